Source: an optimization exercise on an open RTL-to-GDS flow (aim: small area, a short achievable clock period and few clock cycles). Production flows keep margins and buffers that such runs may drop.
The RTL was checked by simulation tests, not by an equivalence proof against the original design.
Runs are listed by start time; runs that overlapped did not see each other's results, and the first one shown may already differ from the original design.
Some runs may be left out. An edit can pass the tests and still lose a function that they never use.
Power is estimated from default activity; no workload was simulated.

File: flow/config.mk
export PLATFORM = sky130hd
export DESIGN_NAME = cat64_core
export DESIGN_NICKNAME = cat64_core
export VERILOG_FILES = /design/flow/design.v
export SDC_FILE = /design/flow/constraint.sdc
export NUM_CORES = 4
export LEC_CHECK = 0
export CAP_MARGIN = 20
export CORE_MARGIN = 2
export CORE_UTILIZATION = 25
export PLACE_DENSITY = 0.35
export SLEW_MARGIN = 20
File: flow/constraint.sdc
create_clock -name core_clock -period 10.0 [get_ports {clk}]
set_input_delay 2.0000 -clock core_clock [delete_from_list [all_inputs] [get_ports {clk}]]
set_output_delay 2.0000 -clock core_clock [all_outputs]
set_load 0.01 [all_outputs]
File: flow/design.v
module cat64_addrspace #(
    parameter integer S    = 128,
    parameter integer NREG = 8,
    parameter [31:0]  COLOR = 32'hFF3366CC
) (
    input  wire        clk,
    input  wire        rst,
    input  wire [31:0] x_addr,
    input  wire [31:0] x_data,
    input  wire        x_wmem,       
    input  wire        x_wreg,       
    input  wire        x_rreg,       
    input  wire        fill,         
    input  wire [4:0]  rd_row0,
    input  wire [4:0]  rd_row1,
    input  wire [4:0]  rd_row2,
    input  wire [4:0]  rd_row3,
    input  wire [1:0]  rd_rot,
    output wire [31:0] rd_bytes,     
    output wire [31:0] reg_word      
);
    localparam integer ROWS = S / 4;
    localparam integer NFILL = 24;           
    wire [4:0] wr = x_addr[6:2];
    wire [1:0] ws = x_addr[1:0];
    reg [ROWS-1:0] wr_oh;
    integer i;
    always @(*) begin
        wr_oh = {ROWS{1'b0}};
        for (i = 0; i < ROWS; i = i + 1)
            if (wr == i) wr_oh[i] = 1'b1;
    end
    wire [7:0] rbyte [0:3];
    genvar b, r;
    generate
        for (b = 0; b < 4; b = b + 1) begin : g_bank
            wire [1:0] k     = b[1:0] - ws;
            wire [7:0] wbyte = x_data[31 - 8*k -: 8];
            wire [7:0] dbyte = rst ? 8'd0 : (fill ? COLOR[31 - 8*b -: 8] : wbyte);
            wire       carry = (ws > b);
            wire [7:0] row_q [0:ROWS-1];
            for (r = 0; r < ROWS; r = r + 1) begin : g_row
                if (4*r + b < S - 1) begin : g_st
                    wire hit = carry ? ((r > 0) ? wr_oh[(r > 0) ? r - 1 : 0] : 1'b0) : wr_oh[r];
                    wire en  = rst | (x_wmem & hit) | (fill && r < NFILL);
                    reg [7:0] q;
                    always @(posedge clk)
                        if (en) q <= dbyte;
                    assign row_q[r] = q;
                end else begin : g_zero
                    assign row_q[r] = 8'd0;
                end
            end
            wire [4:0] rrow = (b == 0) ? rd_row0 : (b == 1) ? rd_row1 : (b == 2) ? rd_row2 : rd_row3;
            assign rbyte[b] = row_q[rrow];
        end
    endgenerate
    assign rd_bytes[31:24] = rbyte[rd_rot];
    assign rd_bytes[23:16] = rbyte[rd_rot + 2'd1];
    assign rd_bytes[15:8]  = rbyte[rd_rot + 2'd2];
    assign rd_bytes[7:0]   = rbyte[rd_rot + 2'd3];
    reg [31:0]     reg_addr [0:NREG-1];
    reg [31:0]     reg_val  [0:NREG-1];
    reg [NREG-1:0] reg_vld;
    wire [NREG-1:0] hit_vec;
    genvar c;
    generate
        for (c = 0; c < NREG; c = c + 1) begin : g_hit
            assign hit_vec[c] = reg_vld[c] && (reg_addr[c] == x_addr);
        end
    endgenerate
    wire any_hit = |hit_vec;
    wire [NREG-1:0] free_lowest = ~reg_vld & {reg_vld[NREG-2:0], 1'b1};
    integer q;
    always @(posedge clk) begin
        if (rst)
            reg_vld <= {NREG{1'b0}};
        else if (x_wreg && !any_hit)
            reg_vld <= {reg_vld[NREG-2:0], 1'b1};
    end
    always @(posedge clk) begin
        for (q = 0; q < NREG; q = q + 1) begin
            if (x_wreg && (hit_vec[q] || (!any_hit && free_lowest[q])))
                reg_val[q] <= x_data;
            if (x_wreg && !any_hit && free_lowest[q])
                reg_addr[q] <= x_addr;
        end
    end
    reg [31:0] rw;
    always @(*) begin
        rw = 32'd0;
        for (q = 0; q < NREG; q = q + 1)
            rw = rw | (reg_val[q] & {32{x_rreg & hit_vec[q]}});
    end
    assign reg_word = rw;
endmodule
module cat64_sched (
    input  wire        clk,
    input  wire        rst,
    input  wire        do_start,
    input  wire        do_stop,
    input  wire        do_pause,
    input  wire        do_resume,
    input  wire        sec_evt,
    input  wire        tick_evt,
    output wire        live,         
    output wire        running,      
    output reg  [15:0] rate,
    output wire        busy_next     
);
    localparam [1:0] ST_IDLE    = 2'd0,
                     ST_RUNNING = 2'd1,
                     ST_PAUSED  = 2'd2,
                     ST_STOPPED = 2'd3;
    reg [1:0]  state;
    reg [15:0] frames;
    reg [7:0]  secs;
    reg        div_run;
    reg [3:0]  div_cnt;
    reg [7:0]  div_r;
    reg [7:0]  div_d;
    assign live    = (state == ST_RUNNING) || (state == ST_PAUSED);
    assign running = (state == ST_RUNNING);
    wire        div_start = tick_evt && live && (secs != 8'd0);
    wire [15:0] frames_inc = frames + 16'd1;
    wire [8:0]  div_trial  = {div_r, rate[15]};
    wire        div_ge     = div_trial >= {1'b0, div_d};
    wire [8:0]  div_diff   = div_trial - {1'b0, div_d};
    assign busy_next = div_start || (div_run && div_cnt != 4'd15);
    always @(posedge clk) begin
        if (rst) begin
            state   <= ST_IDLE;
            frames  <= 16'd0;
            secs    <= 8'd0;
            rate    <= 16'd0;
            div_run <= 1'b0;
        end else begin
            if (do_start) begin
                if (state == ST_IDLE || state == ST_STOPPED) begin
                    state  <= ST_RUNNING;
                    frames <= 16'd0;
                    secs   <= 8'd0;
                end
            end else if (do_stop) begin
                if (live)
                    state <= ST_STOPPED;
            end else if (do_pause) begin
                if (state == ST_RUNNING)
                    state <= ST_PAUSED;
            end else if (do_resume) begin
                if (state == ST_PAUSED)
                    state <= ST_RUNNING;
            end else if (sec_evt) begin
                if (live && secs != 8'hFF)
                    secs <= secs + 8'd1;
            end else if (tick_evt) begin
                if (live) begin
                    if (secs != 8'd0) begin
                        frames <= 16'd0;
                        secs   <= 8'd0;
                    end else
                        frames <= frames_inc;
                end
            end
            if (div_start) begin
                div_run <= 1'b1;
                rate    <= frames_inc;
            end else if (div_run) begin
                rate <= {rate[14:0], div_ge};
                if (div_cnt == 4'd15)
                    div_run <= 1'b0;
            end
        end
    end
    always @(posedge clk) begin
        if (div_start) begin
            div_cnt <= 4'd0;
            div_r   <= 8'd0;
            div_d   <= secs;
        end else if (div_run) begin
            div_cnt <= div_cnt + 4'd1;
            div_r   <= div_ge ? div_diff[7:0] : div_trial[7:0];
        end
    end
endmodule
module cat64_core #(
    parameter integer S     = 128,
    parameter integer W     = 8,
    parameter integer H     = 3,
    parameter integer NREG  = 8,
    parameter [31:0]  COLOR = 32'hFF3366CC
) (
    input  wire        clk,
    input  wire        rst,
    input  wire        cmd_valid,
    output wire        cmd_ready,
    input  wire [7:0]  cmd_op,
    input  wire [31:0] cmd_addr,
    input  wire [31:0] cmd_data,
    input  wire        tick,
    input  wire        sec,
    output reg         rsp_valid,
    output wire [7:0]  rsp_status,
    output wire [31:0] rsp_value,
    output wire        pix_valid,
    output wire [23:0] pix_rgb
);
    localparam integer NPIX = W * H;
    localparam [7:0] OP_READ32        = 8'h01,
                     OP_WRITE32       = 8'h02,
                     OP_STEP          = 8'h10,
                     OP_START         = 8'h20,
                     OP_STOP          = 8'h21,
                     OP_PAUSE         = 8'h22,
                     OP_RESUME        = 8'h23,
                     OP_GET_RATE      = 8'h24,
                     OP_GET_ISRUNNING = 8'h25,
                     OP_RENDER        = 8'h30,
                     OP_SET_FB_BASE   = 8'h31;
    reg busy;                        
    assign cmd_ready = !busy;
    wire accept   = cmd_valid && cmd_ready;
    wire tick_acc = tick && !cmd_valid && cmd_ready;
    wire sec_acc  = sec && !cmd_valid && !tick && cmd_ready;
    wire op_read   = cmd_op == OP_READ32;
    wire op_write  = cmd_op == OP_WRITE32;
    wire op_step   = cmd_op == OP_STEP;
    wire op_start  = cmd_op == OP_START;
    wire op_stop   = cmd_op == OP_STOP;
    wire op_pause  = cmd_op == OP_PAUSE;
    wire op_resume = cmd_op == OP_RESUME;
    wire op_rate   = cmd_op == OP_GET_RATE;
    wire op_isrun  = cmd_op == OP_GET_ISRUNNING;
    wire op_render = cmd_op == OP_RENDER;
    wire op_setfb  = cmd_op == OP_SET_FB_BASE;
    wire op_known  = op_read | op_write | op_step | op_start | op_stop | op_pause |
                     op_resume | op_rate | op_isrun | op_render | op_setfb;
    wire in_mem = (cmd_addr[31:7] == 25'd0) && (cmd_addr[6:2] != 5'd31);
    reg [31:0] x_addr, x_data;       
    reg        x_wmem, x_wreg, x_rmem, x_rreg, x_step, x_start, x_stop,
               x_pause, x_resume, x_isrun, x_tick, x_sec;
    reg        rsp_ref;              
    reg        rate_sel;             
    always @(posedge clk) begin
        x_addr <= cmd_addr;
        x_data <= cmd_data;
    end
    always @(posedge clk) begin
        if (rst) begin
            x_wmem <= 1'b0; x_wreg <= 1'b0; x_rmem <= 1'b0; x_rreg <= 1'b0;
            x_step <= 1'b0; x_start <= 1'b0; x_stop <= 1'b0; x_pause <= 1'b0;
            x_resume <= 1'b0; x_isrun <= 1'b0; x_tick <= 1'b0; x_sec <= 1'b0;
            rsp_ref <= 1'b0; rate_sel <= 1'b0;
        end else begin
            x_wmem   <= accept && op_write && in_mem;
            x_wreg   <= accept && op_write && !in_mem;
            x_rmem   <= accept && op_read && in_mem;
            x_rreg   <= accept && op_read && !in_mem;
            x_step   <= accept && op_step;
            x_start  <= accept && op_start;
            x_stop   <= accept && op_stop;
            x_pause  <= accept && op_pause;
            x_resume <= accept && op_resume;
            x_isrun  <= accept && op_isrun;
            x_tick   <= tick_acc;
            x_sec    <= sec_acc;
            if (accept) begin
                rsp_ref  <= !op_known;
                rate_sel <= op_rate;
            end
        end
    end
    wire        live, running, rate_busy;
    wire [15:0] rate;
    cat64_sched u_sched (
        .clk       (clk),
        .rst       (rst),
        .do_start  (x_start),
        .do_stop   (x_stop),
        .do_pause  (x_pause),
        .do_resume (x_resume),
        .sec_evt   (x_sec),
        .tick_evt  (x_tick),
        .live      (live),
        .running   (running),
        .rate      (rate),
        .busy_next (rate_busy)
    );
    wire fill = (x_step && live) || (x_tick && running);
    reg [7:0]  fbp;
    reg        fb_far;
    always @(posedge clk) begin
        if (rst) begin
            fbp    <= 8'd1;
            fb_far <= 1'b0;
        end else if (accept && op_setfb) begin
            fbp    <= {1'b0, cmd_addr[6:0]} + 8'd1;
            fb_far <= cmd_addr[31:7] != 25'd0;
        end
    end
    reg        rend;                 
    reg [4:0]  pcnt;                 
    wire       rend_start = accept && op_render;
    wire       rend_more  = rend && pcnt != NPIX - 1;
    always @(posedge clk) begin
        if (rst) begin
            rend <= 1'b0;
            pcnt <= 5'd0;
        end else if (rend_start) begin
            rend <= 1'b1;
            pcnt <= 5'd0;
        end else if (rend) begin
            pcnt <= pcnt + 5'd1;
            if (!rend_more)
                rend <= 1'b0;
        end
    end
    reg  [7:0] ra;                   
    reg        ra_far;
    reg  [4:0] row0, row1, row2, row3;
    reg  [1:0] rot;
    reg  [2:0] pmask;                
    wire [7:0] ra_n = rend_start ? fbp : rend_more ? ra + 8'd4 : {1'b0, cmd_addr[6:0]};
    wire       far_n = rend_start ? fb_far : ra_far;
    always @(posedge clk) begin
        ra     <= ra_n;
        ra_far <= far_n;
        rot    <= ra_n[1:0];
        row0   <= ra_n[6:2] + (ra_n[1:0] > 2'd0);
        row1   <= ra_n[6:2] + (ra_n[1:0] > 2'd1);
        row2   <= ra_n[6:2] + (ra_n[1:0] > 2'd2);
        row3   <= ra_n[6:2];
        pmask  <= {3{!far_n}} & {ra_n < 8'd128, ra_n < 8'd127, ra_n < 8'd126};
    end
    wire [31:0] rd_bytes, reg_word;
    cat64_addrspace #(.S(S), .NREG(NREG), .COLOR(COLOR)) u_as (
        .clk      (clk),
        .rst      (rst),
        .x_addr   (x_addr),
        .x_data   (x_data),
        .x_wmem   (x_wmem),
        .x_wreg   (x_wreg),
        .x_rreg   (x_rreg),
        .fill     (fill),
        .rd_row0  (row0),
        .rd_row1  (row1),
        .rd_row2  (row2),
        .rd_row3  (row3),
        .rd_rot   (rot),
        .rd_bytes (rd_bytes),
        .reg_word (reg_word)
    );
    reg rate_wait;                   
    always @(posedge clk) begin
        if (rst) begin
            rsp_valid <= 1'b0;
            busy      <= 1'b0;
            rate_wait <= 1'b0;
        end else begin
            rsp_valid <= 1'b0;
            if (accept) begin
                if (op_render)
                    busy <= 1'b1;
                else if (op_rate && rate_busy) begin
                    busy      <= 1'b1;
                    rate_wait <= 1'b1;
                end else
                    rsp_valid <= 1'b1;
            end
            if (rend && pcnt == NPIX - 2) begin
                rsp_valid <= 1'b1;
                busy      <= 1'b0;
            end
            if (rate_wait && !rate_busy) begin
                rsp_valid <= 1'b1;
                busy      <= 1'b0;
                rate_wait <= 1'b0;
            end
        end
    end
    assign rsp_status = {8{rsp_ref}};
    assign rsp_value  = (rd_bytes & {32{x_rmem}}) | reg_word |
                        ({16'd0, rate} & {32{rate_sel}}) |
                        {31'd0, (x_step || x_isrun) && live};
    assign pix_valid = rend;
    assign pix_rgb   = {rd_bytes[31:24] & {8{pmask[2]}},
                        rd_bytes[23:16] & {8{pmask[1]}},
                        rd_bytes[15:8]  & {8{pmask[0]}}};
endmodule
File: flow/run.sh
#!/bin/bash
# synth_recipe.tcl (not shown) runs the flow's synth.tcl, then flattens the netlist and writes it again
# the make line also repeats each setting of config.mk as NAME=value (left out here)
make -C /OpenROAD-flow-scripts/flow DESIGN_CONFIG=/design/flow/config.mk WORK_HOME=/design/flow/orfs CLKGATE_MAP_FILE= SYNTH_SCRIPT=/design/flow/synth_recipe.tcl finish
==> metrics.cfg, run 1 <==
[outcome]
status=no timing/DRC/antenna violations

[synth]
avgSynthCellArea_um2=14.23
yosys.area.top_type=edfxtp_1
synth_nets=5146
synth_common_cells=edfxtp_1, nand3_1, nor2_1
ys_seq_area_share_pct=69.56
synth_top_cell_area_share_pct=64.37
synth_edf_count=1536
synth_cell_types=89
ys_top_cells_by_area=edfxtp_1, dfxtp_1, xor2_1, nand3_1, mux2i_1
syn_area_um2=71660
netlist_instances=5037
synthFlopType=edfxtp_1
async_flop_share_pct=0
ys_warn_count=5
synth.most_common_cell=edfxtp_1
synth-seq-cells=1722

[clocking]
cts_buffer_depth=4
root_buffer=clkbuf_16
clock_sinks=1722
cts_setup_buffers=0
hold_buffers=0
ctsResizeCount=0
cts_tree=built
worst_skew_pair.late_latency_ps=890
h-tree-depth=4
numCtsBuffers=206
clkTransAtPathRegs_ps=60

[global_routing]
track_usage_pct=19.67
grt_first_pass_wirelength_um=401800
grt_pass1_vias=46220
grt-ovfl-total=0
antenna_found_initial=15
grt_max_degree=65

[final_layout]
drive_gt1_share_pct=14.14
area_growth_pct=18.93
final_core_utilization_pct=29.88
layout.cells.non_filler=9247
multi_input_area_um2=20520
seqCellArea_um2=49880
final_net_count=5414
fin_area_um2=85220
fill_cells=28552

[timing]
drv_slew=0
setup_viol=0
final.period_utilization_pct=81.63
rsz0062_at_grt=false
fin_skew_ps=64.38
setup_ws_ps=1837
slew_headroom_pct=22.21
worstMarginPinSlew_ps=1164
fin_crit_ps=8163
whs_ps=476.1
fmax_ghz=0.1225
hold_viol_final=0
fin_tns_setup_ps=0

[pwr]
total_power_mw=17.44
comb_power_share_pct=9.6
p_leak_nw=28.99
p_sw_share_pct=25.76
internal_power_mw=12.94
switchingPower_mw=4.491
seq_power_share_pct=48.6
irDropWorstVdd_v=0.0001290
clock_power_share_pct=41.8
power_density_nw_per_um2=204.6

[worst_setup_path]
cp.required_ps=8000
worstSetupPathType=reg2out
startpoint_type=flop
crit_arrival_ps=6160
end_kind=primary output
crit_fanout=20
r2r_cells=10

[route]
antenna_left=0
wl_per_cell_um=31.86
viasPerCell=5.073
vias=46908
first_pass_iters=8
wirelength_um=294600
drc_errors=0
drtIter0Drc=4548

[floorplanning]
rows=196
core_area_um2=285200
dieArea_um2=290900
die_y_um=539.4
start_util_pct=25.13
die_x_um=539.4
num_io_pins=144

[place]
post-dp-hpwl_um=197000
dp_cells=8859
dpl_cell_area_um2=78740
portBuffers=143
pre_cts_ws_ps=2738
place.gp.congestion=0.9117

[hold_path]
hp-class=reg2reg
hold_path_depth=2

[job]
cap_violations=0

-- flip-flops by register name, summed over array words and instances, names as in the netlist, 5 cells and up --
name                      count
u_sched.div_d                 8
u_sched.frames               16
u_as.reg_val                256
u_as.reg_vld                  8
x_data                       32
fbp                           8
u_sched.secs                  8
pcnt                          5
row1                          5
row2                          5
x_addr                       32
u_sched.rate                 16
row0                          5
u_sched.div_r                 8
u_as.g_bank.g_row.g_st.q   1016
u_as.reg_addr               256
-- worst max-delay path, stage by stage, from the launching register on --
cell and delay (ps):
dfxtp_2 670, inv_1 450, ha_1 460, or3_1 390, or4b_1 880, a41o_1 330, mux2_2 280, mux2i_1 820
a211o_1 410, clkdlybuf4s50_1 600
-- cells by family (layout without fill, tap and decap cells) --
| logic type | after synthesis | count (layout) | share of synthesized area (%) |
|---|---|---|---|
| AOI/OAI and AO/OA | 877 | 877 | 8.851 |
| xor gates and xnor gates | 308 | 308 | 3.764 |
| adders and majority gates | 32 | 32 | 0.5692 |
| buffers and inverters | 406 | 836 | 2.425 |
| DFF | 1722 | 1722 | 69.56 |
| muxes | 196 | 196 | 3.408 |
| other | 0 | 18 | 0 |
| and+or+nand+nor | 1496 | 1496 | 11.42 |
-- metal layers --
layer	share of wire [%]	GRT usage, %	up-vias	wire length (um)
met5	0	0	-	0
met4	3.5	6.198	0	10350
met3	4.8	2.615	372	14180
met2	48	32.68	1572	141300
met1	44	26.47	24608	128800
li1	-	-	20356	-
-- power groups by stage --
stage,Combinational [mW],Sequential [mW],Clock (mW)
after CTS,1.69,8.47,7.49
after global routing,1.75,8.49,7.74
after floorplan,0.789,8.49,0
after global placement,1.69,8.62,0
final,1.68,8.47,7.29
after detailed placement,1.69,8.61,0
-- cell type report --
| class | instances | area share (%) |
|---|---|---|
| well taps | 3762 | 5.523 |
| inverters | 65 | 0.2922 |
| repair buffers | 401 | 3.977 |
| clock buffers | 267 | 6.508 |
| multi-input cells | 2909 | 24.08 |
| flip-flops and latches | 1722 | 58.53 |
| diodes | 18 | 0.05285 |
| clock inverters | 103 | 1.041 |
-- layout by cell type, fill, tap and decap left out, drive strengths merged, types with 23 or more instances in the layout --
cell type	netlist	layout
clkbuf	197	267
clkdlybuf4s50	0	142
nor2b	38	38
ha	31	31
nor2	243	243
inv	61	65
and4	23	23
clkinv	4	81
a32oi	73	73
nor3b	29	29
xor2	235	235
dfxtp	186	186
nand3	322	322
a31oi	30	30
nand2	161	161
mux2i	118	118
a22o	50	50
xnor2	73	73
a221oi	37	37
a21o	42	42
nand2b	33	33
and2	73	73
edfxtp	1536	1536
a21oi	103	103
a2111oi	44	44
o21ai	165	165
mux2	44	44
mux4	34	34
nor3	76	76
a211oi	33	33
a22oi	120	120
buf	144	259
and3	153	153
nand4	125	125
nor4	112	112
-- final timing paths --
path,start,end,slack (ps)
worst max-delay path,ra[6],rsp_value[8],1840
worst min-delay path,u_sched.state[1],u_sched.state[1],480
worst max register to register,x_addr[2],u_as.reg_val[0][0],5140
worst min register to register,u_sched.state[1],u_sched.state[1],480
Testbench counts, summed over its fixed seeds: cycles 7,626.
==> run 2: changes to the inputs <==
==> flow/design.v (replaced) <==
module cat64_addrspace #(
    parameter integer S    = 128,
    parameter integer NREG = 8,
    parameter [31:0]  COLOR = 32'hFF3366CC
) (
    input  wire        clk,
    input  wire        rst,
    input  wire [31:0] addr,
    input  wire [31:0] wdata,
    input  wire        wr_mem,       
    input  wire        wr_reg,       
    input  wire        fill,         
    output wire [31:0] reg_word,     
    input  wire        use_p,
    input  wire [6:0]  pa,
    output wire [31:0] rd_bytes
);
    localparam integer ROWS  = S / 4;
    localparam integer NFILL = 24;           
    wire [4:0] wr = addr[6:2];
    wire [1:0] ws = addr[1:0];
    reg [ROWS-1:0] wr_oh, pr_oh;
    integer i;
    always @(*) begin
        wr_oh = {ROWS{1'b0}};
        pr_oh = {ROWS{1'b0}};
        for (i = 0; i < ROWS; i = i + 1) begin
            if (wr == i) wr_oh[i] = 1'b1;
            if (pa[6:2] == i) pr_oh[i] = 1'b1;
        end
    end
    wire [1:0] ps = pa[1:0];
    wire [7:0] rbyte [0:3];
    genvar b, r;
    generate
        for (b = 0; b < 4; b = b + 1) begin : g_bank
            wire [1:0] k     = b[1:0] - ws;
            wire [7:0] wbyte = wdata[31 - 8*k -: 8];
            wire [7:0] dbyte = rst ? 8'd0 : (fill ? COLOR[31 - 8*b -: 8] : wbyte);
            wire       carry = (ws > b);
            wire [7:0] row_q [0:ROWS-1];
            for (r = 0; r < ROWS; r = r + 1) begin : g_row
                if (4*r + b < S - 1) begin : g_st
                    wire hit = carry ? ((r > 0) ? wr_oh[(r > 0) ? r - 1 : 0] : 1'b0) : wr_oh[r];
                    wire en  = rst | (wr_mem & hit) | (fill && r < NFILL);
                    reg [7:0] q;
                    always @(posedge clk)
                        if (en) q <= dbyte;
                    assign row_q[r] = q;
                end else begin : g_zero
                    assign row_q[r] = 8'd0;
                end
            end
            wire pcarry = (ps > b);
            wire [ROWS-1:0] c_sel = carry  ? {wr_oh[ROWS-2:0], wr_oh[ROWS-1]} : wr_oh;
            wire [ROWS-1:0] p_sel = pcarry ? {pr_oh[ROWS-2:0], pr_oh[ROWS-1]} : pr_oh;
            wire [ROWS-1:0] rsel  = use_p ? p_sel : c_sel;
            reg  [7:0] rb;
            integer m;
            always @(*) begin
                rb = 8'd0;
                for (m = 0; m < ROWS; m = m + 1)
                    rb = rb | (row_q[m] & {8{rsel[m]}});
            end
            assign rbyte[b] = rb;
        end
    endgenerate
    wire [1:0] rot = use_p ? ps : ws;
    assign rd_bytes[31:24] = rbyte[rot];
    assign rd_bytes[23:16] = rbyte[rot + 2'd1];
    assign rd_bytes[15:8]  = rbyte[rot + 2'd2];
    assign rd_bytes[7:0]   = rbyte[rot + 2'd3];
    reg [31:0]     reg_addr [0:NREG-1];
    reg [31:0]     reg_val  [0:NREG-1];
    reg [NREG-1:0] reg_vld;
    wire [NREG-1:0] hit_vec;
    genvar c;
    generate
        for (c = 0; c < NREG; c = c + 1) begin : g_hit
            assign hit_vec[c] = reg_vld[c] && (reg_addr[c] == addr);
        end
    endgenerate
    wire any_hit = |hit_vec;
    wire [NREG-1:0] free_lowest = ~reg_vld & {reg_vld[NREG-2:0], 1'b1};
    integer q;
    always @(posedge clk) begin
        if (rst)
            reg_vld <= {NREG{1'b0}};
        else if (wr_reg && !any_hit)
            reg_vld <= {reg_vld[NREG-2:0], 1'b1};
    end
    always @(posedge clk) begin
        for (q = 0; q < NREG; q = q + 1) begin
            if (wr_reg && (hit_vec[q] || (!any_hit && free_lowest[q])))
                reg_val[q] <= wdata;
            if (wr_reg && !any_hit && free_lowest[q])
                reg_addr[q] <= addr;
        end
    end
    reg [31:0] rw;
    always @(*) begin
        rw = 32'd0;
        for (q = 0; q < NREG; q = q + 1)
            rw = rw | (reg_val[q] & {32{hit_vec[q]}});
    end
    assign reg_word = rw;
endmodule
module cat64_sched (
    input  wire        clk,
    input  wire        rst,
    input  wire        do_start,
    input  wire        do_stop,
    input  wire        do_pause,
    input  wire        do_resume,
    input  wire        sec_evt,
    input  wire        tick_evt,
    output wire        live,         
    output wire        running,      
    output reg  [15:0] rate,
    output wire        busy          
);
    localparam [1:0] ST_IDLE    = 2'd0,
                     ST_RUNNING = 2'd1,
                     ST_PAUSED  = 2'd2,
                     ST_STOPPED = 2'd3;
    reg [1:0]  state;
    reg [15:0] frames;
    reg [7:0]  secs;
    reg        div_run;
    reg [3:0]  div_cnt;
    reg [7:0]  div_r;
    reg [7:0]  div_d;
    assign live    = (state == ST_RUNNING) || (state == ST_PAUSED);
    assign running = (state == ST_RUNNING);
    wire        div_start = tick_evt && live && (secs != 8'd0);
    wire [15:0] frames_inc = frames + 16'd1;
    wire [8:0]  div_trial  = {div_r, rate[15]};
    wire        div_ge     = div_trial >= {1'b0, div_d};
    wire [8:0]  div_diff   = div_trial - {1'b0, div_d};
    assign busy = div_run;
    always @(posedge clk) begin
        if (rst) begin
            state   <= ST_IDLE;
            frames  <= 16'd0;
            secs    <= 8'd0;
            rate    <= 16'd0;
            div_run <= 1'b0;
        end else begin
            if (do_start) begin
                if (state == ST_IDLE || state == ST_STOPPED) begin
                    state  <= ST_RUNNING;
                    frames <= 16'd0;
                    secs   <= 8'd0;
                end
            end else if (do_stop) begin
                if (live)
                    state <= ST_STOPPED;
            end else if (do_pause) begin
                if (state == ST_RUNNING)
                    state <= ST_PAUSED;
            end else if (do_resume) begin
                if (state == ST_PAUSED)
                    state <= ST_RUNNING;
            end else if (sec_evt) begin
                if (live && secs != 8'hFF)
                    secs <= secs + 8'd1;
            end else if (tick_evt) begin
                if (live) begin
                    if (secs != 8'd0) begin
                        frames <= 16'd0;
                        secs   <= 8'd0;
                    end else
                        frames <= frames_inc;
                end
            end
            if (div_start) begin
                div_run <= 1'b1;
                rate    <= frames_inc;
            end else if (div_run) begin
                rate <= {rate[14:0], div_ge};
                if (div_cnt == 4'd15)
                    div_run <= 1'b0;
            end
        end
    end
    always @(posedge clk) begin
        if (div_start) begin
            div_cnt <= 4'd0;
            div_r   <= 8'd0;
            div_d   <= secs;
        end else if (div_run) begin
            div_cnt <= div_cnt + 4'd1;
            div_r   <= div_ge ? div_diff[7:0] : div_trial[7:0];
        end
    end
endmodule
module cat64_core #(
    parameter integer S     = 128,
    parameter integer W     = 8,
    parameter integer H     = 3,
    parameter integer NREG  = 8,
    parameter [31:0]  COLOR = 32'hFF3366CC
) (
    input  wire        clk,
    input  wire        rst,
    input  wire        cmd_valid,
    output wire        cmd_ready,
    input  wire [7:0]  cmd_op,
    input  wire [31:0] cmd_addr,
    input  wire [31:0] cmd_data,
    input  wire        tick,
    input  wire        sec,
    output reg         rsp_valid,
    output wire [7:0]  rsp_status,
    output reg  [31:0] rsp_value,
    output reg         pix_valid,
    output reg  [23:0] pix_rgb
);
    localparam integer NPIX = W * H;
    localparam [7:0] OP_READ32        = 8'h01,
                     OP_WRITE32       = 8'h02,
                     OP_STEP          = 8'h10,
                     OP_START         = 8'h20,
                     OP_STOP          = 8'h21,
                     OP_PAUSE         = 8'h22,
                     OP_RESUME        = 8'h23,
                     OP_GET_RATE      = 8'h24,
                     OP_GET_ISRUNNING = 8'h25,
                     OP_RENDER        = 8'h30,
                     OP_SET_FB_BASE   = 8'h31;
    reg rend;                        
    reg rate_wait;                   
    assign cmd_ready = !(rend || rate_wait);
    wire accept   = cmd_valid && cmd_ready;
    wire tick_acc = tick && !cmd_valid && cmd_ready;
    wire sec_acc  = sec && !cmd_valid && !tick && cmd_ready;
    wire op_read   = cmd_op == OP_READ32;
    wire op_write  = cmd_op == OP_WRITE32;
    wire op_step   = cmd_op == OP_STEP;
    wire op_start  = cmd_op == OP_START;
    wire op_stop   = cmd_op == OP_STOP;
    wire op_pause  = cmd_op == OP_PAUSE;
    wire op_resume = cmd_op == OP_RESUME;
    wire op_rate   = cmd_op == OP_GET_RATE;
    wire op_isrun  = cmd_op == OP_GET_ISRUNNING;
    wire op_render = cmd_op == OP_RENDER;
    wire op_setfb  = cmd_op == OP_SET_FB_BASE;
    wire op_known  = op_read | op_write | op_step | op_start | op_stop | op_pause |
                     op_resume | op_rate | op_isrun | op_render | op_setfb;
    wire in_mem = (cmd_addr[31:7] == 25'd0) && (cmd_addr[6:2] != 5'd31);
    wire        live, running, rate_busy;
    wire [15:0] rate;
    cat64_sched u_sched (
        .clk       (clk),
        .rst       (rst),
        .do_start  (accept && op_start),
        .do_stop   (accept && op_stop),
        .do_pause  (accept && op_pause),
        .do_resume (accept && op_resume),
        .sec_evt   (sec_acc),
        .tick_evt  (tick_acc),
        .live      (live),
        .running   (running),
        .rate      (rate),
        .busy      (rate_busy)
    );
    wire fill = (accept && op_step && live) || (tick_acc && running);
    reg  [7:0] fbp, pp;
    reg        fb_far;
    reg  [4:0] pcnt;                 
    always @(posedge clk) begin
        if (rst) begin
            fbp    <= 8'd1;
            fb_far <= 1'b0;
        end else if (accept && op_setfb) begin
            fbp    <= {1'b0, cmd_addr[6:0]} + 8'd1;
            fb_far <= cmd_addr[31:7] != 25'd0;
        end
    end
    wire rend_start = accept && op_render;
    wire [7:0] pa   = rend ? pp : fbp;           
    always @(posedge clk) begin
        if (rst) begin
            rend <= 1'b0;
            pcnt <= 5'd0;
        end else if (rend_start) begin
            rend <= 1'b1;
            pcnt <= 5'd1;
        end else if (rend) begin
            pcnt <= pcnt + 5'd1;
            if (pcnt == NPIX - 1)
                rend <= 1'b0;
        end
    end
    always @(posedge clk)
        pp <= pa + 8'd4;
    wire [31:0] rd_bytes, reg_word;
    cat64_addrspace #(.S(S), .NREG(NREG), .COLOR(COLOR)) u_as (
        .clk      (clk),
        .rst      (rst),
        .addr     (cmd_addr),
        .wdata    (cmd_data),
        .wr_mem   (accept && op_write && in_mem),
        .wr_reg   (accept && op_write && !in_mem),
        .fill     (fill),
        .reg_word (reg_word),
        .use_p    (rend || op_render),
        .pa       (pa[6:0]),
        .rd_bytes (rd_bytes)
    );
    reg rsp_ref;
    assign rsp_status = {8{rsp_ref}};
    wire [2:0] pmask = {3{!fb_far}} & {pa < 8'd128, pa < 8'd127, pa < 8'd126};
    always @(posedge clk) begin
        pix_rgb <= {rd_bytes[31:24] & {8{pmask[2]}},
                    rd_bytes[23:16] & {8{pmask[1]}},
                    rd_bytes[15:8]  & {8{pmask[0]}}};
    end
    always @(posedge clk) begin
        if (rst) begin
            rsp_valid <= 1'b0;
            rsp_ref   <= 1'b0;
            rsp_value <= 32'd0;
            pix_valid <= 1'b0;
            rate_wait <= 1'b0;
        end else begin
            rsp_valid <= 1'b0;
            pix_valid <= rend_start || rend;
            if (accept) begin
                rsp_ref   <= !op_known;
                rsp_value <= (rd_bytes & {32{op_read && in_mem}}) |
                             (reg_word & {32{op_read && !in_mem}}) |
                             ({16'd0, rate} & {32{op_rate}}) |
                             {31'd0, (op_step || op_isrun) && live};
                if (op_rate && rate_busy)
                    rate_wait <= 1'b1;
                else if (!op_render)
                    rsp_valid <= 1'b1;
            end
            if (rend && pcnt == NPIX - 1)
                rsp_valid <= 1'b1;
            if (rate_wait && !rate_busy) begin
                rsp_valid <= 1'b1;
                rsp_value <= {16'd0, rate};
                rate_wait <= 1'b0;
            end
        end
    end
endmodule
--- a/flow/config.mk
+++ b/flow/config.mk
@@ -6,7 +6,9 @@
 export NUM_CORES = 4
 export LEC_CHECK = 0
+export ABC_CLOCK_PERIOD_IN_PS = 3000
 export CAP_MARGIN = 20
 export CORE_MARGIN = 2
-export CORE_UTILIZATION = 25
-export PLACE_DENSITY = 0.35
+export CORE_UTILIZATION = 50
+export PLACE_DENSITY = 0.6
+export SETUP_SLACK_MARGIN = 5
 export SLEW_MARGIN = 20
==> run 2 against run 1 <==
Net effect: still clean; cell area increased by 3.2%; clock-buffer cell count is 49 lower; critical path depth is 4 higher; clock skew is 3.9 ps lower; final cell count decreased by 16%; register-to-register slack lost 140 ps; sequential cell count is 40 lower; critical path type is now in2reg.
==> metrics.cfg, run 2 <==
[outcome]
status=no timing/DRC/antenna violations  ; unchanged

[worst_setup_path]
cp_slowest_cell=or4_4  ; was or4b_1
cp.required_ps=10680  ; was 8000 ps
crit_fanout=16  ; was 20
cpPeakStageDelay_ps=790  ; was 880 ps
end_kind=flop  ; was primary output
crit_arrival_ps=5730  ; was 6160 ps
crit_chain=buf_4, or4bb_4, o21ai_4, buf_4, bufbuf_16, nor3_1, a21oi_1, and4_1, nand4_1, or4_4, mux2i_4, mux2_4, o21ai_2  ; was inv_1, ha_1, or3_1, or4b_1, a41o_1, mux2_2, mux2i_1, a211o_1, clkdlybuf4s50_1
crit_top_cell=buf_4
startpoint_type=primary input  ; was flop
worstSetupPathType=in2reg  ; was reg2out

[route]
viasPerCell=7.130  ; was 5.073
drc_errors=0  ; unchanged
antenna_left=0  ; unchanged
wirelength_um=302500  ; was 294,600 um
first_pass_iters=7  ; was 8
vias=55223  ; was 46,908
drtIter0Drc=9674  ; was 4,548
wl_per_cell_um=39.06  ; was 31.86 um

[synth]
synth_comb_area_leader=compound AO/OA/AOI/OAI gates  ; was simple AND/OR/NAND/NOR gates
synth.area.mux_share_pct=2.893  ; was 3.408%
avgSynthCellArea_um2=14.06  ; was 14.23 um^2
ys_warn_count=5  ; unchanged
async_flop_share_pct=0  ; unchanged
netlist_instances=5177  ; was 5,037
synth_fa_ha_area_share_pct=0.4228  ; was 0.5692%
synth_common_cells=edfxtp_1, o21ai_0, a22oi_1  ; was edfxtp_1, nand3_1, nor2_1
synth_top_cell_area_share_pct=63.36  ; was 64.37%
synthXorXnorAreaFrac_pct=3.561  ; was 3.764%
synth.most_common_cell=edfxtp_1  ; unchanged
ys_seq_area_share_pct=67.37  ; was 69.56%
yosys.area.top_type=edfxtp_1  ; unchanged
synth-seq-cells=1682  ; was 1,722
synthFlopType=edfxtp_1  ; unchanged
ys_top_cells_by_area=edfxtp_1, dfxtp_1, a22oi_1, xor2_1, o21ai_0  ; was edfxtp_1, dfxtp_1, xor2_1, nand3_1, mux2i_1
syn_area_um2=72800  ; was 71,660 um^2
synth_edf_count=1536  ; unchanged
synth_cell_types=103  ; was 89
synth_compound_area_share_pct=14.87  ; was 8.851%
synth_nets=5278  ; was 5,146
synthSimpleGateAreaFrac_pct=8.614  ; was 11.42%

[floorplanning]
die_x_um=385.6  ; was 539.4 um
dieArea_um2=148700  ; was 290,900 um^2
num_io_pins=144  ; unchanged
rows=140  ; was 196
start_util_pct=50.19  ; was 25.13%
core_area_um2=145000  ; was 285,200 um^2
die_y_um=385.6  ; was 539.4 um

[global_routing]
grt-ovfl-total=0  ; unchanged
gr-usage-met2_pct=58.10  ; was 32.68%
grt_max_degree=74  ; was 65
use_met3_pct=12.16  ; was 2.615%
grt-busiest-layer=met2  ; unchanged
antenna_found_initial=14  ; was 15
track_usage_pct=40.10  ; was 19.67%
grt_first_pass_wirelength_um=414900  ; was 401,800 um
use_met1_pct=54.36  ; was 26.47%
grt_pass1_vias=51792  ; was 46,220

[timing]
fin_tns_setup_ps=0  ; unchanged
rsz0062_at_grt=true  ; was false
drv_slew=0  ; unchanged
hold_viol_final=0  ; unchanged
setup_viol=0  ; unchanged
fmax_ghz=0.1979  ; was 0.1225 GHz
fin_skew_ps=60.52  ; was 64.38 ps
worstMarginPinSlew_ps=1220  ; was 1164 ps
fin_crit_ps=5054  ; was 8163 ps
final.period_utilization_pct=50.54  ; was 81.63%
slew_headroom_pct=18.28  ; was 22.21%

[job]
cap_violations=0  ; unchanged

[place]
portBuffers=143  ; unchanged
place.gp.congestion=1.031  ; was 0.9117
post-dp-hpwl_um=202100  ; was 197,000 um
dp_cells=7272  ; was 8,859

[final_layout]
largest-register=u_as.g_bank.g_row.g_st.q  ; unchanged
area_growth_pct=20.77  ; was 18.93%
reg_top3=u_as.g_bank.g_row.g_st.q: 1016 flops, u_as.reg_addr: 256 flops, u_as.reg_val: 256 flops  ; unchanged
final_common_cell=edfxtp_1  ; unchanged
final_net_count=5778  ; was 5,414
layout.cells.non_filler=7745  ; was 9,247
drive_gt1_share_pct=20.84  ; was 14.14%
largest_reg_flops=1016  ; unchanged
final_cell_mix=edfxtp_1, buf_4, a22oi_1, o21ai_0, xor2_1  ; was edfxtp_1, nand3_1, buf_4, xor2_1, nor2_1

[pwr]
p_leak_nw=29.66  ; was 28.99 nW
total_power_mw=16.31  ; was 17.44 mW
irDropWorstVdd_v=0.0001929  ; was 0.0001290 V
power_density_nw_per_um2=185.5  ; was 204.6 nW/um^2

[hold_path]
hp-class=reg2reg  ; unchanged

[clocking]
cts_buffer_depth=3  ; was 4
root_buffer=clkbuf_16  ; unchanged
numCtsBuffers=174  ; was 206
cts_tree=built  ; unchanged
h-tree-depth=4  ; unchanged
clkTransAtPathRegs_ps=60  ; about the same
hold_buffers=0  ; unchanged
clock_sinks=1682  ; was 1,722
worst_skew_pair.late_latency_ps=810  ; was 890 ps

-- run 2: changes by cell type in the layout (fill, tap and decap cells not counted), sizes merged, moves of 40 or more --
| cell | change |
|---|---|
| a211oi | +45 |
| a221oi | +53 |
| a22o | +63 |
| a22oi | +151 |
| a32oi | -44 |
| and3 | -103 |
| buf | +197 |
| clkbuf | -42 |
| dfxtp | -40 |
| nand2 | +70 |
| nand3 | -182 |
| nor2 | -67 |
| o211ai | +42 |
| o21ai | +144 |
-- run 2: critical path: cells and delay by family --
| family | cells | cell delay (ps) |
|---|---|---|
| AO/OA/AOI/OAI | 3 | 450 |
| buffers and inverters | 3 | 630 |
| multiplexers | 2 | 510 |
| AND/OR/NAND/NOR | 5 | 2090 |
-- run 2: layout make-up --
class / count / area [um^2]
Tap cell: 1917 / 2399
Clock buffer: 218 / 4561
Clock inverter: 106 / 1012
Fill cell: 11225 / 57120
Antenna cell: 3 / 7.507
Inverter: 96 / 361.6
Sequential cell: 1682 / 49050
Timing Repair Buffer: 599 / 5809
Multi-Input combinational cell: 3124 / 24720
-- run 2: worst paths after layout --
check             slack [ps]  cells past startpoint                to             start
setup / recovery        4950                     13     rsp_value[29]         cmd_op[6]
hold / removal           480                      2  u_sched.div_r[7]  u_sched.div_r[7]
setup reg to reg        5000                     17     rsp_value[29]              rend
hold reg to reg          480                      2  u_sched.div_r[7]  u_sched.div_r[7]
-- run 2: cell families (layout without fill, tap and decap cells) --
logic type,count (synthesis),count (layout)
buf+inv,378,1019
compound gates,1473,1479
mux,164,164
xor+xnor,296,296
other cells,0,3
simple gates,1160,1161
flops,1682,1682
fa+ha+maj,24,24
-- run 2: metal layers --
metal  part of all wire (%)  vias to the layer above
met3                     13                     1001
li1                       -                    21996
met1                     37                    27735
met2                     43                     4477
met4                    6.6                       14
met5                  0.034                        -
-- run 2: metrics by stage --
stage          instance area, um^2  setup WS (ps)  utilization [%]  hold slack [ps]
5_1_grt                      87910           4983            60.61            513.7
4_1_cts                      87000           4889            59.99            486.5
3_3_place_gp                 78380           2321            54.04            460.5
2_1_floorplan                73170           4168                -            446.7
3_5_place_dp                 78480           2360            54.11            475.9
6_report                     87920           4946            60.62            481.3
-- run 2: power by group --
group / internal (mW) / switching [mW] / leakage [nW]
logic: 0.484 / 1.01 / 11.3
registers: 8.20 / 0.256 / 15.7
clock network: 3.49 / 2.87 / 2.69
total: 12.2 / 4.14 / 29.7
-- run 2: what timing repair did --
| item | CTS | global route |
|---|---|---|
| setup buffers | 93 | 29 |
| setup endpoints to repair | 1594 | 1024 |
| pin swaps | 57 | 45 |
| hold endpoints to repair | 0 | 0 |
| resized for setup | 387 | 160 |
| cloned | 21 | 1 |
Testbench counts for the RTL of run 2, summed over its fixed seeds: cycles 7,626.
==> run 3: changes to the inputs <==
--- a/flow/design.v
+++ b/flow/design.v
@@ -14,5 +14,5 @@
     input  wire        use_p,
     input  wire [6:0]  pa,
-    output wire [31:0] rd_bytes
+    output wire [31:0] bank_bytes    
 );
     localparam integer ROWS  = S / 4;
@@ -31,5 +31,4 @@
     end
     wire [1:0] ps = pa[1:0];
-    wire [7:0] rbyte [0:3];
     genvar b, r;
     generate
@@ -55,5 +54,5 @@
             wire [ROWS-1:0] c_sel = carry  ? {wr_oh[ROWS-2:0], wr_oh[ROWS-1]} : wr_oh;
             wire [ROWS-1:0] p_sel = pcarry ? {pr_oh[ROWS-2:0], pr_oh[ROWS-1]} : pr_oh;
-            wire [ROWS-1:0] rsel  = use_p ? p_sel : c_sel;
+            wire [ROWS-1:0] rsel  = (c_sel & {ROWS{!use_p}}) | (p_sel & {ROWS{use_p}});
             reg  [7:0] rb;
             integer m;
@@ -63,12 +62,7 @@
                     rb = rb | (row_q[m] & {8{rsel[m]}});
             end
-            assign rbyte[b] = rb;
+            assign bank_bytes[8*b +: 8] = rb;
         end
     endgenerate
-    wire [1:0] rot = use_p ? ps : ws;
-    assign rd_bytes[31:24] = rbyte[rot];
-    assign rd_bytes[23:16] = rbyte[rot + 2'd1];
-    assign rd_bytes[15:8]  = rbyte[rot + 2'd2];
-    assign rd_bytes[7:0]   = rbyte[rot + 2'd3];
     reg [31:0]     reg_addr [0:NREG-1];
     reg [31:0]     reg_val  [0:NREG-1];
@@ -213,7 +207,7 @@
     output reg         rsp_valid,
     output wire [7:0]  rsp_status,
-    output reg  [31:0] rsp_value,
+    output wire [31:0] rsp_value,
     output reg         pix_valid,
-    output reg  [23:0] pix_rgb
+    output wire [23:0] pix_rgb
 );
     localparam integer NPIX = W * H;
@@ -231,5 +225,6 @@
     reg rend;                        
     reg rate_wait;                   
-    assign cmd_ready = !(rend || rate_wait);
+    reg ready;                       
+    assign cmd_ready = ready;
     wire accept   = cmd_valid && cmd_ready;
     wire tick_acc = tick && !cmd_valid && cmd_ready;
@@ -295,5 +290,5 @@
     always @(posedge clk)
         pp <= pa + 8'd4;
-    wire [31:0] rd_bytes, reg_word;
+    wire [31:0] bank_bytes, reg_word;
     cat64_addrspace #(.S(S), .NREG(NREG), .COLOR(COLOR)) u_as (
         .clk      (clk),
@@ -305,44 +300,64 @@
         .fill     (fill),
         .reg_word (reg_word),
-        .use_p    (rend || op_render),
+        .use_p    (rend || cmd_op[5]),
         .pa       (pa[6:0]),
-        .rd_bytes (rd_bytes)
+        .bank_bytes (bank_bytes)
     );
     reg rsp_ref;
     assign rsp_status = {8{rsp_ref}};
-    wire [2:0] pmask = {3{!fb_far}} & {pa < 8'd128, pa < 8'd127, pa < 8'd126};
+    wire       rd_mem  = accept && op_read && in_mem;
+    wire [2:0] pmask   = {3{!fb_far}} & {pa < 8'd126, pa < 8'd127, pa < 8'd128};
+    wire [1:0] ca      = cmd_addr[1:0];
+    wire [1:0] ps      = pa[1:0];
+    wire [31:0] other_word = (reg_word & {32{accept && op_read && !in_mem}}) |
+                             ({16'd0, rate} & {32{(accept && op_rate) || rate_wait}}) |
+                             {31'd0, accept && (op_step || op_isrun) && live};
+    reg [31:0] bq;                   
+    reg [31:0] oq;                   
+    reg [3:0]  rsel;                 
+    reg [11:0] psel;                 
+    integer k, j;
     always @(posedge clk) begin
-        pix_rgb <= {rd_bytes[31:24] & {8{pmask[2]}},
-                    rd_bytes[23:16] & {8{pmask[1]}},
-                    rd_bytes[15:8]  & {8{pmask[0]}}};
+        bq   <= bank_bytes;
+        oq   <= other_word;
+        rsel <= rd_mem ? (4'b0001 << ca) : 4'b0000;
+        for (k = 0; k < 3; k = k + 1)
+            for (j = 0; j < 4; j = j + 1)
+                psel[4*k + j] <= pmask[k] && (((ps + k) & 3) == j);
     end
+    reg [31:0] rsp_word;
+    reg [23:0] pix_word;
+    always @(*) begin
+        rsp_word = 32'd0;
+        pix_word = 24'd0;
+        for (k = 0; k < 4; k = k + 1)
+            for (j = 0; j < 4; j = j + 1) begin
+                rsp_word[31 - 8*k -: 8] = rsp_word[31 - 8*k -: 8] |
+                                          (bq[8*j +: 8] & {8{rsel[(j - k) & 3]}});
+                if (k < 3)
+                    pix_word[23 - 8*k -: 8] = pix_word[23 - 8*k -: 8] |
+                                              (bq[8*j +: 8] & {8{psel[4*k + j]}});
+            end
+    end
+    assign rsp_value = rsp_word | oq;
+    assign pix_rgb   = pix_word;
+    wire rend_next      = rend_start || (rend && pcnt != NPIX - 1);
+    wire rate_wait_next = rate_wait ? rate_busy : (accept && op_rate && rate_busy);
     always @(posedge clk) begin
         if (rst) begin
             rsp_valid <= 1'b0;
             rsp_ref   <= 1'b0;
-            rsp_value <= 32'd0;
             pix_valid <= 1'b0;
             rate_wait <= 1'b0;
+            ready     <= 1'b1;
         end else begin
-            rsp_valid <= 1'b0;
+            rsp_valid <= (accept && !op_render && !(op_rate && rate_busy)) ||
+                         (rend && pcnt == NPIX - 1) ||
+                         (rate_wait && !rate_busy);
             pix_valid <= rend_start || rend;
-            if (accept) begin
-                rsp_ref   <= !op_known;
-                rsp_value <= (rd_bytes & {32{op_read && in_mem}}) |
-                             (reg_word & {32{op_read && !in_mem}}) |
-                             ({16'd0, rate} & {32{op_rate}}) |
-                             {31'd0, (op_step || op_isrun) && live};
-                if (op_rate && rate_busy)
-                    rate_wait <= 1'b1;
-                else if (!op_render)
-                    rsp_valid <= 1'b1;
-            end
-            if (rend && pcnt == NPIX - 1)
-                rsp_valid <= 1'b1;
-            if (rate_wait && !rate_busy) begin
-                rsp_valid <= 1'b1;
-                rsp_value <= {16'd0, rate};
-                rate_wait <= 1'b0;
-            end
+            rate_wait <= rate_wait_next;
+            ready     <= !(rend_next || rate_wait_next);
+            if (accept)
+                rsp_ref <= !op_known;
         end
     end
==> flow/flow/run.sh (new file) <==
#!/bin/bash
set -euo pipefail
export SETUP_SLACK_MARGIN=6
export BUFFER_PORTS_ARGS="-buffer_cell sky130_fd_sc_hd__buf_4"
bash standard.sh > standard_flow.log 2>&1
==> flow/standard.sh (new file) <==
#!/bin/bash
# synth_recipe.tcl (not shown) runs the flow's synth.tcl, then flattens the netlist and writes it again
# the make line also repeats each setting of config.mk as NAME=value (left out here)
make -C /OpenROAD-flow-scripts/flow DESIGN_CONFIG=/design/flow/config.mk WORK_HOME=/design/flow/orfs CLKGATE_MAP_FILE= SYNTH_SCRIPT=/design/flow/synth_recipe.tcl "${@:-finish}"
--- a/flow/config.mk
+++ b/flow/config.mk
@@ -6,9 +6,7 @@
 export NUM_CORES = 4
 export LEC_CHECK = 0
-export ABC_CLOCK_PERIOD_IN_PS = 3000
 export CAP_MARGIN = 20
 export CORE_MARGIN = 2
 export CORE_UTILIZATION = 50
 export PLACE_DENSITY = 0.6
-export SETUP_SLACK_MARGIN = 5
 export SLEW_MARGIN = 20
removed: flow/run.sh
==> run 3 against run 2 <==
Net effect: via count fell by 16%; clock power barely moved; highest routed layer unchanged; setup slack improved by 780 ps; largest power group unchanged; combinational power fell by 26%; still clean; register-to-register slack improved by 780 ps.
==> metrics.cfg, run 3 <==
[synth]
async_flop_share_pct=0  ; unchanged
synth_cell_types=95  ; was 103
synth_nets=4484  ; was 5,278
synthFlopType=edfxtp_1  ; unchanged
synth-seq-cells=1707  ; was 1,682
ys_seq_area_share_pct=72.66  ; was 67.37%
avgSynthCellArea_um2=15.56  ; was 14.06 um^2
synth.most_common_cell=edfxtp_1  ; unchanged
syn_area_um2=68190  ; was 72,800 um^2
ys_top_cells_by_area=edfxtp_1, dfxtp_1, a22oi_1, xor2_1, a221oi_1  ; was edfxtp_1, dfxtp_1, a22oi_1, xor2_1, o21ai_0
synth_common_cells=edfxtp_1, a22oi_1, xor2_1  ; was edfxtp_1, o21ai_0, a22oi_1
ys_warn_count=5  ; unchanged
yosys.area.top_type=edfxtp_1  ; unchanged
netlist_instances=4383  ; was 5,177
synth_edf_count=1536  ; unchanged
synth_top_cell_area_share_pct=67.64  ; was 63.36%

[clocking]
hold_buffers=0  ; unchanged
root_buffer=clkbuf_16  ; unchanged
clkTransAtPathRegs_ps=60  ; about the same
h-tree-depth=4  ; unchanged
numCtsBuffers=173  ; was 174
worst_skew_pair.late_latency_ps=830  ; was 810 ps
cts_tree=built  ; unchanged
cts_buffer_depth=3  ; unchanged
clock_sinks=1707  ; was 1,682

[timing]
fin_tns_setup_ps=0  ; unchanged
fin_crit_ps=4274  ; was 5054 ps
drv_slew=0  ; unchanged
fin_skew_ps=35.95  ; was 60.52 ps
final.period_utilization_pct=42.74  ; was 50.54%
rsz0062_at_grt=true  ; unchanged
hold_viol_final=0  ; unchanged
fmax_ghz=0.2340  ; was 0.1979 GHz
setup_viol=0  ; unchanged
worstMarginPinSlew_ps=1147  ; was 1220 ps
slew_headroom_pct=23.52  ; was 18.28%

[route]
vias=46310  ; was 55,223
viasPerCell=6.755  ; was 7.130
first_pass_iters=14  ; was 7
wl_per_cell_um=33.91  ; was 39.06 um
wirelength_um=232500  ; was 302,500 um
drc_errors=0  ; unchanged
drtIter0Drc=7122  ; was 9,674
antenna_left=0  ; unchanged

[final_layout]
final_cell_mix=edfxtp_1, a22oi_1, buf_4, xor2_1, clkbuf_16  ; was edfxtp_1, buf_4, a22oi_1, o21ai_0, xor2_1
largest-register=u_as.g_bank.g_row.g_st.q  ; unchanged
drive_gt1_share_pct=27.08  ; was 20.84%
area_growth_pct=25.72  ; was 20.77%
reg_top3=u_as.g_bank.g_row.g_st.q: 1016 flops, u_as.reg_addr: 256 flops, u_as.reg_val: 256 flops  ; unchanged
final_core_utilization_pct=63.29  ; was 60.62%
final_common_cell=edfxtp_1  ; unchanged
layout.cells.non_filler=6856  ; was 7,745
final_net_count=5031  ; was 5,778
largest_reg_flops=1016  ; unchanged

[global_routing]
grt_first_pass_wirelength_um=324200  ; was 414,900 um
grt-ovfl-total=0  ; unchanged
antenna_found_initial=9  ; was 14
grt_pass1_vias=43522  ; was 51,792
grt_max_degree=65  ; was 74
track_usage_pct=32.31  ; was 40.10%

[floorplanning]
rows=135  ; was 140
die_x_um=373.3  ; was 385.6 um
num_io_pins=144  ; unchanged
die_y_um=373.3  ; was 385.6 um
dieArea_um2=139400  ; was 148,700 um^2
start_util_pct=50.34  ; was 50.19%
core_area_um2=135500  ; was 145,000 um^2

[worst_setup_path]
cp_num_cells=9  ; was 13
r2r_slack_ps=5780  ; was 5000 ps
cpPeakStageDelay_ps=650  ; was 790 ps
critPathBufInv=2  ; was 3
crit_arrival_ps=4680  ; was 5730 ps
worstSetupPathType=in2reg  ; unchanged
crit_fanout=41  ; was 16
r2r_cells=11  ; was 17
critPathTopFamily=simple AND/OR/NAND/NOR gates  ; unchanged
startpoint_type=primary input  ; unchanged
cp_slowest_cell=nand4_1  ; was or4_4
end_kind=flop  ; unchanged
crit_chain=buf_12, nor2_1, nand2_1, o22ai_1, buf_4, a22oi_1, nand3_1, nor3_2, nand4_1  ; was buf_4, or4bb_4, o21ai_4, buf_4, bufbuf_16, nor3_1, a21oi_1, and4_1, nand4_1, or4_4, mux2i_4, mux2_4, o21ai_2
cp.required_ps=10410  ; was 10,680 ps

[place]
dp_cells=6214  ; was 7,272
place.gp.congestion=0.9764  ; was 1.031
portBuffers=143  ; unchanged
post-dp-hpwl_um=140400  ; was 202,100 um

[pwr]
p_leak_nw=28.84  ; was 29.66 nW
irDropWorstVdd_v=0.0001740  ; was 0.0001929 V
power_density_nw_per_um2=186.4  ; was 185.5 nW/um^2

[job]
cap_violations=0  ; unchanged

[hold_path]
hp-class=reg2reg  ; unchanged
hold_path_depth=2  ; unchanged

[outcome]
status=no timing/DRC/antenna violations  ; unchanged

-- run 3: cell types whose count changed in the layout (fill, tap and decap cells not counted), moves of 47 or more --
cell / before / now
inv_1: 93 / 37
clkdlybuf4s50_1: 115 / 0
nand2_1: 209 / 140
o21ai_4: 19 / 113
buf_6: 22 / 73
a22oi_1: 269 / 362
nand3_1: 133 / 58
buf_12: 35 / 114
nor2_1: 154 / 107
o21ai_0: 232 / 40
buf_4: 380 / 327
-- run 3: what timing repair did --
| action | 4_1_cts | 5_1_grt |
|---|---|---|
| setup buffers | 194 | 75 |
| pin swaps | 155 | 88 |
| endpoints found under the setup margin | 1910 | 1214 |
| gates resized for setup | 569 | 136 |
| cloned | 39 | 13 |
-- run 3: layer usage --
layer	GRT usage (%)	share of wire, %	up-vias
met5	0	0.012	-
li1	-	-	19078
met3	7.134	11	568
met2	48.68	45	3061
met1	45.43	39	23599
met4	13.99	5.0	4
-- run 3: final timing paths --
path,startpoint,to
setup reg to reg,rend,bq[9]
setup / recovery,cmd_addr[5],bq[9]
hold reg to reg,fb_far,fb_far
hold / removal,fb_far,fb_far
-- run 3: power breakdown --
| part | internal (mW) | switching [mW] |
|---|---|---|
| clock | 3.64 | 2.73 |
| sequential | 8.28 | 0.215 |
| combinational | 0.358 | 0.752 |
-- run 3: cell families (layout without fill, tap and decap cells) --
group,Yosys count,in the layout,synth area share [%]
adder cells (fa/ha/maj),24,24,0.4514
buffers and inverters,257,926,1.679
other,0,4,0
XOR/XNOR,297,297,3.815
AO/OA/AOI/OAI,1226,1241,13.24
flip-flops,1707,1707,72.66
AND/OR/NAND/NOR,770,774,5.992
multiplexers,102,102,2.165
-- run 3: area by class of cell --
cell class                 instances  area, um^2
timing repair inverter             1       5.005
fill                            9686       49730
sequential                      1707       49610
clock buffer                     232        4766
clock inverter                    84       777.0
multi-input combinational       2438       21250
tap                             1781        2228
inverter                          44       181.4
antenna                            4       10.01
timing repair buffer             565        6908
-- run 3: worst reg2reg max path: cells and delay by family (launching register included) --
family | cells | cell delay, ps
buf+inv | 4 | 860
mux | 2 | 670
simple gates | 3 | 1190
flops | 1 | 400
compound gates | 2 | 720
-- run 3: per-stage QoR --
step	setup slack, ps	total power [mW]	hold slack, ps	cell area [um^2]
3_3_place_gp	3378	9.480	480.9	72380
4_1_cts	5841	15.95	499.9	84100
3_5_place_dp	3242	9.506	487.7	72470
5_1_grt	5784	16.35	522.1	85730
6_report	5726	15.98	497.8	85730
2_1_floorplan	4485	8.978	434.4	69240
Testbench counts for the RTL of run 3, summed over its fixed seeds: cycles 7,626.
==> run 4: changes to the inputs <==
==> flow/run.sh (new file) <==
#!/bin/bash
# synth_recipe.tcl (not shown) runs the flow's synth.tcl, then flattens the netlist and writes it again
# the make line also repeats each setting of config.mk as NAME=value (left out here)
make -C /OpenROAD-flow-scripts/flow DESIGN_CONFIG=/design/flow/config.mk WORK_HOME=/design/flow/orfs CLKGATE_MAP_FILE= SYNTH_SCRIPT=/design/flow/synth_recipe.tcl finish
--- a/flow/config.mk
+++ b/flow/config.mk
@@ -10,3 +10,4 @@
 export CORE_UTILIZATION = 50
 export PLACE_DENSITY = 0.6
+export SETUP_SLACK_MARGIN = 5
 export SLEW_MARGIN = 20
removed: flow/flow/run.sh
removed: flow/standard.sh
==> run 4 against run 3 <==
Net effect: global-route usage down 2.1 points; final cell count down 2.6%; first-iteration DRC count down 1.7%; sequential power about the same; highest routed layer unchanged; area after synthesis unchanged; still clean on timing, DRC and antenna; cell area down 7.4%.
==> metrics.cfg, run 4 <==
[outcome]
status=no timing/DRC/antenna violations  ; unchanged

[final_layout]
area_growth_pct=16.39  ; was 25.72%
drive_gt1_share_pct=16.01  ; was 27.08%
fill_cells=10445  ; was 9,686
reg_top3=u_as.g_bank.g_row.g_st.q: 1016 flops, u_as.reg_addr: 256 flops, u_as.reg_val: 256 flops  ; unchanged
largest_reg_flops=1016  ; unchanged
final_cell_mix=edfxtp_1, a22oi_1, buf_4, xor2_1, clkbuf_16  ; unchanged
final_net_count=4846  ; was 5,031
final_common_cell=edfxtp_1  ; unchanged
largest-register=u_as.g_bank.g_row.g_st.q  ; unchanged
final_core_utilization_pct=58.59  ; was 63.29%

[global_routing]
track_usage_pct=30.24  ; was 32.31%
grt_first_pass_wirelength_um=305400  ; was 324,200 um
grt_max_degree=76  ; was 65
antenna_found_initial=8  ; was 9
grt_pass1_vias=41819  ; was 43,522
grt-ovfl-total=0  ; unchanged

[synth]
ys_seq_area_share_pct=72.66  ; unchanged
synth_nets=4484  ; unchanged
synth_common_cells=edfxtp_1, a22oi_1, xor2_1  ; unchanged
syn_area_um2=68190  ; unchanged
yosys.area.top_type=edfxtp_1  ; unchanged
netlist_instances=4383  ; unchanged
synth_edf_count=1536  ; unchanged
ys_warn_count=5  ; unchanged
async_flop_share_pct=0  ; unchanged
avgSynthCellArea_um2=15.56  ; unchanged
synth_cell_types=95  ; unchanged
synth_top_cell_area_share_pct=67.64  ; unchanged
ys_top_cells_by_area=edfxtp_1, dfxtp_1, a22oi_1, xor2_1, a221oi_1  ; unchanged
synth.most_common_cell=edfxtp_1  ; unchanged
synthFlopType=edfxtp_1  ; unchanged
synth-seq-cells=1707  ; unchanged

[worst_setup_path]
startpoint_type=primary input  ; unchanged
cp.required_ps=10530  ; was 10,410 ps
crit_fanout=33  ; was 41
cpPeakStageDelay_ps=540  ; was 650 ps
worstSetupPathType=in2reg  ; unchanged
end_kind=flop  ; unchanged
crit_chain=buf_2, buf_4, nor2_1, nand2_1, o22ai_1, a22oi_1, nand2_1, nor3_1, nand4_1  ; was buf_12, nor2_1, nand2_1, o22ai_1, buf_4, a22oi_1, nand3_1, nor3_2, nand4_1
cp_slowest_cell=nor3_1  ; was nand4_1
crit_arrival_ps=5600  ; was 4680 ps
crit_top_cell=nand2_1

[clocking]
cts_buffer_depth=3  ; unchanged
hold_buffers=0  ; unchanged
h-tree-depth=4  ; unchanged
clkTransAtPathRegs_ps=70  ; was 60 ps
clock_sinks=1707  ; unchanged
worst_skew_pair.late_latency_ps=820  ; was 830 ps
cts_tree=built  ; unchanged
root_buffer=clkbuf_16  ; unchanged
numCtsBuffers=173  ; unchanged

[floorplanning]
die_y_um=373.3  ; unchanged
rows=135  ; unchanged
num_io_pins=144  ; unchanged
start_util_pct=50.34  ; unchanged
core_area_um2=135500  ; unchanged
die_x_um=373.3  ; unchanged
dieArea_um2=139400  ; unchanged

[pwr]
switchingPower_mw=3.626  ; was 3.701 mW
power_density_nw_per_um2=200.1  ; was 186.4 nW/um^2
comb_power_share_pct=5.8  ; was 6.9%
clock_power_share_pct=40.7  ; was 39.9%
p_leak_nw=26.27  ; was 28.84 nW
p_sw_share_pct=22.83  ; was 23.16%
seq_power_share_pct=53.4  ; was 53.2%
internal_power_mw=12.26  ; was 12.28 mW
total_power_mw=15.88  ; was 15.98 mW
irDropWorstVdd_v=0.0001804  ; was 0.0001740 V

[route]
wl_per_cell_um=32.02  ; was 33.91 um
viasPerCell=6.587  ; was 6.755
antenna_left=0  ; unchanged
first_pass_iters=11  ; was 14
drtIter0Drc=6998  ; was 7,122
vias=43982  ; was 46,310
wirelength_um=213800  ; was 232,500 um
drc_errors=0  ; unchanged

[timing]
drv_slew=0  ; unchanged
hold_viol_final=0  ; unchanged
slew_headroom_pct=19.47  ; was 23.52%
rsz0062_at_grt=true  ; unchanged
fin_tns_setup_ps=0  ; unchanged
final.period_utilization_pct=50.73  ; was 42.74%
worstMarginPinSlew_ps=1208  ; was 1147 ps
fmax_ghz=0.1971  ; was 0.2340 GHz
whs_ps=499.7  ; was 497.8 ps
setup_viol=0  ; unchanged
fin_crit_ps=5073  ; was 4274 ps
fin_skew_ps=35.04  ; was 35.95 ps

[job]
cap_violations=0  ; unchanged

[place]
post-dp-hpwl_um=140400  ; about the same
place.gp.congestion=0.9741  ; was 0.9764
portBuffers=143  ; unchanged

[hold_path]
hp-class=reg2reg  ; unchanged

[run 4: stage by stage]
stage	worst slack, ps	area [um^2]	cells
final	4927	79370	6677
after global placement	2903	72950	6326
after CTS	5030	79060	6660
after global routing	4939	79360	6674
after detailed placement	2872	73010	6332
after floorplan	4485	68450	4383
[run 4: path summary, 6_finish.rpt]
path               startpoint  depth (start not counted)  slack (ps)      to
hold reg to reg         pp[2]                          1         500   pp[2]
setup reg to reg         rend                         13        5080   bq[9]
setup / recovery  cmd_addr[5]                          9        4930  bq[10]
hold / removal          pp[2]                          1         500   pp[2]
[run 4: critical path, delay by kind of cell]
kind,cells,cell delay [ps]
and+or+nand+nor,5,1860
AOI/OAI and AO/OA,2,970
buffers and inverters,2,690
[run 4: timing repair]
action,in CTS,in global routing
setup endpoints to repair,1635,513
pin swaps,5,4
setup buffers,2,12
cloned,5,0
gates resized for setup,121,43
[run 4: cell families after synthesis]
family / Yosys count / synth area share [%]
xor+xnor: 297 / 3.815
mux: 102 / 2.165
simple gates: 770 / 5.992
buf+inv: 257 / 1.679
fa+ha+maj: 24 / 0.4514
flops: 1707 / 72.66
compound gates: 1226 / 13.24
[run 4: layout make-up]
cell class / count / area [um^2] / area share, %
multi-input cells: 2424 / 18390 / 23.17
well taps: 1781 / 2228 / 2.808
repair buffers: 395 / 3349 / 4.220
diodes: 5 / 12.51 / 0.01576
clock buffers: 234 / 4795 / 6.041
inverters: 44 / 165.2 / 0.2081
flip-flops and latches: 1707 / 49550 / 62.43
clock inverters: 87 / 879.6 / 1.108
[run 4: metal layers]
metal,wire length (um),up-vias,track usage [%]
met1,85640,22366,42.63
met2,99070,2537,46.90
li1,-,18635,-
met5,22,-,0
met4,7997,4,10.92
met3,21080,440,6.094
[run 4: power groups by stage]
stage / combinational (mW) / clock [mW] / sequential, mW
2_1_floorplan: 0.410 / 0 / 8.54
3_3_place_gp: 0.886 / 0 / 8.61
3_5_place_dp: 0.894 / 0 / 8.63
4_1_cts: 0.905 / 6.54 / 8.48
5_1_grt: 0.963 / 6.82 / 8.51
6_report: 0.927 / 6.47 / 8.49
==> run 5: changes to the inputs <==
==> flow/flow/run.sh (new file) <==
#!/bin/bash
set -euo pipefail
export SETUP_SLACK_MARGIN=6
export BUFFER_PORTS_ARGS="-buffer_cell sky130_fd_sc_hd__buf_4"
bash standard.sh > standard_flow.log 2>&1
==> flow/standard.sh (new file) <==
#!/bin/bash
# synth_recipe.tcl (not shown) runs the flow's synth.tcl, then flattens the netlist and writes it again
# the make line also repeats each setting of config.mk as NAME=value (left out here)
make -C /OpenROAD-flow-scripts/flow DESIGN_CONFIG=/design/flow/config.mk WORK_HOME=/design/flow/orfs CLKGATE_MAP_FILE= SYNTH_SCRIPT=/design/flow/synth_recipe.tcl "${@:-finish}"
--- a/flow/config.mk
+++ b/flow/config.mk
@@ -8,6 +8,5 @@
 export CAP_MARGIN = 20
 export CORE_MARGIN = 2
-export CORE_UTILIZATION = 50
-export PLACE_DENSITY = 0.6
-export SETUP_SLACK_MARGIN = 5
+export CORE_UTILIZATION = 62
+export PLACE_DENSITY = 0.72
 export SLEW_MARGIN = 20
removed: flow/run.sh
==> run 5 against run 4 <==
Net effect: clock skew shrank 6.6 ps; via count increased by 9.2%; maximum frequency rose by 21%; clock power fell by 3.4%; highest routed layer unchanged; routed wire length grew 8.4%; largest power group unchanged; largest cell class unchanged; register-to-register slack improved by 870 ps; die area decreased by 19%; combinational power is 17% higher; utilization up 19 points; area after synthesis is the same; critical path depth increased by 2; sequential power grew 0.6%.
==> metrics.cfg, run 5 <==
[synth]
syn_area_um2=68190  ; unchanged
ys_seq_area_share_pct=72.66  ; unchanged
synth_common_cells=edfxtp_1, a22oi_1, xor2_1  ; unchanged
ys_top_cells_by_area=edfxtp_1, dfxtp_1, a22oi_1, xor2_1, a221oi_1  ; unchanged
synth_top_cell_area_share_pct=67.64  ; unchanged
synthFlopType=edfxtp_1  ; unchanged
avgSynthCellArea_um2=15.56  ; unchanged
netlist_instances=4383  ; unchanged
synth_cell_types=95  ; unchanged
ys_warn_count=5  ; unchanged
synth_nets=4484  ; unchanged
synth-seq-cells=1707  ; unchanged
synth_edf_count=1536  ; unchanged
async_flop_share_pct=0  ; unchanged
synth.most_common_cell=edfxtp_1  ; unchanged
yosys.area.top_type=edfxtp_1  ; unchanged

[global_routing]
grt-ovfl-total=0  ; unchanged
grt_max_degree=64  ; was 76
antenna_found_initial=9  ; was 8
grt_pass1_vias=43977  ; was 41,819
grt_first_pass_wirelength_um=314600  ; was 305,400 um
track_usage_pct=39.20  ; was 30.24%

[clocking]
hold_buffers=0  ; unchanged
worst_skew_pair.late_latency_ps=800  ; was 820 ps
cts_tree=built  ; unchanged
clkTransAtPathRegs_ps=60  ; was 70 ps
cts_buffer_depth=3  ; unchanged
clock_sinks=1707  ; unchanged
root_buffer=clkbuf_16  ; unchanged
numCtsBuffers=163  ; was 173
h-tree-depth=4  ; unchanged

[worst_setup_path]
r2r_slack_ps=5950  ; was 5080 ps
startpoint_type=primary input  ; unchanged
crit_arrival_ps=4660  ; was 5600 ps
cp.required_ps=10470  ; was 10,530 ps
r2r_cells=13  ; unchanged
r2r_start=rend  ; unchanged
end_kind=flop  ; unchanged
reg2reg_to=bq[12]  ; was bq[9]
worstSetupPathType=in2reg  ; unchanged
crit_fanout=17  ; was 33

[final_layout]
final_cell_mix=edfxtp_1, a22oi_1, buf_4, xor2_1, clkbuf_16  ; unchanged
area_growth_pct=24.36  ; was 16.39%
largest_reg_flops=1016  ; unchanged
final_core_utilization_pct=77.80  ; was 58.59%
drive_gt1_share_pct=26.39  ; was 16.01%
reg_top3=u_as.g_bank.g_row.g_st.q: 1016 flops, u_as.reg_addr: 256 flops, u_as.reg_val: 256 flops  ; unchanged
multi_input_area_um2=21070  ; was 18,390 um^2
fill_cells=5782  ; was 10,445
final_common_cell=edfxtp_1  ; unchanged
largest-register=u_as.g_bank.g_row.g_st.q  ; unchanged
final_net_count=4996  ; was 4,846
seqCellArea_um2=49600  ; was 49,550 um^2
layout.cells.non_filler=6450  ; was 6,677

[place]
post-dp-hpwl_um=132800  ; was 140,400 um
portBuffers=143  ; unchanged
dp_cells=5831  ; was 6,332
place.gp.congestion=1.019  ; was 0.9741

[timing]
final.period_utilization_pct=41.91  ; was 50.73%
fin_crit_ps=4191  ; was 5073 ps
slew_headroom_pct=17.02  ; was 19.47%
fin_skew_ps=28.39  ; was 35.04 ps
worstMarginPinSlew_ps=1245  ; was 1208 ps
drv_slew=0  ; unchanged
setup_viol=0  ; unchanged
fin_tns_setup_ps=0  ; unchanged
fmax_ghz=0.2386  ; was 0.1971 GHz
rsz0062_at_grt=true  ; unchanged
hold_viol_final=0  ; unchanged

[job]
cap_violations=0  ; unchanged

[route]
drtIter0Drc=10047  ; was 6,998
wirelength_um=231800  ; was 213,800 um
viasPerCell=7.449  ; was 6.587
vias=48044  ; was 43,982
dr_wl_met3_um=35240  ; was 21,080 um
wl_met1_um=81550  ; was 85,640 um
wl_per_cell_um=35.94  ; was 32.02 um
dr.max_layer_used=met5  ; unchanged
detailroute.wirelength.met2_um=100400  ; was 99,070 um
first_pass_iters=14  ; was 11
antenna_left=0  ; unchanged
drc_errors=0  ; unchanged

[floorplanning]
die_y_um=335.6  ; was 373.3 um
num_io_pins=144  ; unchanged
die_x_um=335.6  ; was 373.3 um
start_util_pct=62.56  ; was 50.34%
dieArea_um2=112700  ; was 139,400 um^2
core_area_um2=109000  ; was 135,500 um^2
rows=121  ; was 135

[pwr]
p_leak_nw=28.57  ; was 26.27 nW
total_power_mw=15.87  ; was 15.88 mW
power_density_nw_per_um2=187.1  ; was 200.1 nW/um^2
irDropWorstVdd_v=0.0001738  ; was 0.0001804 V

[hold_path]
hp-start=u_sched.rate[3]  ; was pp[2]
hp-class=reg2reg  ; unchanged
hold_path_depth=1  ; unchanged
hold_end=oq[3]  ; was pp[2]

[outcome]
status=no timing/DRC/antenna violations  ; unchanged

==> run 5: cell count changes in the layout (fill, tap and decap cells not counted), moves of 21 or more <==
cell,before,now
nand2_1,169,143
buf_12,0,133
clkdlybuf4s50_1,120,0
o22ai_1,67,39
o21ai_4,4,111
o21ai_0,128,40
buf_4,240,290
dfxtp_1,166,145
buf_6,10,73
==> run 5: layout make-up <==
class / count / share of cell area, %
flip-flops and latches: 1707 / 58.48
diodes: 4 / 0.01180
multi-input cells: 2435 / 24.84
repair inverters: 1 / 0.005902
clock buffers: 223 / 5.341
repair buffers: 543 / 8.049
clock inverters: 79 / 0.9694
well taps: 1414 / 2.086
inverters: 44 / 0.2125
==> run 5: how the worst max path moves through the flow <==
stage / endpoint / from / depth (start not counted)
final: u_as.g_bank[2].g_row[26].g_st.q[1] / cmd_addr[24] / 11
after global routing: u_as.reg_val[7][4] / cmd_addr[24] / 15
after CTS: u_as.reg_val[6][13] / cmd_op[6] / 13
after detailed placement: u_as.reg_val[0][0] / cmd_addr[6] / 8
after global placement: u_as.reg_val[0][13] / cmd_addr[6] / 8
after floorplan: u_as.reg_val[1][0] / cmd_op[3] / 9
==> run 5: where the power goes <==
part,switching (mW),internal [mW],total (mW)
clock network,2.71,3.55,6.25
logic,0.729,0.352,1.08
registers,0.251,8.28,8.54
total,3.69,12.2,15.9
==> run 5: cell families after synthesis <==
kind of cell | synth area share [%]
AND/OR/NAND/NOR | 5.992
adder cells (fa/ha/maj) | 0.4514
flip-flops | 72.66
buffers and inverters | 1.679
multiplexers | 2.165
AO/OA/AOI/OAI | 13.24
XOR/XNOR | 3.815
==> run 5: repair_timing <==
item	4_1_cts	5_1_grt
pin swaps	122	123
gates resized for setup	462	207
cloned	30	16
setup buffers	149	118
endpoints found under the setup margin	2182	1586
==> run 5: per-layer routing <==
layer,vias to the layer above,track usage [%]
met5,-,0
met4,12,18.68
met3,919,10.71
met2,4623,56.89
met1,23510,55.43
li1,18980,-
==> run 5: critical path: stages <==
cell and delay (ps):
buf_4 210, nor4_1 400, nand3_1 230, nor2_4 260
nand2_1 220, nor3_4 280, buf_12 260, buf_4 170
nand2b_2 140, o21ai_1 190, buf_4 260
==> run 5: stage by stage <==
| stage | area (um^2) | setup WS (ps) | hold slack [ps] |
|---|---|---|---|
| 2_1_floorplan | 69240 | 4485 | 434.4 |
| 3_3_place_gp | 71820 | 3626 | 473.3 |
| 3_5_place_dp | 71900 | 3546 | 469.2 |
| 4_1_cts | 82020 | 5809 | 485.6 |
| 5_1_grt | 84790 | 5739 | 503.2 |
| 6_report | 84800 | 5809 | 482.6 |
==> run 6: changes to the inputs <==
--- a/flow/config.mk
+++ b/flow/config.mk
@@ -8,5 +8,6 @@
 export CAP_MARGIN = 20
 export CORE_MARGIN = 2
-export CORE_UTILIZATION = 62
-export PLACE_DENSITY = 0.72
+export CORE_UTILIZATION = 50
+export PLACE_DENSITY = 0.6
 export SLEW_MARGIN = 20
+export TNS_END_PERCENT = 10
==> run 6 against run 5 <==
Net effect: still clean on timing, DRC and antenna; first-iteration DRC count is 28% lower; power is 1.2% higher; via count is 5.1% lower.
==> metrics.cfg, run 6 <==
[timing]
fin_tns_setup_ps=0  ; unchanged
hold_viol_final=0  ; unchanged
slew_headroom_pct=20.43  ; was 17.02%
setup_viol=0  ; unchanged
rsz0062_at_grt=true  ; unchanged
drv_slew=0  ; unchanged
final.period_utilization_pct=42.83  ; was 41.91%
fin_crit_ps=4283  ; was 4191 ps
fin_skew_ps=37.57  ; was 28.39 ps
fmax_ghz=0.2335  ; was 0.2386 GHz
worstMarginPinSlew_ps=1193  ; was 1245 ps

[clocking]
h-tree-depth=4  ; unchanged
hold_buffers=0  ; unchanged
clkTransAtPathRegs_ps=60  ; about the same
clock_sinks=1707  ; unchanged
root_buffer=clkbuf_16  ; unchanged
cts_buffer_depth=3  ; unchanged
worst_skew_pair.late_latency_ps=820  ; was 800 ps
numCtsBuffers=174  ; was 163
cts_tree=built  ; unchanged

[synth]
synth_fa_ha_area_share_pct=0.4514  ; unchanged
synth_common_cells=edfxtp_1, a22oi_1, xor2_1  ; unchanged
ys_top_cells_by_area=edfxtp_1, dfxtp_1, a22oi_1, xor2_1, a221oi_1  ; unchanged
synthSimpleGateAreaFrac_pct=5.992  ; unchanged
synth_top_cell_area_share_pct=67.64  ; unchanged
ys_seq_area_share_pct=72.66  ; unchanged
netlist_instances=4383  ; unchanged
synth_cell_types=95  ; unchanged
syn_area_um2=68190  ; unchanged
synthXorXnorAreaFrac_pct=3.815  ; unchanged
synth.area.mux_share_pct=2.165  ; unchanged
yosys.area.top_type=edfxtp_1  ; unchanged
synth_edf_count=1536  ; unchanged
ys_warn_count=5  ; unchanged
synth_comb_area_leader=compound AO/OA/AOI/OAI gates  ; unchanged
synth_nets=4484  ; unchanged
synth.most_common_cell=edfxtp_1  ; unchanged
synthFlopType=edfxtp_1  ; unchanged
synth-seq-cells=1707  ; unchanged
async_flop_share_pct=0  ; unchanged
synth_compound_area_share_pct=13.24  ; unchanged
avgSynthCellArea_um2=15.56  ; unchanged

[global_routing]
antenna_found_initial=11  ; was 9
grt_pass1_vias=42186  ; was 43,977
grt_max_degree=81  ; was 64
grt_first_pass_wirelength_um=313400  ; was 314,600 um
track_usage_pct=31.30  ; was 39.20%
grt-ovfl-total=0  ; unchanged

[route]
wirelength_um=225900  ; was 231,800 um
first_pass_iters=9  ; was 14
drtIter0Drc=7249  ; was 10,047
vias=45590  ; was 48,044
viasPerCell=6.699  ; was 7.449
wl_per_cell_um=33.20  ; was 35.94 um
drc_errors=0  ; unchanged
antenna_left=0  ; unchanged

[worst_setup_path]
crit_chain=a22oi_1, nand2_1, buf_4  ; was buf_4, nor4_1, nand3_1, nor2_4, nand2_1, nor3_4, buf_12, buf_4, nand2b_2, o21ai_1, buf_4
cp_slowest_cell=dfxtp_1  ; was nor4_1
cpPeakStageDelay_ps=800  ; was 400 ps
crit_arrival_ps=2280  ; was 4660 ps
cp.required_ps=8000  ; was 10,470 ps
end_kind=primary output  ; was flop
critPathTopFamily=flip-flops  ; was simple AND/OR/NAND/NOR gates
worstSetupPathType=reg2out  ; was in2reg
startpoint_type=flop  ; was primary input
critPathBufInv=1  ; was 4
crit_fanout=7  ; was 17

[pwr]
internal_power_mw=12.36  ; was 12.18 mW
clock_power_share_pct=41.0  ; was 39.4%
power_density_nw_per_um2=196.3  ; was 187.1 nW/um^2
irDropWorstVdd_v=0.0001499  ; was 0.0001738 V
p_sw_share_pct=23.06  ; was 23.22%
p_leak_nw=27.61  ; was 28.57 nW
comb_power_share_pct=6.0  ; was 6.8%
seq_power_share_pct=53.0  ; was 53.8%
switchingPower_mw=3.705  ; was 3.685 mW

[floorplanning]
start_util_pct=50.34  ; was 62.56%
dieArea_um2=139400  ; was 112,700 um^2
die_x_um=373.3  ; was 335.6 um
rows=135  ; was 121
num_io_pins=144  ; unchanged
core_area_um2=135500  ; was 109,000 um^2
die_y_um=373.3  ; was 335.6 um

[place]
post-dp-hpwl_um=141100  ; was 132,800 um
place.gp.congestion=0.9472  ; was 1.019
portBuffers=143  ; unchanged

[final_layout]
fill_cells=10227  ; was 5,782
antenna_cells=0  ; was 4
final_core_utilization_pct=60.41  ; was 77.80%
largest-register=u_as.g_bank.g_row.g_st.q  ; unchanged
final_common_cell=edfxtp_1  ; unchanged
seqCellArea_um2=49600  ; about the same
reg_top3=u_as.g_bank.g_row.g_st.q: 1016 flops, u_as.reg_addr: 256 flops, u_as.reg_val: 256 flops  ; unchanged
drive_gt1_share_pct=22.59  ; was 26.39%
final_net_count=4975  ; was 4,996
multi_input_area_um2=19290  ; was 21,070 um^2
largest_reg_flops=1016  ; unchanged
final_cell_mix=edfxtp_1, buf_4, a22oi_1, xor2_1, clkbuf_16  ; was edfxtp_1, a22oi_1, buf_4, xor2_1, clkbuf_16
area_growth_pct=20.02  ; was 24.36%

[job]
cap_violations=0  ; unchanged

[outcome]
status=no timing/DRC/antenna violations  ; unchanged

[hold_path]
hp-class=reg2reg  ; unchanged

run 6: cell count changes in the layout (fill, tap and decap cells not counted), moves of 12 or more:
cell / before / now
buf_4: 290 / 425
buf_12: 133 / 34
o21ai_4: 111 / 13
o21ai_0: 40 / 121
buf_6: 73 / 23
o22ai_1: 39 / 64
o22ai_2: 38 / 23
dfxtp_2: 20 / 6
nor2_4: 23 / 9
buf_16: 14 / 2
buf_8: 13 / 1
nor2_2: 11 / 23
run 6: per-layer routing:
layer / global-route usage (%) / wire length [um] / up-vias
met5: 0 / 86 / -
met4: 12.49 / 9668 / 12
met3: 5.993 / 24590 / 507
met2: 47.49 / 102200 / 3033
met1: 44.78 / 89360 / 23083
li1: - / - / 18955
run 6: stage by stage:
step / total power [mW] / setup slack (ps) / instance area, um^2 / std cells / hold WS [ps]
2_1_floorplan: 8.946 / 4485 / 68410 / 4383 / 434.4
3_3_place_gp: 9.491 / 3520 / 72710 / 6339 / 486.8
3_5_place_dp: 9.519 / 3487 / 72740 / 6341 / 488.0
4_1_cts: 16.04 / 5649 / 80460 / 6737 / 501.6
5_1_grt: 16.46 / 5740 / 81840 / 6805 / 530.3
6_report: 16.06 / 5717 / 81840 / 6805 / 509.3
run 6: cell families (layout without fill, tap and decap cells):
| family | Yosys count | in the layout |
|---|---|---|
| flops | 1707 | 1707 |
| compound gates | 1226 | 1243 |
| simple gates | 770 | 775 |
| xor+xnor | 297 | 297 |
| buf+inv | 257 | 876 |
| mux | 102 | 102 |
| fa+ha+maj | 24 | 24 |
run 6: layout make-up:
| type | instances | share of cell area (%) |
|---|---|---|
| timing repair buffer | 505 | 5.750 |
| clock inverter | 84 | 1.215 |
| sequential | 1707 | 60.60 |
| timing repair inverter | 1 | 0.006115 |
| multi-input combinational | 2441 | 23.57 |
| tap | 1781 | 2.723 |
| inverter | 44 | 0.2247 |
| clock buffer | 242 | 5.907 |
run 6: worst register-to-register path, cell delays in order (launching register included):
cell and delay [ps]:
dfxtp_4 360, buf_12 160, mux2i_4 370, buf_4 350, clkinvlp_4 340, mux2i_2 410, o32ai_2 240, a222oi_1 510
nand3_1 250, nor3_2 290, nand4_1 470
run 6: path summary, 6_finish.rpt:
path / cells past startpoint / slack [ps] / endpoint / startpoint
max: 3 / 5720 / pix_rgb[16] / bq[0]
min: 2 / 510 / u_sched.state[1] / u_sched.state[1]
max reg2reg: 10 / 5940 / bq[9] / rend
min reg2reg: 2 / 510 / u_sched.state[1] / u_sched.state[1]
run 6: power groups by stage:
stage / clock network [mW] / logic (mW) / registers, mW
after detailed placement: 0 / 0.871 / 8.65
after floorplan: 0 / 0.408 / 8.54
after CTS: 6.65 / 0.896 / 8.50
after global routing: 6.93 / 0.995 / 8.54
after global placement: 0 / 0.857 / 8.63
final: 6.59 / 0.963 / 8.51
run 6: what timing repair did:
item | 4_1_cts | 5_1_grt
setup buffers | 41 | 58
endpoints found under the setup margin | 2297 | 1523
resized for setup | 197 | 171
cloned | 29 | 10
pin swaps | 22 | 43
==> run 7: changes to the inputs <==
--- a/flow/config.mk
+++ b/flow/config.mk
@@ -11,3 +11,3 @@
 export PLACE_DENSITY = 0.6
 export SLEW_MARGIN = 20
-export TNS_END_PERCENT = 10
+export TNS_END_PERCENT = 3
==> run 7 against run 6 <==
Net effect: still clean on timing, DRC and antenna; sequential cell count did not move; routed wire length decreased by 2.2%; die area unchanged; critical path depth increased by 5; critical path type is now in2reg; largest cell class unchanged; highest routed layer unchanged.
==> metrics.cfg, run 7 <==
[floorplanning]
die_x_um=373.3  ; unchanged
die_y_um=373.3  ; unchanged
rows=135  ; unchanged
dieArea_um2=139400  ; unchanged
start_util_pct=50.34  ; unchanged
num_io_pins=144  ; unchanged
core_area_um2=135500  ; unchanged

[worst_setup_path]
crit_fanout=38  ; was 7
crit_chain=buf_6, nor2_1, nand3_1, o32ai_2, a222oi_1, nand3_1, nor3_1, nand4_1  ; was a22oi_1, nand2_1, buf_4
r2r_cells=10  ; unchanged
cp_slowest_cell=nand3_1  ; was dfxtp_1
crit_top_cell=nand3_1
crit_arrival_ps=5030  ; was 2280 ps
worstSetupPathType=in2reg  ; was reg2out
cpPeakStageDelay_ps=530  ; was 800 ps
end_kind=flop  ; was primary output
r2r_slack_ps=5510  ; was 5940 ps
startpoint_type=primary input  ; was flop
cp_num_cells=8  ; was 3
critPathTopFamily=simple AND/OR/NAND/NOR gates  ; was flip-flops
cp.required_ps=10510  ; was 8000 ps
critPathBufInv=1  ; unchanged

[pwr]
power_density_nw_per_um2=199.2  ; was 196.3 nW/um^2
p_leak_nw=26.97  ; was 27.61 nW
irDropWorstVdd_v=0.0001545  ; was 0.0001499 V

[synth]
synth_common_cells=edfxtp_1, a22oi_1, xor2_1  ; unchanged
synthSimpleGateAreaFrac_pct=5.992  ; unchanged
synth-seq-cells=1707  ; unchanged
yosys.area.top_type=edfxtp_1  ; unchanged
synth_comb_area_leader=compound AO/OA/AOI/OAI gates  ; unchanged
synthXorXnorAreaFrac_pct=3.815  ; unchanged
synth_cell_types=95  ; unchanged
ys_top_cells_by_area=edfxtp_1, dfxtp_1, a22oi_1, xor2_1, a221oi_1  ; unchanged
synth_top_cell_area_share_pct=67.64  ; unchanged
synth_nets=4484  ; unchanged
async_flop_share_pct=0  ; unchanged
ys_seq_area_share_pct=72.66  ; unchanged
netlist_instances=4383  ; unchanged
avgSynthCellArea_um2=15.56  ; unchanged
synth.area.mux_share_pct=2.165  ; unchanged
ys_warn_count=5  ; unchanged
synth_edf_count=1536  ; unchanged
syn_area_um2=68190  ; unchanged
synth_fa_ha_area_share_pct=0.4514  ; unchanged
synth.most_common_cell=edfxtp_1  ; unchanged
synthFlopType=edfxtp_1  ; unchanged
synth_compound_area_share_pct=13.24  ; unchanged

[route]
antenna_left=0  ; unchanged
vias=44871  ; was 45,590
drc_errors=0  ; unchanged
viasPerCell=6.668  ; was 6.699
wl_per_cell_um=32.82  ; was 33.20 um
wirelength_um=220800  ; was 225,900 um
first_pass_iters=13  ; was 9
drtIter0Drc=7301  ; was 7,249

[global_routing]
track_usage_pct=31.08  ; was 31.30%
grt_first_pass_wirelength_um=311400  ; was 313,400 um
gr-usage-met2_pct=46.96  ; was 47.49%
grt_max_degree=81  ; unchanged
grt_pass1_vias=42012  ; was 42,186
grt-ovfl-total=0  ; unchanged
use_met3_pct=5.781  ; was 5.993%
use_met1_pct=44.59  ; was 44.78%
antenna_found_initial=12  ; was 11
grt-busiest-layer=met2  ; unchanged

[final_layout]
largest_reg_flops=1016  ; unchanged
final_common_cell=edfxtp_1  ; unchanged
final_net_count=4897  ; was 4,975
reg_top3=u_as.g_bank.g_row.g_st.q: 1016 flops, u_as.reg_addr: 256 flops, u_as.reg_val: 256 flops  ; unchanged
largest-register=u_as.g_bank.g_row.g_st.q  ; unchanged
drive_gt1_share_pct=20.10  ; was 22.59%
area_growth_pct=17.89  ; was 20.02%
final_cell_mix=edfxtp_1, buf_4, a22oi_1, xor2_1, clkbuf_16  ; unchanged

[timing]
setup_ws_ps=5482  ; was 5717 ps
setup_viol=0  ; unchanged
fmax_ghz=0.2213  ; was 0.2335 GHz
fin_skew_ps=35.88  ; was 37.57 ps
rsz0062_at_grt=true  ; unchanged
fin_tns_setup_ps=0  ; unchanged
whs_ps=510.5  ; was 509.3 ps
drv_slew=0  ; unchanged
hold_viol_final=0  ; unchanged
fin_crit_ps=4518  ; was 4283 ps
final.period_utilization_pct=45.18  ; was 42.83%
slew_headroom_pct=19.99  ; was 20.43%
worstMarginPinSlew_ps=1200  ; was 1193 ps

[hold_path]
hold_path_depth=2  ; unchanged
hp-class=reg2reg  ; unchanged

[clocking]
numCtsBuffers=174  ; unchanged
root_buffer=clkbuf_16  ; unchanged
clock_sinks=1707  ; unchanged
h-tree-depth=4  ; unchanged
clkTransAtPathRegs_ps=60  ; about the same
cts_buffer_depth=3  ; unchanged
worst_skew_pair.late_latency_ps=820  ; about the same
cts_tree=built  ; unchanged
hold_buffers=0  ; unchanged

[place]
place.gp.congestion=0.9472  ; unchanged
post-dp-hpwl_um=141100  ; unchanged
portBuffers=143  ; unchanged
pre_cts_ws_ps=3487  ; unchanged

[job]
cap_violations=0  ; unchanged

[outcome]
status=no timing/DRC/antenna violations  ; unchanged

-- run 7: worst paths after layout --
path,end,start
setup reg to reg,bq[10],rend
hold reg to reg,u_sched.state[1],u_sched.state[1]
setup / recovery,bq[10],cmd_addr[4]
hold / removal,u_sched.state[1],u_sched.state[1]
-- run 7: area by class of cell --
class / count / area (um^2)
fill: 10365 / 55080
sequential: 1707 / 49560
multi-input combinational: 2437 / 18850
clock buffer: 242 / 4835
timing repair buffer: 432 / 3739
tap: 1781 / 2228
clock inverter: 84 / 994.7
inverter: 44 / 176.4
antenna: 2 / 5.005
-- run 7: kinds of logic after synthesis --
family                     after synthesis
buffers and inverters                  257
and+or+nand+nor                        770
adders and majority gates               24
AOI/OAI and AO/OA                     1226
muxes                                  102
DFF                                   1707
xor gates and xnor gates               297
-- run 7: worst register-to-register path: cells and delay by family, from the launching register on --
| family | cells | cell delay (ps) |
|---|---|---|
| mux | 2 | 970 |
| compound gates | 2 | 730 |
| simple gates | 3 | 1080 |
| flops | 1 | 320 |
| buf+inv | 3 | 1100 |
-- run 7: where the power goes --
| group | switching (mW) | internal (mW) | leakage (nW) |
|---|---|---|---|
| combinational | 0.667 | 0.255 | 8.29 |
| clock | 2.78 | 3.80 | 2.82 |
| sequential | 0.230 | 8.28 | 15.9 |
| total | 3.68 | 12.3 | 27.0 |
-- run 7: metal layers --
metal	share of wire, %	vias to the layer above
met5	0.025	-
met4	4.3	8
met3	11	477
met2	45	2886
met1	40	22724
li1	-	18776
-- run 7: per-stage QoR --
| step | power (mW) | cell area [um^2] | cells | utilization [%] |
|---|---|---|---|---|
| floorplan | 8.946 | 68410 | 4383 | - |
| global placement | 9.491 | 72710 | 6339 | 53.67 |
| detailed placement | 9.519 | 72740 | 6341 | 53.70 |
| CTS | 16.04 | 80080 | 6717 | 59.12 |
| global route | 16.42 | 80380 | 6727 | 59.34 |
| finish | 16.01 | 80390 | 6729 | 59.34 |
-- run 7: repair_timing --
item                                     CTS  global route
pin swaps                                 18             9
endpoints found under the setup margin  2297          1680
cloned                                    24             2
setup buffers                             26             8
gates resized for setup                  188            41
==> run 8: changes to the inputs <==
==> flow/flow/run.sh (replaced) <==
#!/bin/bash
set -euo pipefail
export SETUP_SLACK_MARGIN=6.5
export BUFFER_PORTS_ARGS="-buffer_cell sky130_fd_sc_hd__buf_4"
bash standard.sh > standard_flow.log 2>&1
--- a/flow/config.mk
+++ b/flow/config.mk
@@ -11,3 +11,3 @@
 export PLACE_DENSITY = 0.6
 export SLEW_MARGIN = 20
-export TNS_END_PERCENT = 3
+export TNS_END_PERCENT = 10
==> run 8 against run 7 <==
Net effect: utilization rose by 3.7 points; largest cell class unchanged; sequential cell count did not move; highest routed layer unchanged; maximum frequency rose by 7.0%; still clean on timing, DRC and antenna; critical path depth fell by 5; routed wire length rose by 6.4%; hold slack barely moved; die area did not move; critical path type is now reg2out; sequential power barely moved.
==> metrics.cfg, run 8 <==
[outcome]
status=no timing/DRC/antenna violations  ; unchanged

[worst_setup_path]
cpPeakStageDelay_ps=610  ; was 530 ps
r2r_cells=13  ; was 10
end_kind=primary output  ; was flop
startpoint_type=flop  ; was primary input
worstSetupPathType=reg2out  ; was in2reg
cp_slowest_cell=a222oi_1  ; was nand3_1
crit_chain=a222oi_1, nand2_1, buf_6  ; was buf_6, nor2_1, nand3_1, o32ai_2, a222oi_1, nand3_1, nor3_1, nand4_1
crit_arrival_ps=2220  ; was 5030 ps
cp.required_ps=8000  ; was 10,510 ps
crit_fanout=13  ; was 38
reg2reg_to=bq[9]  ; was bq[10]
r2r_slack_ps=6010  ; was 5510 ps
r2r_start=rend  ; unchanged

[floorplanning]
dieArea_um2=139400  ; unchanged
die_y_um=373.3  ; unchanged
die_x_um=373.3  ; unchanged
rows=135  ; unchanged
num_io_pins=144  ; unchanged
start_util_pct=50.34  ; unchanged
core_area_um2=135500  ; unchanged

[final_layout]
reg_top3=u_as.g_bank.g_row.g_st.q: 1016 flops, u_as.reg_addr: 256 flops, u_as.reg_val: 256 flops  ; unchanged
final_cell_mix=edfxtp_1, buf_4, a22oi_1, xor2_1, clkbuf_16  ; unchanged
drive_gt1_share_pct=29.18  ; was 20.10%
fill_cells=9777  ; was 10,365
largest-register=u_as.g_bank.g_row.g_st.q  ; unchanged
multi_input_area_um2=20720  ; was 18,850 um^2
largest_reg_flops=1016  ; unchanged
final_net_count=5130  ; was 4,897
final_common_cell=edfxtp_1  ; unchanged
layout.cells.non_filler=6963  ; was 6,729
seqCellArea_um2=49670  ; was 49,560 um^2
area_growth_pct=25.28  ; was 17.89%

[timing]
rsz0062_at_grt=true  ; unchanged
fin_crit_ps=4222  ; was 4518 ps
setup_ws_ps=5778  ; was 5482 ps
drv_slew=0  ; unchanged
hold_viol_final=0  ; unchanged
fmax_ghz=0.2368  ; was 0.2213 GHz
fin_skew_ps=36.18  ; was 35.88 ps
worstMarginPinSlew_ps=1227  ; was 1200 ps
final.period_utilization_pct=42.22  ; was 45.18%
slew_headroom_pct=18.22  ; was 19.99%
fin_tns_setup_ps=0  ; unchanged
setup_viol=0  ; unchanged

[synth]
synthXorXnorAreaFrac_pct=3.815  ; unchanged
syn_area_um2=68190  ; unchanged
synth_common_cells=edfxtp_1, a22oi_1, xor2_1  ; unchanged
async_flop_share_pct=0  ; unchanged
synth_nets=4484  ; unchanged
synth_comb_area_leader=compound AO/OA/AOI/OAI gates  ; unchanged
synthFlopType=edfxtp_1  ; unchanged
synth_cell_types=95  ; unchanged
synth_fa_ha_area_share_pct=0.4514  ; unchanged
synth.area.mux_share_pct=2.165  ; unchanged
synth_edf_count=1536  ; unchanged
ys_warn_count=5  ; unchanged
ys_seq_area_share_pct=72.66  ; unchanged
synth-seq-cells=1707  ; unchanged
synthSimpleGateAreaFrac_pct=5.992  ; unchanged
synth_compound_area_share_pct=13.24  ; unchanged
yosys.area.top_type=edfxtp_1  ; unchanged
synth_top_cell_area_share_pct=67.64  ; unchanged
synth.most_common_cell=edfxtp_1  ; unchanged
ys_top_cells_by_area=edfxtp_1, dfxtp_1, a22oi_1, xor2_1, a221oi_1  ; unchanged
netlist_instances=4383  ; unchanged
avgSynthCellArea_um2=15.56  ; unchanged

[pwr]
clock_power_share_pct=40.7  ; was 41.1%
p_sw_share_pct=23.30  ; was 22.98%
comb_power_share_pct=6.7  ; was 5.8%
seq_power_share_pct=52.7  ; was 53.1%
power_density_nw_per_um2=189.8  ; was 199.2 nW/um^2
p_leak_nw=29.06  ; was 26.97 nW
switchingPower_mw=3.778  ; was 3.680 mW
irDropWorstVdd_v=0.0001517  ; was 0.0001545 V
internal_power_mw=12.44  ; was 12.33 mW

[clocking]
numCtsBuffers=174  ; unchanged
worst_skew_pair.late_latency_ps=820  ; about the same
cts_buffer_depth=3  ; unchanged
root_buffer=clkbuf_16  ; unchanged
clkTransAtPathRegs_ps=60  ; about the same
h-tree-depth=4  ; unchanged
clock_sinks=1707  ; unchanged
hold_buffers=0  ; unchanged
cts_tree=built  ; unchanged

[global_routing]
track_usage_pct=31.92  ; was 31.08%
grt_max_degree=81  ; unchanged
grt-ovfl-total=0  ; unchanged
grt-busiest-layer=met2  ; unchanged
gr-usage-met2_pct=48.32  ; was 46.96%
grt_pass1_vias=42706  ; was 42,012
use_met3_pct=6.140  ; was 5.781%
antenna_found_initial=13  ; was 12
use_met1_pct=45.75  ; was 44.59%
grt_first_pass_wirelength_um=318900  ; was 311,400 um

[hold_path]
hp-start=u_sched.state[1]  ; unchanged
hold_end=u_sched.state[1]  ; unchanged
hold_path_depth=2  ; unchanged
hp-class=reg2reg  ; unchanged

[place]
dp_cells=6341  ; unchanged
pre_cts_ws_ps=3487  ; unchanged
portBuffers=143  ; unchanged
post-dp-hpwl_um=141100  ; unchanged
place.gp.congestion=0.9472  ; unchanged

[route]
first_pass_iters=10  ; was 13
drtIter0Drc=7472  ; was 7,301
antenna_left=0  ; unchanged
drc_errors=0  ; unchanged
viasPerCell=6.728  ; was 6.668
wl_per_cell_um=33.73  ; was 32.82 um
wirelength_um=234800  ; was 220,800 um
vias=46850  ; was 44,871

[job]
cap_violations=0  ; unchanged

## run 8: logic make-up (layout without fill, tap and decap cells)
kind of cell / after synthesis / after routing
AO/OA/AOI/OAI: 1226 / 1243
AND/OR/NAND/NOR: 770 / 777
other: 0 / 3
multiplexers: 102 / 102
buffers and inverters: 257 / 1029
flip-flops: 1707 / 1707
XOR/XNOR: 297 / 297
adder cells (fa/ha/maj): 24 / 24
## run 8: metrics by stage
step	cell area [um^2]	total power, mW	hold slack [ps]	utilization (%)
finish	85430	16.22	510.2	63.06
global route	85430	16.61	515.9	63.06
CTS	81730	16.07	501.6	60.33
detailed placement	72740	9.519	488.0	53.70
global placement	72710	9.491	486.8	53.67
floorplan	68410	8.946	434.4	-
## run 8: power by group through the flow
stage          Combinational, mW  Sequential [mW]  Clock, mW
2_1_floorplan              0.408             8.54          0
3_3_place_gp               0.857             8.63          0
3_5_place_dp               0.871             8.65          0
4_1_cts                    0.925             8.50       6.65
5_1_grt                     1.11             8.56       6.93
6_report                    1.08             8.54       6.60
## run 8: critical path, delay by kind of cell, from the launching register on
kind / cells / cell delay, ps
AND/OR/NAND/NOR: 1 / 210
flip-flops: 1 / 410
AO/OA/AOI/OAI: 1 / 610
buffers and inverters: 1 / 180
## run 8: routing by layer
metal | share of wire, % | vias to the layer above
met1 | 38 | 23595
met5 | 0.031 | -
met3 | 12 | 618
met4 | 4.8 | 10
met2 | 45 | 3338
li1 | - | 19289
## run 8: worst max-delay path by stage
stage | slack (ps) | end | startpoint
floorplan | 4480 | u_as.reg_val[1][0] | cmd_op[3]
global placement | 3520 | u_as.reg_val[0][8] | cmd_addr[1]
detailed placement | 3490 | u_as.reg_val[0][0] | cmd_addr[1]
CTS | 5750 | rsp_value[17] | bq[17]
global route | 5790 | rsp_value[17] | rsel[0]
finish | 5780 | rsp_value[17] | rsel[0]
## run 8: what timing repair did
item,CTS,global route
setup endpoints to repair,2421,2201
pin swaps,52,173
setup buffers,91,145
gates resized for setup,296,466
hold endpoints to repair,0,0
gates cloned,38,19
## run 8: area by class of cell
| cell class | count | area share [%] |
|---|---|---|
| repair inverters | 1 | 0.005858 |
| clock inverters | 84 | 1.164 |
| flip-flops and latches | 1707 | 58.14 |
| repair buffers | 658 | 7.951 |
| inverters | 44 | 0.2153 |
| clock buffers | 242 | 5.659 |
| multi-input cells | 2443 | 24.25 |
| diodes | 3 | 0.008788 |
| well taps | 1781 | 2.608 |

## port drivers added, routing unchanged
The flow's constraints put no driver on any port. The routed layouts listed below were extracted and timed again, unchanged, in two steps.
Step 1 (the two cells are an assumption about what drives the block):
set clk [get_ports {clk}]
set_driving_cell -lib_cell sky130_fd_sc_hd__clkbuf_16 $clk
set_driving_cell -lib_cell sky130_fd_sc_hd__buf_2 [delete_from_list [all_inputs] $clk]
Step 2 also shifts input and output timing later by t, the mid clock arrival at the registers, as if the neighbouring blocks saw the same clock.
a / b / c = ideal / step 1 / step 2; a / b = the first two.
| run | shift t [ns] | setup WS [ns] | hold WS [ns] | worst register clock-pin slew, ns | worst slew at a driven data input, ns |
|---|---|---|---|---|---|
| run 1 | 0.950 | 1.837 / 1.744 / 2.694 | 0.476 / 0.476 / 0.476 | 0.07 / 0.07 | 0.11 |
| run 2 | 0.869 | 4.946 / 4.998 / 4.136 | 0.481 / 0.481 / 0.481 | 0.07 / 0.07 | 0.10 |
| run 3 | 0.893 | 5.726 / 5.676 / 4.783 | 0.498 / 0.498 / 0.498 | 0.07 / 0.07 | 0.28 |
| run 4 | 0.889 | 4.927 / 4.991 / 4.102 | 0.500 / 0.500 / 0.500 | 0.07 / 0.07 | 0.11 |
| run 5 | 0.849 | 5.809 / 5.776 / 4.927 | 0.483 / 0.483 / 0.483 | 0.07 / 0.07 | 0.23 |
| run 6 | 0.878 | 5.717 / 5.646 / 4.857 | 0.509 / 0.509 / 0.509 | 0.07 / 0.07 | 0.30 |
| run 7 | 0.881 | 5.482 / 5.509 / 4.636 | 0.510 / 0.510 / 0.510 | 0.07 / 0.07 | 0.07 |
| run 8 | 0.894 | 5.778 / 5.693 / 4.935 | 0.510 / 0.510 / 0.510 | 0.07 / 0.07 | 0.34 |
After both steps setup and hold are still met in every run listed. For run 3, which loses most, drivers alone change the setup slack by -0.050 ns; drivers and shift together by -0.943 ns.
